This design comes from an exercise in tuning for small area on the open sky130 flow, not from production work.
RTL that was checked went through simulation tests only; none was proved equivalent to the original.
Runs are listed by start time; runs that overlapped did not see each other's results, and the first one shown may already differ from the original design.
Some runs may be left out. An edit can pass the tests and still lose a function that they never use.
Only the layout flow was run in runs 3 and 4; the RTL was not checked for function there.
No activity file was given, so power comes from the tool's default toggle rates.

`design/flow/config.mk`:
```
export PLATFORM = sky130hd
export DESIGN_NAME = f405_sio
export DESIGN_NICKNAME = f405_sio
export VERILOG_FILES = /design/flow/design.v
export SDC_FILE = /design/flow/constraint.sdc
export NUM_CORES = 4
export LEC_CHECK = 0
export CAP_MARGIN = 20
export CORE_MARGIN = 2
export CORE_UTILIZATION = 40
export SLEW_MARGIN = 20
```
`design/flow/constraint.sdc`:
```
create_clock -name core_clock -period 12.0 [get_ports {clk}]
set_input_delay 2.4000 -clock core_clock [delete_from_list [all_inputs] [get_ports {clk}]]
set_output_delay 2.4000 -clock core_clock [all_outputs]
set_load 0.01 [all_outputs]
```
`design/flow/design.v`:
```
module f405_sio (
    input  wire        clk,
    input  wire        rst,
    input  wire        cmd_valid,
    output wire        cmd_ready,
    input  wire [39:0] cmd_word,
    output wire        resp_valid,
    output wire [31:0] resp_data,
    output wire [1:0]  resp_err,
    output wire        line_out,
    input  wire        raw_we,
    input  wire [2:0]  raw_ch,
    input  wire [15:0] raw_data,
    input  wire        scan_done,
    input  wire [2:0]  cfg_fail,
    output wire        scan_ack
);
    localparam [7:0] OP_CTEN    = 8'h01;
    localparam [7:0] OP_GOALC   = 8'h02;
    localparam [7:0] OP_GOALMS  = 8'h03;
    localparam [7:0] OP_REACHED = 8'h04;
    localparam [7:0] OP_SLEEP   = 8'h05;
    localparam [7:0] OP_TXINIT  = 8'h08;
    localparam [7:0] OP_TX      = 8'h09;
    localparam [7:0] OP_TXIDX   = 8'h0A;
    localparam [7:0] OP_ACQINIT = 8'h10;
    localparam [7:0] OP_ACQRD   = 8'h11;
    localparam [2:0] S_IDLE = 3'd0;
    localparam [2:0] S_EXEC = 3'd1;    
    localparam [2:0] S_MD   = 3'd2;    
    localparam [2:0] S_SLP  = 3'd3;    
    localparam [2:0] S_TXE  = 3'd4;    
    localparam [2:0] S_TXH  = 3'd5;    
    localparam [2:0] S_TXL  = 3'd6;    
    localparam [2:0] S_TXG  = 3'd7;    
    localparam [1:0] MD_LOAD = 2'd0;
    localparam [1:0] MD_MUL  = 2'd1;
    localparam [1:0] MD_DIV  = 2'd2;
    reg  [31:0] cnt;
    reg         cnt_en;
    reg  [31:0] f_hz;
    reg  [31:0] t0h, t0l, t1h, t1l, trst;
    reg  [31:0] goal;
    reg  [23:0] shift;
    reg  [4:0]  bitcnt;
    reg         line;
    reg         irq_mask;
    reg  [2:0]  seq;
    reg  [39:0] cmdreg;
    reg         waiting;
    reg  [1:0]  md_phase;
    reg  [5:0]  md_cnt;
    reg  [2:0]  md_idx;
    reg  [31:0] md_a;
    reg  [63:0] md_b;
    reg  [63:0] md_p;
    reg  [30:0] md_rem;
    reg  [4:0]  cursor;
    reg         scan_pend;
    reg         irq_armed;
    reg         upd_active;
    reg  [2:0]  upd_ch;
    wire [7:0]  op  = cmdreg[39:32];
    wire [31:0] arg = cmdreg[31:0];
    function reached;
        input [31:0] c;
        input [31:0] g;
        reg   [31:0] d;
        begin
            d = c - g;
            reached = ~d[31];
        end
    endfunction
    function eff_zero;
        input [31:0] t;
        begin
            eff_zero = (t == 32'd0) | (t[31] & (|t[30:0]));
        end
    endfunction
    function [23:0] palette;
        input [2:0] idx;
        begin
            case (idx)
                3'd0: palette = 24'h000000;
                3'd1: palette = 24'h0000FF;
                3'd2: palette = 24'hFF0000;
                3'd3: palette = 24'hFF00FF;
                3'd4: palette = 24'h00FF00;
                3'd5: palette = 24'h00FFFF;
                3'd6: palette = 24'hFFFF00;
                default: palette = 24'hFFFFFF;
            endcase
        end
    endfunction
    function [31:0] nom_ns;
        input [2:0] idx;
        begin
            case (idx)
                3'd0: nom_ns = 32'd350;
                3'd1: nom_ns = 32'd800;
                3'd2: nom_ns = 32'd700;
                3'd3: nom_ns = 32'd600;
                default: nom_ns = 32'd50000;
            endcase
        end
    endfunction
    wire upd_start = scan_pend & irq_armed & ~irq_mask & ~upd_active;
    wire fg_run    = ~upd_active & ~upd_start;
    assign cmd_ready = (seq == S_IDLE) & ~upd_active;
    assign scan_ack  = upd_start;
    assign line_out  = line;
    wire accept = cmd_valid & cmd_ready;
    wire        md_goalms = (op == OP_GOALMS);
    wire [31:0] md_a_sel  = md_goalms ? arg  : nom_ns(md_idx);
    wire [31:0] md_b_sel  = md_goalms ? f_hz : arg;
    wire [29:0] md_d      = md_goalms ? 30'd1000 : 30'd1000000000;
    wire [31:0] md_rem_sh  = {md_rem, md_p[63]};
    wire        md_qbit    = (md_rem_sh >= {2'b00, md_d});
    wire [31:0] md_rem_nx  = md_qbit ? (md_rem_sh - {2'b00, md_d}) : md_rem_sh;
    wire [63:0] md_quot    = {md_p[62:0], md_qbit};
    wire        md_last    = (seq == S_MD) & (md_phase == MD_DIV) & (md_cnt == 6'd63);
    wire        md_final   = md_last & (md_goalms | (md_idx == 3'd4));
    reg  [15:0] raw  [0:4];
    reg  [31:0] acc  [0:4];
    reg  [15:0] filt [0:4];
    wire [16*160-1:0] ring_flat;
    wire        ch_step  = upd_active & (upd_ch < 3'd5);
    wire [7:0]  ring_idx = {upd_ch, cursor};
    wire [15:0] ring_old = ring_flat[ring_idx*16 +: 16];
    wire [15:0] samp     = raw[upd_ch];
    wire [31:0] acc_a1   = acc[upd_ch] - {16'd0, ring_old};
    wire [31:0] acc_a2   = acc_a1 + {16'd0, samp};
    wire acq_clear = fg_run & (seq == S_EXEC) & (op == OP_ACQINIT);
    genvar gc, gk;
    generate
        for (gc = 0; gc < 5; gc = gc + 1) begin : g_ch
            always @(posedge clk) begin
                if (raw_we && raw_ch == gc)
                    raw[gc] <= raw_data;
            end
            always @(posedge clk) begin
                if (rst || acq_clear) begin
                    acc[gc]  <= 32'd0;
                    filt[gc] <= 16'd0;
                end else if (ch_step && upd_ch == gc) begin
                    acc[gc]  <= acc_a2;
                    filt[gc] <= acc_a2[20:5];
                end
            end
            for (gk = 0; gk < 32; gk = gk + 1) begin : g_slot
                reg [15:0] slot;
                always @(posedge clk) begin
                    if (rst || acq_clear)
                        slot <= 16'd0;
                    else if (ch_step && upd_ch == gc && cursor == gk)
                        slot <= samp;
                end
                assign ring_flat[(gc*32+gk)*16 +: 16] = slot;
            end
        end
    endgenerate
    always @(posedge clk) begin
        if (rst) begin
            upd_active <= 1'b0;
            upd_ch     <= 3'd0;
            cursor     <= 5'd0;
            scan_pend  <= 1'b0;
            irq_armed  <= 1'b0;
        end else begin
            if (upd_start) begin
                upd_active <= 1'b1;
                upd_ch     <= 3'd0;
            end else if (upd_active) begin
                if (upd_ch < 3'd5) begin
                    upd_ch <= upd_ch + 3'd1;
                end else begin
                    cursor     <= cursor + 5'd1;
                    upd_active <= 1'b0;
                    upd_ch     <= 3'd0;
                end
            end
            if (acq_clear) begin
                cursor    <= 5'd0;
                irq_armed <= 1'b1;
            end
            if (scan_done && irq_armed)
                scan_pend <= 1'b1;
            else if (upd_start || acq_clear)
                scan_pend <= 1'b0;
        end
    end
    always @(posedge clk) begin
        if (rst)
            cnt <= 32'd0;
        else if (cnt_en)
            cnt <= cnt + 32'd1;
    end
    wire goal_hit  = reached(cnt, goal);
    wire slp_begin = (seq == S_SLP) & ~waiting;
    wire slp_done  = (seq == S_SLP) & (waiting ? goal_hit : eff_zero(arg));
    wire op_legal  = (op == OP_CTEN) | (op == OP_GOALC) | (op == OP_GOALMS) |
                     (op == OP_REACHED) | (op == OP_SLEEP) | (op == OP_TXINIT) |
                     (op == OP_TX) | (op == OP_TXIDX) | (op == OP_ACQINIT) |
                     (op == OP_ACQRD);
    wire bad_ch    = (arg >= 32'd5);
    reg        rv;
    reg [31:0] rd;
    reg [1:0]  re;
    always @(*) begin
        rv = 1'b0;
        rd = 32'd0;
        re = 2'd0;
        if (fg_run) begin
            case (seq)
                S_EXEC: begin
                    rv = 1'b1;
                    if (!op_legal)
                        re = 2'd1;
                    else if (op == OP_GOALC)
                        rd = cnt + arg;
                    else if (op == OP_REACHED)
                        rd = {31'd0, reached(cnt, arg)};
                    else if (op == OP_ACQINIT)
                        rd = {29'd0, cfg_fail};
                    else if (op == OP_ACQRD) begin
                        if (bad_ch)
                            re = 2'd2;
                        else
                            rd = {16'd0, filt[arg[2:0]]};
                    end
                end
                S_MD: begin
                    rv = md_final;
                    if (md_goalms)
                        rd = cnt + md_quot[31:0];
                end
                S_SLP: rv = slp_done;
                S_TXG: rv = goal_hit;
                default: ;
            endcase
        end
    end
    assign resp_valid = rv;
    assign resp_data  = rd;
    assign resp_err   = re;
    wire [31:0] t_high_cur  = shift[23] ? t1h : t0h;
    wire [31:0] t_low_cur   = shift[23] ? t1l : t0l;
    wire [31:0] t_high_next = shift[22] ? t1h : t0h;
    always @(posedge clk) begin
        if (rst) begin
            cnt_en   <= 1'b0;
            f_hz     <= 32'd0;
            t0h      <= 32'd0;
            t0l      <= 32'd0;
            t1h      <= 32'd0;
            t1l      <= 32'd0;
            trst     <= 32'd0;
            goal     <= 32'd0;
            shift    <= 24'd0;
            bitcnt   <= 5'd0;
            line     <= 1'b0;
            irq_mask <= 1'b0;
            seq      <= S_IDLE;
            cmdreg   <= 40'd0;
            waiting  <= 1'b0;
            md_phase <= MD_LOAD;
            md_cnt   <= 6'd0;
            md_idx   <= 3'd0;
            md_a     <= 32'd0;
            md_b     <= 64'd0;
            md_p     <= 64'd0;
            md_rem   <= 31'd0;
        end else begin
            if (accept) begin
                cmdreg <= cmd_word;
                case (cmd_word[39:32])
                    OP_SLEEP:            seq <= S_SLP;
                    OP_TX, OP_TXIDX:     seq <= S_TXE;
                    OP_GOALMS, OP_TXINIT: begin
                        seq      <= S_MD;
                        md_phase <= MD_LOAD;
                        md_idx   <= 3'd0;
                    end
                    default:             seq <= S_EXEC;
                endcase
            end else if (fg_run) begin
                case (seq)
                    S_EXEC: begin
                        if (op == OP_CTEN)
                            cnt_en <= 1'b1;
                        seq <= S_IDLE;
                    end
                    S_MD: begin
                        case (md_phase)
                            MD_LOAD: begin
                                md_a     <= md_a_sel;
                                md_b     <= {32'd0, md_b_sel};
                                md_p     <= 64'd0;
                                md_cnt   <= 6'd0;
                                md_phase <= MD_MUL;
                            end
                            MD_MUL: begin
                                if (md_a[0])
                                    md_p <= md_p + md_b;
                                md_a   <= md_a >> 1;
                                md_b   <= md_b << 1;
                                md_cnt <= md_cnt + 6'd1;
                                if (md_cnt == 6'd31) begin
                                    md_cnt   <= 6'd0;
                                    md_rem   <= 31'd0;
                                    md_phase <= MD_DIV;
                                end
                            end
                            default: begin
                                md_rem <= md_rem_nx[30:0];
                                md_p   <= md_quot;
                                md_cnt <= md_cnt + 6'd1;
                                if (md_cnt == 6'd63) begin
                                    md_phase <= MD_LOAD;
                                    if (md_goalms) begin
                                        seq <= S_IDLE;
                                    end else begin
                                        case (md_idx)
                                            3'd0: t0h  <= md_quot[31:0];
                                            3'd1: t0l  <= md_quot[31:0];
                                            3'd2: t1h  <= md_quot[31:0];
                                            3'd3: t1l  <= md_quot[31:0];
                                            default: trst <= md_quot[31:0];
                                        endcase
                                        md_idx <= md_idx + 3'd1;
                                        if (md_idx == 3'd4) begin
                                            f_hz <= arg;
                                            seq  <= S_IDLE;
                                        end
                                    end
                                end
                            end
                        endcase
                    end
                    S_SLP: begin
                        if (slp_begin) begin
                            goal <= cnt + arg;
                            if (eff_zero(arg))
                                seq <= S_IDLE;
                            else
                                waiting <= 1'b1;
                        end else if (goal_hit) begin
                            waiting <= 1'b0;
                            seq     <= S_IDLE;
                        end
                    end
                    S_TXE: begin
                        irq_mask <= 1'b1;
                        shift    <= (op == OP_TX) ? arg[23:0] : palette(arg[2:0]);
                        bitcnt   <= 5'd24;
                        seq      <= S_TXH;
                    end
                    S_TXH: begin
                        if (!line) begin
                            line <= 1'b1;
                            goal <= cnt + t_high_cur;
                        end else if (goal_hit) begin
                            line <= 1'b0;
                            goal <= cnt + t_low_cur;
                            seq  <= S_TXL;
                        end
                    end
                    S_TXL: begin
                        if (goal_hit) begin
                            shift  <= {shift[22:0], 1'b0};
                            bitcnt <= bitcnt - 5'd1;
                            if (bitcnt != 5'd1) begin
                                line <= 1'b1;
                                goal <= cnt + t_high_next;
                                seq  <= S_TXH;
                            end else begin
                                irq_mask <= 1'b0;
                                goal     <= cnt + trst;
                                seq      <= S_TXG;
                            end
                        end
                    end
                    S_TXG: begin
                        if (goal_hit)
                            seq <= S_IDLE;
                    end
                    default: ;
                endcase
            end
        end
    end
endmodule
```
`design/flow/run.sh`:
```
#!/bin/bash
# synth_recipe.tcl (not shown) runs the flow's synth.tcl, then flattens the netlist and writes it again
# the make line also repeats each setting of config.mk as NAME=value (left out here)
make -C /OpenROAD-flow-scripts/flow DESIGN_CONFIG=/design/flow/config.mk WORK_HOME=/design/flow/orfs CLKGATE_MAP_FILE= SYNTH_SCRIPT=/design/flow/synth_recipe.tcl finish
```
==> summary.md, run 1 <==
| Metric | Value |
|---|---|
| Max incr delay on CP | `0.57 ns` |
| Mapped Cells | `18300` |
| Postcts setup bufs | `0` |
| Max-slew violations | `0` |
| Area Growth Syn to Fin | `10.4%` |
| Die Y | `622 um` |
| Num CTS Buffers | `347` |
| Core Util, Final | `44.4%` |
| Distinct cells, synth | `94` |
| Syn avg cell area | `8.34 um^2` |
| Critical path type | `reg2out` |
| Fin. Hold Viols | `0` |
| YS warnings | `4` |
| Ratio of cells with drive above 1 in the final layout | `10.8%` |
| Final setup violation count | `0` |
| EDFF count, synth | `80` |
| Max_cap viols | `0` |
| # rows | `226` |
| Hold Crit Class | `reg2reg` |
| Clk Latency, worst-skew pair | `0.96 ns` |
| Num ports | `105` |
| First-pass GRT wire length | `738 mm` |
| WL/cell | `21.5 um` |
| Critical-path cell list | `nor3_2 > nand4b_1 > nor2_4 > inv_2 > ha_1 > o21a_1 > nor2_1 > o31a_1 > o31ai_4 > o21ai_2 > a31o_2 > inv_2 > ha_1 > a21o_1 > a21oi_1 > o21a_1 > o31ai_1 > o21ai_0 > o32a_1 > o41ai_1 > a31oi_1 > xnor2_1 > o22ai_1 > clkdlybuf4s50_1` |
| Minimum clock period | `10.87 ns` |
| Worst-Margin Slew | `1.20 ns` |
| Async S/R FF share, synth | `0%` |
| Dpl hpwl | `291 mm` |
| Crit path DAT | `8.47 ns` |
| P_leak | `62.9 nW` |
| Top post-synthesis cells by count | `5624 x nor2_1, 3290 x a21oi_1, 3210 x dfxtp_1` |
| H-tree level count | `5` |
| RePlAce Congestion | `0.920` |
| PwrDens | `147 mW/mm^2` |
| Dpl cells | `22100` |
| Fill cells | `36500` |
| Post-synthesis sequential area ratio | `43.7%` |
| Routed vias | `128000` |
| Die W | `622 um` |
| Crit-path leading delay family | `compound AO/OA/AOI/OAI gates` |
| Post-CTS sizing | `0` |
| FMAX | `92.0 MHz` |
| Core Footprint | `0.379 mm^2` |
| Hold_buf cts | `0` |
| Setup Skew | `0.0685 ns` |
| Final nets | `17700` |
| Syn_nets | `18600` |
| Finished Cell Area | `0.168 mm^2` |
| Top FF cell, synth | `dfxtp_1` |
| GR Overflow Total | `0` |
| Final Cycle Share | `90.6%` |
| Final WL | `487 mm` |
| Initial antenna violation count | `20` |
| Worst path required time | `9.60 ns` |
| Outcome | `finished clean` |
| Share of the synthesized area in the top cell type | `42.1%` |
| Top-count cell post-synth | `nor2_1` |
| Worst Setup Start Kind | `flip-flop` |
| CTS tree | `done` |
| Initial Util | `40.2%` |
| Synth area leaders | `dfxtp_1 42%, nor2_1 14%, mux4_2 13%, a21oi_1 11%, clkbuf_1 3.5%` |
| Final cell count without fillers | `22700` |
| Clock sink count | `3290` |
| Max-slew headroom at the worst pin | `20.0%` |
| Multi-input gate area | `0.0792 mm^2` |
| Largest net degree at the start of global routing | `209` |
| Sequential cell area | `0.0667 mm^2` |
| Longest Clk Path Bufs | `4` |
| Drt drc | `0` |
| WP buf/inv | `3` |
| Antenna viol nets, final | `0` |
| Vias in the first global route | `118000` |
| CTS Root Cell | `clkbuf_16` |
| Crit path max-delay cell type | `clkdlybuf4s50_1` |
| Setup crit end kind | `output pin` |
| Worst-path fanout max | `28` |
| Yosys top cell by area | `dfxtp_1` |
| Placed instance area | `0.157 mm^2` |
| Setup ws final | `1.13 ns` |
| Vias/cell | `5.63` |
| VDD IR-drop max | `0.170 mV` |
| Initial DRC Count | `13800` |
| Dpl ws | `2.11 ns` |
| Mapped cell area | `0.153 mm^2` |
| Tot Pwr | `24.7 mW` |
| RSZ-0062 raised after global routing | `no` |
| Setup TNS | `0 ns` |
| Port bufs | `104` |
| Drt first pass iters | `8` |
| Hold slack | `0.451 ns` |
| Register bit total from synthesis | `3290` |
| Clock-pin slew on the worst setup and hold paths | `0.06 ns` |
| Gr usage total | `24.3%` |
| Die area | `0.386 mm^2` |
==> layer usage <==
layer,share of wire [%],track usage (%),vias to the layer above
met3,7.8,3.24,807
li1,-,-,60800
met5,0.011,0,-
met2,45,38.5,4648
met1,44,34.1,61500
met4,3.6,8.26,8
==> path summary, 6_finish.rpt <==
| path | endpoint | slack (ns) | cells past startpoint | start |
|---|---|---|---|---|
| max reg2reg | filt[4][13] | 3.75 | 19 | cursor[0] |
| min reg2reg | f_hz[18] | 0.45 | 2 | f_hz[18] |
| max | resp_data[31] | 1.13 | 24 | cmdreg[39] |
| min | f_hz[18] | 0.45 | 2 | f_hz[18] |
==> layout by cell type, fill, tap and decap left out, types with 73 or more instances in the layout <==
master / count
clkdlybuf4s50_1: 103
xnor2_1: 125
nor2_1: 5616
a211oi_1: 74
dfxtp_1: 3201
a22oi_1: 104
ha_1: 262
o21ai_0: 239
xor2_1: 81
nor3_1: 108
nand3_1: 125
buf_4: 286
clkbuf_16: 357
a21oi_1: 3290
nand2_1: 1168
a221oi_1: 74
mux2i_1: 73
mux4_2: 860
inv_1: 169
edfxtp_1: 80
a21o_1: 113
clkbuf_8: 85
==> worst min-delay path: stages (launching register included) <==
cell	delay [ns]
dfxtp_1	0.30
nand2_1	0.05
a21oi_1	0.05
==> power breakdown <==
part / internal, mW / switching [mW]
clock network: 6.58 / 4.66
logic: 0.579 / 1.48
registers: 11.1 / 0.273
==> registers in the layout (all words and copies together) (netlist names), 40 cells and up <==
register	count
raw	80
filt	75
md_b	64
cmdreg	40
g_ch.g_slot.slot	2560
md_p	64
==> area by class of cell <==
class | count | share of cell area (%)
clock buffer | 510 | 6.15
multi-input combinational | 13200 | 47.0
inverter | 177 | 0.394
sequential | 3290 | 39.6
tap | 5016 | 3.73
timing repair buffer | 416 | 2.20
antenna | 9 | 0.0134
clock inverter | 121 | 0.885
==> cell families after synthesis <==
family	after synthesis	share of synthesized area, %
XOR/XNOR	206	1.18
flip-flops	3290	43.7
adder cells (fa/ha/maj)	285	2.43
buffers and inverters	1834	4.68
AO/OA/AOI/OAI	4335	15.7
multiplexers	945	13.3
AND/OR/NAND/NOR	7395	19.0
==> run 2: changes to the inputs <==
==> design/flow/design.v (replaced) <==
module f405_sio (
    input  wire        clk,
    input  wire        rst,
    input  wire        cmd_valid,
    output wire        cmd_ready,
    input  wire [39:0] cmd_word,
    output wire        resp_valid,
    output wire [31:0] resp_data,
    output wire [1:0]  resp_err,
    output wire        line_out,
    input  wire        raw_we,
    input  wire [2:0]  raw_ch,
    input  wire [15:0] raw_data,
    input  wire        scan_done,
    input  wire [2:0]  cfg_fail,
    output wire        scan_ack
);
    localparam [7:0] OP_CTEN    = 8'h01;
    localparam [7:0] OP_GOALC   = 8'h02;
    localparam [7:0] OP_GOALMS  = 8'h03;
    localparam [7:0] OP_REACHED = 8'h04;
    localparam [7:0] OP_SLEEP   = 8'h05;
    localparam [7:0] OP_TXINIT  = 8'h08;
    localparam [7:0] OP_TX      = 8'h09;
    localparam [7:0] OP_TXIDX   = 8'h0A;
    localparam [7:0] OP_ACQINIT = 8'h10;
    localparam [7:0] OP_ACQRD   = 8'h11;
    localparam [4:0] S_IDLE  = 5'd0;
    localparam [4:0] S_CTEN  = 5'd1;    
    localparam [4:0] S_GOALC = 5'd2;    
    localparam [4:0] S_REACH = 5'd3;    
    localparam [4:0] S_ACQI  = 5'd4;    
    localparam [4:0] S_BADCH = 5'd5;    
    localparam [4:0] S_ILL   = 5'd6;    
    localparam [4:0] S_ZERO  = 5'd7;    
    localparam [4:0] S_RD0   = 5'd8;    
    localparam [4:0] S_RDW   = 5'd9;    
    localparam [4:0] S_RDS   = 5'd10;   
    localparam [4:0] S_SLP0  = 5'd11;   
    localparam [4:0] S_SLP1  = 5'd12;   
    localparam [4:0] S_MDI   = 5'd13;   
    localparam [4:0] S_MUL   = 5'd14;   
    localparam [4:0] S_DIV   = 5'd15;   
    localparam [4:0] S_TXS   = 5'd16;   
    localparam [4:0] S_TXH   = 5'd17;   
    localparam [4:0] S_TXL   = 5'd18;   
    localparam [4:0] S_TXG   = 5'd19;   
    reg  [4:0]  st;
    reg         is_ms;       
    reg  [31:0] cnt;
    reg         cnt_en;
    reg  [31:0] f_hz;
    reg  [64:0] tab;         
    reg  [31:0] H, L;        
    reg  [16:0] R;           
    reg  [5:0]  mcnt;
    reg  [2:0]  midx;
    reg  [4:0]  bitn;
    reg         line;
    reg         mask;
    reg  [2:0]  c;           
    reg  [4:0]  j;           
    reg  [5:0]  m;           
    reg         armed;
    reg         pend;
    reg         upd_act;
    reg  [2559:0] win;
    reg  [15:0]   rr0, rr1, rr2, rr3, rr4;
    wire [15:0]   wexit = win[2559:2544];
    wire boundary  = (c == 3'd0) & (j == 5'd0);
    wire upd_start = boundary & armed & pend & ~mask;
    wire ins       = upd_start | upd_act;
    assign scan_ack = upd_start;
    always @(posedge clk)
        win <= {win[2543:0], ins ? rr4 : wexit};
    wire       raw_ok = raw_we & (raw_ch < 3'd5);
    reg  [2:0] wstage;
    always @(*) begin
        case ({c, raw_ch})
            {3'd0,3'd0}: wstage = 3'd0; {3'd0,3'd1}: wstage = 3'd4; {3'd0,3'd2}: wstage = 3'd3;
            {3'd0,3'd3}: wstage = 3'd2; {3'd0,3'd4}: wstage = 3'd1;
            {3'd1,3'd0}: wstage = 3'd1; {3'd1,3'd1}: wstage = 3'd0; {3'd1,3'd2}: wstage = 3'd4;
            {3'd1,3'd3}: wstage = 3'd3; {3'd1,3'd4}: wstage = 3'd2;
            {3'd2,3'd0}: wstage = 3'd2; {3'd2,3'd1}: wstage = 3'd1; {3'd2,3'd2}: wstage = 3'd0;
            {3'd2,3'd3}: wstage = 3'd4; {3'd2,3'd4}: wstage = 3'd3;
            {3'd3,3'd0}: wstage = 3'd3; {3'd3,3'd1}: wstage = 3'd2; {3'd3,3'd2}: wstage = 3'd1;
            {3'd3,3'd3}: wstage = 3'd0; {3'd3,3'd4}: wstage = 3'd4;
            {3'd4,3'd0}: wstage = 3'd4; {3'd4,3'd1}: wstage = 3'd3; {3'd4,3'd2}: wstage = 3'd2;
            {3'd4,3'd3}: wstage = 3'd1; {3'd4,3'd4}: wstage = 3'd0;
            default:     wstage = 3'd7;
        endcase
    end
    always @(posedge clk) begin
        rr0 <= (raw_ok && wstage == 3'd0) ? raw_data : rr4;
        rr1 <= (raw_ok && wstage == 3'd1) ? raw_data : rr0;
        rr2 <= (raw_ok && wstage == 3'd2) ? raw_data : rr1;
        rr3 <= (raw_ok && wstage == 3'd3) ? raw_data : rr2;
        rr4 <= (raw_ok && wstage == 3'd4) ? raw_data : rr3;
    end
    wire [4:0]  jm1    = j - 5'd1;
    wire        valid  = m[5] | (jm1 < m[4:0]);
    wire        take   = (c == L[2:0]) & valid;
    reg  [7:0]  kconst;
    always @(*) begin
        case (midx)
            3'd0: kconst = 8'd7;
            3'd1: kconst = 8'd1;
            3'd2: kconst = 8'd7;
            3'd3: kconst = 8'd3;
            default: kconst = 8'd125;
        endcase
    end
    wire        kbit   = (mcnt[5:3] == 3'd0) & kconst[mcnt[2:0]];
    wire        mulbit = is_ms ? L[0] : kbit;
    wire        rd_acc = ((st == S_RDW) & boundary & ~upd_start) |
                         ((st == S_RDS) & ~boundary);
    wire        dec    = (st == S_TXH) | (st == S_TXL) | (st == S_TXG);
    wire [31:0] B      = ({32{(st == S_MUL) & mulbit}} & f_hz) |
                         ({32{rd_acc & take}} & {16'd0, wexit}) |
                         {32{dec}};
    wire [32:0] sum    = {1'b0, H} + {1'b0, B};
    wire [17:0] dv     = is_ms ? 18'd125 : 18'd78125;
    wire [17:0] rt     = {R, H[31]};
    wire        q      = (rt >= dv);
    wire [17:0] rn     = q ? (rt - dv) : rt;
    reg  [5:0]  dsteps;      
    reg  [5:0]  dshift;      
    always @(*) begin
        if (is_ms) begin
            dsteps = 6'd61; dshift = 6'd63;
        end else begin
            case (midx)
                3'd0: begin dsteps = 6'd56; dshift = 6'd45; end   
                3'd1: begin dsteps = 6'd60; dshift = 6'd48; end   
                3'd2: begin dsteps = 6'd57; dshift = 6'd45; end   
                3'd3: begin dsteps = 6'd58; dshift = 6'd46; end   
                default: begin dsteps = 6'd59; dshift = 6'd41; end   
            endcase
        end
    end
    wire div_last = (mcnt == dsteps - 6'd1);
    wire        sub    = (st == S_REACH) | (st == S_SLP1);
    wire [31:0] csum   = cnt + (L ^ {32{sub}}) + {31'd0, sub};
    wire        reach  = ~csum[31];
    wire        tdone  = (H[31:1] == 31'd0);
    wire [17:0] th_cur = L[23] ? {6'd0, tab[41:30]} : {7'd0, tab[64:54]};
    wire [17:0] tl_cur = L[23] ? {6'd0, tab[29:18]} : {6'd0, tab[53:42]};
    wire [17:0] th_nxt = L[22] ? {6'd0, tab[41:30]} : {7'd0, tab[64:54]};
    wire rv = (st == S_CTEN) | (st == S_GOALC) | (st == S_REACH) | (st == S_ACQI) |
              (st == S_BADCH) | (st == S_ILL) | (st == S_ZERO) |
              ((st == S_RDS) & boundary) | ((st == S_SLP1) & reach) |
              ((st == S_TXG) & tdone);
    assign resp_valid = rv;
    assign resp_err   = (st == S_ILL) ? 2'd1 : (st == S_BADCH) ? 2'd2 : 2'd0;
    assign resp_data  = ({32{st == S_GOALC}} & csum) |
                        {31'd0, (st == S_REACH) & reach} |
                        {29'd0, {3{st == S_ACQI}} & cfg_fail} |
                        {16'd0, {16{st == S_RDS}} & H[20:5]};
    assign cmd_ready  = (st == S_IDLE) & ~upd_act;
    assign line_out   = line;
    wire accept = cmd_valid & cmd_ready;
    wire [7:0]  cop = cmd_word[39:32];
    function [23:0] palette;
        input [2:0] idx;
        begin
            palette = {{8{idx[1]}}, {8{idx[2]}}, {8{idx[0]}}};
        end
    endfunction
    wire acq_clear = (st == S_ACQI);
    always @(posedge clk) begin
        if (rst) begin
            c       <= 3'd0;
            j       <= 5'd0;
            m       <= 6'd0;
            armed   <= 1'b0;
            pend    <= 1'b0;
            upd_act <= 1'b0;
        end else begin
            c <= (c == 3'd4) ? 3'd0 : c + 3'd1;
            if (upd_start)
                upd_act <= 1'b1;
            else if (c == 3'd4)
                upd_act <= 1'b0;
            if (c == 3'd4 && !upd_act)
                j <= j - 5'd1;
            if (acq_clear)
                m <= 6'd0;
            else if (c == 3'd4 && upd_act && !m[5])
                m <= m + 6'd1;
            if (acq_clear)
                armed <= 1'b1;
            if (scan_done && armed)
                pend <= 1'b1;
            else if (upd_start || acq_clear)
                pend <= 1'b0;
        end
    end
    always @(posedge clk) begin
        if (rst)
            cnt <= 32'd0;
        else if (cnt_en)
            cnt <= cnt + 32'd1;
    end
    always @(posedge clk) begin
        if (rst) begin
            st     <= S_IDLE;
            is_ms  <= 1'b0;
            cnt_en <= 1'b0;
            f_hz   <= 32'd0;
            tab    <= 65'd0;
            line   <= 1'b0;
            mask   <= 1'b0;
        end else begin
            case (st)
                S_IDLE: begin
                    if (accept) begin
                        case (cop)
                            OP_CTEN:    st <= S_CTEN;
                            OP_GOALC:   st <= S_GOALC;
                            OP_GOALMS:  begin st <= S_MDI; is_ms <= 1'b1; end
                            OP_REACHED: st <= S_REACH;
                            OP_SLEEP:   st <= S_SLP0;
                            OP_TXINIT:  begin st <= S_MDI; is_ms <= 1'b0; f_hz <= cmd_word[31:0]; end
                            OP_TX, OP_TXIDX: begin st <= S_TXS; mask <= 1'b1; end
                            OP_ACQINIT: st <= S_ACQI;
                            OP_ACQRD:   st <= (cmd_word[31:0] < 32'd5) ? S_RD0 : S_BADCH;
                            default:    st <= S_ILL;
                        endcase
                    end
                end
                S_CTEN: begin cnt_en <= 1'b1; st <= S_IDLE; end
                S_GOALC, S_REACH, S_ACQI, S_BADCH, S_ILL, S_ZERO: st <= S_IDLE;
                S_RD0: st <= S_RDW;
                S_RDW: if (boundary && !upd_start) st <= S_RDS;
                S_RDS: if (boundary) st <= S_IDLE;
                S_SLP0: st <= S_SLP1;
                S_SLP1: if (reach) st <= S_IDLE;
                S_MDI: st <= S_MUL;
                S_MUL: if (mcnt == 6'd31) st <= S_DIV;
                S_DIV: begin
                    if (div_last) begin
                        if (is_ms)
                            st <= S_GOALC;
                        else if (midx == 3'd4)
                            st <= S_ZERO;
                        else
                            st <= S_MDI;
                    end
                    if (!is_ms && mcnt >= dshift)
                        tab <= {tab[63:0], q};
                end
                S_TXS: begin line <= 1'b1; st <= S_TXH; end
                S_TXH: if (tdone) begin line <= 1'b0; st <= S_TXL; end
                S_TXL: begin
                    if (tdone) begin
                        if (bitn == 5'd23) begin
                            mask <= 1'b0;
                            st   <= S_TXG;
                        end else begin
                            line <= 1'b1;
                            st   <= S_TXH;
                        end
                    end
                end
                S_TXG: if (tdone) st <= S_IDLE;
                default: st <= S_IDLE;
            endcase
        end
    end
    always @(posedge clk) begin
        if (accept)
            L <= (cop == OP_TXIDX) ? {8'd0, palette(cmd_word[2:0])} : cmd_word[31:0];
        else if (st == S_MUL)
            L <= {sum[0], L[31:1]};
        else if (st == S_DIV)
            L <= {L[30:0], q};
        else if (st == S_SLP0)
            L <= csum;
        else if (st == S_TXL && tdone)
            L <= {L[30:0], 1'b0};
        case (st)
            S_MDI, S_RD0: H <= 32'd0;
            S_MUL:        H <= sum[32:1];
            S_DIV:        H <= {H[30:0], L[31]};
            S_RDW, S_RDS: if (rd_acc) H <= sum[31:0];
            S_TXS:        H <= {14'd0, th_cur};
            S_TXH:        H <= tdone ? {14'd0, tl_cur} : sum[31:0];
            S_TXL:        H <= tdone ? ((bitn == 5'd23) ? {14'd0, tab[17:0]} : {14'd0, th_nxt})
                                     : sum[31:0];
            S_TXG:        H <= sum[31:0];
            default: ;
        endcase
        case (st)
            S_MDI: begin R <= 17'd0; mcnt <= 6'd0; end
            S_MUL: mcnt <= (mcnt == 6'd31) ? 6'd0 : mcnt + 6'd1;
            S_DIV: begin R <= rn[16:0]; mcnt <= mcnt + 6'd1; end
            default: ;
        endcase
        if (st == S_IDLE)
            midx <= 3'd0;
        else if (st == S_DIV && div_last)
            midx <= midx + 3'd1;
        if (st == S_TXS)
            bitn <= 5'd0;
        else if (st == S_TXL && tdone)
            bitn <= bitn + 5'd1;
    end
endmodule
==> summary.md, run 2 <==
| Metric | Value |
|---|---|
| Hold_buf cts | `0 (unchanged)` |
| Core Footprint | `0.178 mm^2 (-53%)` |
| Mapped Cells | `4801 (-74%)` |
| YS warnings | `1 (-3)` |
| Most frequent cells in the layout | `2803 x dfxtp_1, 295 x clkbuf_16, 248 x nor2_1, 206 x nand2_1, 137 x a21oi_1` |
| Final WL | `120 mm (-75%)` |
| VDD IR-drop max | `0.124 mV (-27%)` |
| H-tree level count | `5 (unchanged)` |
| Final Cycle Share | `68.6% (-22 points)` |
| Setup crit end kind | `output pin` |
| GR Overflow Total | `0 (unchanged)` |
| Area Growth Syn to Fin | `18.0%` |
| Core Util, Final | `47.3% (+2.9 points)` |
| Ratio of cells with drive above 1 in the final layout | `11.2% (+0.39 points)` |
| Routed vias | `34000 (-73%)` |
| Vias/cell | `4.45 (-21%)` |
| Max-slew violations | `0 (unchanged)` |
| Top Registers | `win: 2560 flops, tab: 65 flops` |
| Critical path type | `reg2out` |
| Setup Skew | `0.0686 ns (+0.0000927 ns)` |
| Initial DRC Count | `2006 (-85%)` |
| Register bit total from synthesis | `2890 (-12%)` |
| Minimum clock period | `8.23 ns (-2.64 ns)` |
| EDFF count, synth | `87 (+8.8%)` |
| Num ports | `105 (unchanged)` |
| Worst-Margin Slew | `1.06 ns (-0.140 ns)` |
| WL/cell | `15.7 um (-27%)` |
| Max reg flops | `2560 (unchanged)` |
| Distinct cells, synth | `86 (-8.5%)` |
| Die W | `426 um (-31%)` |
| Fin. Hold Viols | `0 (unchanged)` |
| Syn avg cell area | `14.9 um^2 (+78%)` |
| Port bufs | `104 (unchanged)` |
| Post-CTS sizing | `0 (unchanged)` |
| Initial Util | `40.1% (-0.094 points)` |
| Drt drc | `0 (unchanged)` |
| Dpl ws | `4.63 ns (+2.52 ns)` |
| Final nets | `5256 (-70%)` |
| P_leak | `33.9 nW (-46%)` |
| Crit path DAT | `5.83 ns (-2.64 ns)` |
| Worst path required time | `9.60 ns (about the same)` |
| Share of the synthesized area in the top cell type | `78.6% (+36 points)` |
| FMAX | `121 MHz (+32%)` |
| Max-slew headroom at the worst pin | `29.0% (+9.0 points)` |
| Die Y | `426 um (-31%)` |
| Setup ws final | `3.77 ns (+2.64 ns)` |
| # rows | `155 (-31%)` |
| Final cell count without fillers | `7636 (-66%)` |
| Postcts setup bufs | `0 (unchanged)` |
| Mapped cell area | `0.0714 mm^2 (-53%)` |
| Num CTS Buffers | `284 (-18%)` |
| Antenna viol nets, final | `0 (unchanged)` |
| Final setup violation count | `0 (unchanged)` |
| Initial antenna violation count | `14 (-30%)` |
| Top post-synthesis cells by count | `2803 x dfxtp_1, 252 x nor2_1, 207 x nand2_1` |
| PwrDens | `236 mW/mm^2 (+61%)` |
| Async S/R FF share, synth | `0% (unchanged)` |
| Worst Setup Start Kind | `flip-flop` |
| Clock sink count | `2890 (-12%)` |
| Outcome | `finished clean` |
| RePlAce Congestion | `0.862 (-6.2%)` |
| Vias in the first global route | `34200 (-71%)` |
| Hold Crit Class | `reg2reg` |
| RSZ-0062 raised after global routing | `no` |
| Commonest non-fill, non-tap cell in the layout | `dfxtp_1` |
| Die area | `0.182 mm^2 (-53%)` |
| Top-count cell post-synth | `dfxtp_1` |
| Yosys top cell by area | `dfxtp_1` |
| Dpl hpwl | `72.8 mm (-75%)` |
| Top FF cell, synth | `dfxtp_1` |
| Clock-pin slew on the worst setup and hold paths | `0.06 ns (about the same)` |
| Synth area leaders | `dfxtp_1 79%, edfxtp_1 3.7%, ha_1 1.8%, mux2_2 1.6%, mux2i_1 1.5%` |
| Post-synthesis sequential area ratio | `82.3% (+39 points)` |
| Dpl cells | `7156 (-68%)` |
| Largest net degree at the start of global routing | `77 (-63%)` |
| Drt first pass iters | `7 (-1)` |
| CTS Root Cell | `clkbuf_16` |
| Clk Latency, worst-skew pair | `0.90 ns (-0.06 ns)` |
| CTS tree | `done` |
| Setup TNS | `0 ns (unchanged)` |
| Finished Cell Area | `0.0842 mm^2 (-50%)` |
| Longest Clk Path Bufs | `4 (unchanged)` |
| Worst-path fanout max | `32 (+14%)` |
| Max_cap viols | `0 (unchanged)` |
| Syn_nets | `4970 (-73%)` |
| Gr usage total | `13.4% (-11 points)` |
| Placed instance area | `0.0751 mm^2 (-52%)` |
| First-pass GRT wire length | `192 mm (-74%)` |
| Largest register by flop count | `win` |
-- run 2: per-layer routing --
metal | vias to the layer above | part of all wire [%] | track usage, %
met5 | - | 0.011 | 0
met4 | 2 | 2.9 | 5.24
met3 | 260 | 5.9 | 3.34
met2 | 859 | 41 | 19.1
met1 | 16200 | 50 | 19.3
li1 | 16700 | - | -
-- run 2: report_power, final --
part	switching, mW	total, mW	internal (mW)
Clock	3.40	8.47	5.07
Sequential	0.185	10.1	9.95
Combinational	0.764	1.31	0.547
Total	4.35	19.9	15.6
-- run 2: cells by family after synthesis --
logic type               count (synthesis)  synth area share, %
flip-flops                            2890                 82.3
multiplexers                           212                 3.15
buffers and inverters                  177                0.968
AND/OR/NAND/NOR                        704                 4.51
adder cells (fa/ha/maj)                103                 1.82
AO/OA/AOI/OAI                          557                 5.31
XOR/XNOR                               158                 1.94
-- run 2: metrics by stage --
| stage | power [mW] | hold WS (ns) |
|---|---|---|
| after floorplan | 11.1 | 0.310 |
| after global placement | 11.6 | 0.310 |
| after detailed placement | 11.6 | 0.312 |
| after CTS | 20.2 | 0.252 |
| after global routing | 20.7 | 0.265 |
| final | 19.9 | 0.260 |
-- run 2: final cells by class --
type	count	area (um^2)
Multi-Input combinational cell	1734	12000
Clock inverter	68	678
Fill cell	15200	93600
Tap cell	2355	2950
Clock buffer	410	8410
Inverter	47	176
Sequential cell	2890	58700
Timing Repair Buffer	130	1230
Antenna cell	2	5.00
-- run 2: worst max-delay path, cell delays in order, from the launching register on --
cell and delay, ns:
dfxtp_1 0.76, and4bb_2 0.37, nor2_1 0.08, nor2_4 0.07, buf_4 0.50, xor2_1 0.26
ha_1 0.29, a31o_1 0.25, a211oi_2 0.29, a21oi_2 0.16, o41ai_4 0.40, o21ai_1 0.25
a311oi_1 0.36, xnor2_1 0.18, and2_1 0.17, clkdlybuf4s50_1 0.57
-- run 2: worst paths after layout --
kind / start / end / slack (ns) / cells after the start
setup / recovery: st[2] / resp_data[19] / 3.77 / 15
hold / removal: win[1174] / win[1190] / 0.26 / 0
setup reg to reg: st[3] / H[28] / 6.25 / 18
hold reg to reg: win[1174] / win[1190] / 0.26 / 0
==> run 3: changes to the inputs <==
==> design/flow/design.v (replaced) <==
module f405_sio (
    input  wire        clk,
    input  wire        rst,
    input  wire        cmd_valid,
    output wire        cmd_ready,
    input  wire [39:0] cmd_word,
    output wire        resp_valid,
    output wire [31:0] resp_data,
    output wire [1:0]  resp_err,
    output wire        line_out,
    input  wire        raw_we,
    input  wire [2:0]  raw_ch,
    input  wire [15:0] raw_data,
    input  wire        scan_done,
    input  wire [2:0]  cfg_fail,
    output wire        scan_ack
);
    localparam [7:0] OP_CTEN    = 8'h01;
    localparam [7:0] OP_GOALC   = 8'h02;
    localparam [7:0] OP_GOALMS  = 8'h03;
    localparam [7:0] OP_REACHED = 8'h04;
    localparam [7:0] OP_SLEEP   = 8'h05;
    localparam [7:0] OP_TXINIT  = 8'h08;
    localparam [7:0] OP_TX      = 8'h09;
    localparam [7:0] OP_TXIDX   = 8'h0A;
    localparam [7:0] OP_ACQINIT = 8'h10;
    localparam [7:0] OP_ACQRD   = 8'h11;
    localparam [4:0] S_IDLE  = 5'd0;
    localparam [4:0] S_RESP  = 5'd1;    
    localparam [4:0] S_CTEN  = 5'd2;    
    localparam [4:0] S_ZERO  = 5'd3;    
    localparam [4:0] S_ACQ0  = 5'd4;    
    localparam [4:0] S_ACQI  = 5'd5;    
    localparam [4:0] S_BADCH = 5'd6;    
    localparam [4:0] S_ILL   = 5'd7;    
    localparam [4:0] S_SNAP  = 5'd8;    
    localparam [4:0] S_ADD   = 5'd9;    
    localparam [4:0] S_SHR   = 5'd10;   
    localparam [4:0] S_RD0   = 5'd11;   
    localparam [4:0] S_RDW   = 5'd12;   
    localparam [4:0] S_RDS   = 5'd13;   
    localparam [4:0] S_SLP0  = 5'd14;   
    localparam [4:0] S_SLP1  = 5'd15;   
    localparam [4:0] S_MDI   = 5'd16;   
    localparam [4:0] S_MUL   = 5'd17;   
    localparam [4:0] S_DIV   = 5'd18;   
    localparam [4:0] S_TXS   = 5'd19;   
    localparam [4:0] S_TXH   = 5'd20;   
    localparam [4:0] S_TXL   = 5'd21;   
    localparam [4:0] S_TXG   = 5'd22;   
    reg  [4:0]  st;
    reg         is_ms;       
    reg         is_rch;      
    reg         is_idx;      
    reg  [31:0] cnt;
    reg         cnt_en;
    reg  [31:0] f_hz;
    reg         tv;          
    reg  [53:0] tab;         
    reg  [31:0] H, L;
    reg         cy;
    reg  [16:0] R;           
    reg  [5:0]  mcnt;
    reg  [1:0]  midx;
    reg  [4:0]  bitn;
    reg         line;
    reg         mask;
    reg  [2:0]  c;           
    reg  [4:0]  j;           
    reg  [5:0]  m;           
    reg         armed;
    reg         pend;
    reg         upd_act;
    reg  [2559:0] win;
    reg  [15:0]   rr0, rr1, rr2, rr3, rr4;
    wire [15:0]   wexit = win[2559:2544];
    wire boundary  = (c == 3'd0) & (j == 5'd0);
    wire upd_start = boundary & armed & pend & ~mask;
    wire ins       = upd_start | upd_act;
    assign scan_ack = upd_start;
    always @(posedge clk)
        win <= {win[2543:0], ins ? rr4 : wexit};
    wire       raw_ok = raw_we & (raw_ch < 3'd5);
    reg  [2:0] wstage;
    always @(*) begin
        case ({c, raw_ch})
            {3'd0,3'd0}: wstage = 3'd0; {3'd0,3'd1}: wstage = 3'd4; {3'd0,3'd2}: wstage = 3'd3;
            {3'd0,3'd3}: wstage = 3'd2; {3'd0,3'd4}: wstage = 3'd1;
            {3'd1,3'd0}: wstage = 3'd1; {3'd1,3'd1}: wstage = 3'd0; {3'd1,3'd2}: wstage = 3'd4;
            {3'd1,3'd3}: wstage = 3'd3; {3'd1,3'd4}: wstage = 3'd2;
            {3'd2,3'd0}: wstage = 3'd2; {3'd2,3'd1}: wstage = 3'd1; {3'd2,3'd2}: wstage = 3'd0;
            {3'd2,3'd3}: wstage = 3'd4; {3'd2,3'd4}: wstage = 3'd3;
            {3'd3,3'd0}: wstage = 3'd3; {3'd3,3'd1}: wstage = 3'd2; {3'd3,3'd2}: wstage = 3'd1;
            {3'd3,3'd3}: wstage = 3'd0; {3'd3,3'd4}: wstage = 3'd4;
            {3'd4,3'd0}: wstage = 3'd4; {3'd4,3'd1}: wstage = 3'd3; {3'd4,3'd2}: wstage = 3'd2;
            {3'd4,3'd3}: wstage = 3'd1; {3'd4,3'd4}: wstage = 3'd0;
            default:     wstage = 3'd7;
        endcase
    end
    always @(posedge clk) begin
        rr0 <= (raw_ok && wstage == 3'd0) ? raw_data : rr4;
        rr1 <= (raw_ok && wstage == 3'd1) ? raw_data : rr0;
        rr2 <= (raw_ok && wstage == 3'd2) ? raw_data : rr1;
        rr3 <= (raw_ok && wstage == 3'd3) ? raw_data : rr2;
        rr4 <= (raw_ok && wstage == 3'd4) ? raw_data : rr3;
    end
    wire [4:0]  jm1    = j - 5'd1;
    wire        valid  = m[5] | (jm1 < m[4:0]);
    wire        take   = (c == L[2:0]) & valid;
    reg  [7:0]  kconst;
    always @(*) begin
        case (midx)
            2'd0: kconst = 8'd7;      
            2'd1: kconst = 8'd1;      
            2'd2: kconst = 8'd3;      
            default: kconst = 8'd125;  
        endcase
    end
    wire        kbit   = (mcnt[5:3] == 3'd0) & kconst[mcnt[2:0]];
    wire        mulbit = tv & (is_ms ? L[0] : kbit);
    wire        rd_acc = ((st == S_RDW) & boundary & ~upd_start) |
                         ((st == S_RDS) & ~boundary);
    wire        dec    = (st == S_TXH) | (st == S_TXL) | (st == S_TXG) |
                         ((st == S_SLP1) & cnt_en);
    wire [31:0] B      = ({32{(st == S_MUL) & mulbit}} & f_hz) |
                         ({32{rd_acc & take}} & {16'd0, wexit}) |
                         {32{dec}};
    wire [32:0] sum    = {1'b0, H} + {1'b0, B};
    wire        sa     = H[0] ^ is_rch;
    wire        ss     = sa ^ L[0] ^ cy;
    wire        sc     = (sa & L[0]) | (sa & cy) | (L[0] & cy);
    wire [17:0] dv     = is_ms ? 18'd125 : 18'd78125;
    wire [17:0] rt     = {R, H[31]};
    wire        q      = (rt >= dv);
    wire [17:0] rn     = q ? (rt - dv) : rt;
    reg  [5:0]  dsteps;      
    reg  [5:0]  dshift;      
    always @(*) begin
        if (is_ms) begin
            dsteps = 6'd61; dshift = 6'd63;
        end else begin
            case (midx)
                2'd0: begin dsteps = 6'd57; dshift = 6'd45; end   
                2'd1: begin dsteps = 6'd60; dshift = 6'd48; end   
                2'd2: begin dsteps = 6'd58; dshift = 6'd46; end   
                default: begin dsteps = 6'd59; dshift = 6'd41; end   
            endcase
        end
    end
    wire div_last = (mcnt == dsteps - 6'd1);
    wire        tdone  = (H[31:1] == 31'd0);
    wire        hzero  = tdone & ~H[0];
    wire [4:0]  bitn1  = bitn + 5'd1;
    wire        pb_cur = bitn[4]  ? L[0] : bitn[3]  ? L[2] : L[1];
    wire        pb_nxt = bitn1[4] ? L[0] : bitn1[3] ? L[2] : L[1];
    wire        b_cur  = is_idx ? pb_cur : L[23];
    wire        b_nxt  = is_idx ? pb_nxt : L[22];
    wire [11:0] t1h    = tab[53:42];
    wire [11:0] t0h    = {1'b0, tab[53:43]};
    wire [11:0] th_cur = b_cur ? t1h : t0h;
    wire [11:0] th_nxt = b_nxt ? t1h : t0h;
    wire [11:0] tl_cur = b_cur ? tab[29:18] : tab[41:30];
    wire rv = (st == S_RESP) | (st == S_CTEN) | (st == S_ACQI) |
              (st == S_BADCH) | (st == S_ILL) |
              (((st == S_SLP1) | (st == S_TXG)) & hzero);
    assign resp_valid = rv;
    assign resp_err   = {st == S_BADCH, st == S_ILL};
    assign resp_data  = {H[31:3], (st == S_ACQI) ? cfg_fail : H[2:0]};
    assign cmd_ready  = (st == S_IDLE) & ~upd_act;
    assign line_out   = line;
    wire accept = cmd_valid & cmd_ready;
    wire [7:0]  cop = cmd_word[39:32];
    wire acq_clear = (st == S_ACQI);
    always @(posedge clk) begin
        if (rst) begin
            c       <= 3'd0;
            j       <= 5'd0;
            m       <= 6'd0;
            armed   <= 1'b0;
            pend    <= 1'b0;
            upd_act <= 1'b0;
        end else begin
            c <= (c == 3'd4) ? 3'd0 : c + 3'd1;
            if (upd_start)
                upd_act <= 1'b1;
            else if (c == 3'd4)
                upd_act <= 1'b0;
            if (c == 3'd4 && !upd_act)
                j <= j - 5'd1;
            if (acq_clear)
                m <= 6'd0;
            else if (c == 3'd4 && upd_act && !m[5])
                m <= m + 6'd1;
            if (acq_clear)
                armed <= 1'b1;
            if (scan_done && armed)
                pend <= 1'b1;
            else if (upd_start || acq_clear)
                pend <= 1'b0;
        end
    end
    always @(posedge clk) begin
        if (rst)
            cnt <= 32'd0;
        else if (cnt_en)
            cnt <= cnt + 32'd1;
    end
    always @(posedge clk) begin
        if (rst) begin
            st     <= S_IDLE;
            cnt_en <= 1'b0;
            tv     <= 1'b0;
            line   <= 1'b0;
            mask   <= 1'b0;
        end else begin
            case (st)
                S_IDLE: begin
                    if (accept) begin
                        case (cop)
                            OP_CTEN:    st <= S_ZERO;
                            OP_GOALC:   st <= S_SNAP;
                            OP_GOALMS:  st <= S_MDI;
                            OP_REACHED: st <= S_SNAP;
                            OP_SLEEP:   st <= S_SLP0;
                            OP_TXINIT:  begin st <= S_MDI; tv <= 1'b1; end
                            OP_TX, OP_TXIDX: begin st <= S_TXS; mask <= 1'b1; end
                            OP_ACQINIT: st <= S_ACQ0;
                            OP_ACQRD:   st <= (cmd_word[31:0] < 32'd5) ? S_RD0 : S_BADCH;
                            default:    st <= S_ILL;
                        endcase
                    end
                end
                S_ZERO:  st <= is_ms ? S_CTEN : S_RESP;
                S_CTEN:  begin cnt_en <= 1'b1; st <= S_IDLE; end
                S_ACQ0:  st <= S_ACQI;
                S_RESP, S_ACQI, S_BADCH, S_ILL: st <= S_IDLE;
                S_SNAP:  st <= S_ADD;
                S_ADD:   if (mcnt == 6'd31) st <= is_rch ? S_SHR : S_RESP;
                S_SHR:   if (mcnt == 6'd30) st <= S_RESP;
                S_RD0:   st <= S_RDW;
                S_RDW:   if (boundary && !upd_start) st <= S_RDS;
                S_RDS:   if (boundary) st <= S_SHR;
                S_SLP0:  st <= S_SLP1;
                S_SLP1:  if (hzero) st <= S_IDLE;
                S_MDI:   st <= S_MUL;
                S_MUL:   if (mcnt == 6'd31) st <= S_DIV;
                S_DIV: begin
                    if (div_last) begin
                        if (is_ms)
                            st <= S_SNAP;
                        else if (midx == 2'd3)
                            st <= S_ZERO;
                        else
                            st <= S_MDI;
                    end
                end
                S_TXS: begin line <= 1'b1; st <= S_TXH; end
                S_TXH: if (tdone) begin line <= 1'b0; st <= S_TXL; end
                S_TXL: begin
                    if (tdone) begin
                        if (bitn == 5'd23) begin
                            mask <= 1'b0;
                            st   <= S_TXG;
                        end else begin
                            line <= 1'b1;
                            st   <= S_TXH;
                        end
                    end
                end
                S_TXG: if (hzero) st <= S_IDLE;
                default: st <= S_IDLE;
            endcase
        end
    end
    always @(posedge clk) begin
        if (accept) begin
            is_ms  <= (cop == OP_CTEN) | (cop == OP_GOALMS);
            is_rch <= (cop == OP_REACHED);
            is_idx <= (cop == OP_TXIDX);
        end
        if (accept && cop == OP_TXINIT)
            f_hz <= cmd_word[31:0];
        if (st == S_DIV && !is_ms && mcnt >= dshift)
            tab <= {tab[52:0], q};
        if (accept)
            L <= cmd_word[31:0];
        else if (st == S_MUL || st == S_ADD || st == S_SHR)
            L <= {sum[0], L[31:1]};
        else if (st == S_DIV)
            L <= {L[30:0], q};
        else if (st == S_TXL && tdone && !is_idx)
            L <= {L[30:0], 1'b0};
        if (accept)
            H <= cmd_word[31:0];
        else begin
            case (st)
                S_ZERO, S_ACQ0, S_MDI, S_RD0: H <= 32'd0;
                S_SNAP:       H <= cnt;
                S_MUL, S_SHR: H <= sum[32:1];
                S_ADD:        H <= {ss, sum[31:1]};
                S_DIV:        H <= {H[30:0], L[31]};
                S_RDW, S_RDS: if (rd_acc) H <= sum[31:0];
                S_SLP0:       if (H[31] & (|H[30:0])) H <= 32'd0;
                S_SLP1:       H <= sum[31:0];
                S_TXS:        H <= {20'd0, th_cur & {12{tv}}};
                S_TXH:        H <= tdone ? {20'd0, tl_cur & {12{tv}}} : sum[31:0];
                S_TXL:        H <= tdone ? ((bitn == 5'd23) ? {14'd0, tab[17:0] & {18{tv}}}
                                                            : {20'd0, th_nxt & {12{tv}}})
                                         : sum[31:0];
                S_TXG:        H <= sum[31:0];
                default: ;
            endcase
        end
        if (st == S_SNAP)
            cy <= 1'b0;
        else if (st == S_ADD)
            cy <= sc;
        case (st)
            S_MDI:  begin R <= 17'd0; mcnt <= 6'd0; end
            S_SNAP, S_RD0: mcnt <= 6'd0;
            S_MUL, S_ADD: mcnt <= (mcnt == 6'd31) ? 6'd0 : mcnt + 6'd1;
            S_SHR:  mcnt <= mcnt + 6'd1;
            S_RDS:  mcnt <= is_rch ? 6'd0 : 6'd26;    
            S_DIV:  begin R <= rn[16:0]; mcnt <= mcnt + 6'd1; end
            default: ;
        endcase
        if (st == S_IDLE)
            midx <= 2'd0;
        else if (st == S_DIV && div_last)
            midx <= midx + 2'd1;
        if (accept)
            bitn <= 5'd0;
        else if (st == S_TXL && tdone)
            bitn <= bitn1;
    end
endmodule
--- a/design/flow/config.mk
+++ b/design/flow/config.mk
@@ -5,7 +5,10 @@
 export SDC_FILE = /design/flow/constraint.sdc
 export NUM_CORES = 4
 export LEC_CHECK = 0
+export ABC_AREA = 1
 export CAP_MARGIN = 20
 export CORE_MARGIN = 2
-export CORE_UTILIZATION = 40
+export CORE_UTILIZATION = 70
+export CTS_BUF_LIST = sky130_fd_sc_hd__clkbuf_8
+export CTS_CLUSTER_SIZE = 24
 export SLEW_MARGIN = 20
==> summary.md, run 3 <==
| Metric | Value |
|---|---|
| Outcome | `finished clean` |
| Top post-synthesis cells by count | `2706 x dfxtp_1, 690 x nand2_1, 307 x inv_1` |
| PwrDens | `235 mW/mm^2 (-0.65%)` |
| Initial antenna violation count | `8 (-6)` |
| Clk Latency, worst-skew pair | `0.99 ns (+0.09 ns)` |
| Clock sink count | `2882 (-0.28%)` |
| GR Overflow Total | `0 (unchanged)` |
| Register bit total from synthesis | `2882 (-0.28%)` |
| Num ports | `105 (unchanged)` |
| CTS tree | `done` |
| Initial DRC Count | `3270 (+63%)` |
| End of the critical path | `resp_data[0]` |
| Dpl hpwl | `81.8 mm (+12%)` |
| Crit path DAT | `3.53 ns (-2.30 ns)` |
| Largest net degree at the start of global routing | `55 (-29%)` |
| Worst r2r path cells | `21 (+3)` |
| Critical-path cell list | `clkdlybuf4s50_1 > nand2_1 > o21ai_0 > clkdlybuf4s50_1` |
| Num CTS Buffers | `401 (+41%)` |
| Mapped cell area | `0.0708 mm^2 (-0.85%)` |
| Largest register by flop count | `win` |
| RSZ-0062 raised after global routing | `no` |
| Crit path launch | `cfg_fail[0]` |
| Tot Pwr | `19.0 mW (-4.4%)` |
| Mapped Cells | `5174 (+7.8%)` |
| GR peak layer | `met2` |
| P_leak | `34.3 nW (+1.2%)` |
| Commonest non-fill, non-tap cell in the layout | `dfxtp_1` |
| Syn_nets | `5317 (+7.0%)` |
| Worst-path fanout max | `1 (-97%)` |
| RR Startpoint | `c[0]` |
| Drt first pass iters | `5 (-2)` |
| Die area | `0.104 mm^2 (-43%)` |
| CTS Root Cell | `clkbuf_8` |
| Hold Crit Class | `reg2reg` |
| Longest Clk Path Bufs | `4 (unchanged)` |
| Most frequent cells in the layout | `2706 x dfxtp_1, 690 x nand2_1, 497 x clkbuf_8, 435 x inv_1, 237 x nor2_1` |
| WL/cell | `19.8 um (+26%)` |
| Share of the synthesized area in the top cell type | `76.6% (-2.1 points)` |
| VDD IR-drop max | `0.200 mV (+61%)` |
| Top-count cell post-synth | `dfxtp_1` |
| Post-synthesis sequential area ratio | `84.0% (+1.7 points)` |
| Most frequent CP cell | `clkdlybuf4s50_1` |
| FF-to-FF setup slack | `6.96 ns (+0.71 ns)` |
| YS warnings | `1 (unchanged)` |
| Synth area leaders | `dfxtp_1 77%, edfxtp_1 7.5%, nand2_1 3.7%, inv_1 1.6%, ha_1 1.3%` |
| Max-slew headroom at the worst pin | `25.5% (-3.6 points)` |
| Final Cycle Share | `49.4% (-19 points)` |
| Met2 Use GR | `44.6% (+25 points)` |
| Met1 GRT Util | `37.6% (+18 points)` |
| Postcts setup bufs | `0 (unchanged)` |
| RePlAce Congestion | `0.932 (+8.1%)` |
| Vias/cell | `5.10 (+15%)` |
| Vias in the first global route | `38400 (+12%)` |
| Final WL | `142 mm (+18%)` |
| Final nets | `5732 (+9.1%)` |
| Ratio of cells with drive above 1 in the final layout | `10.8% (-0.33 points)` |
| Fin. Hold Viols | `0 (unchanged)` |
| Port bufs | `104 (unchanged)` |
| Routed vias | `36700 (+7.9%)` |
| Gr usage total | `28.0% (+15 points)` |
| Worst R2R End | `H[28]` |
| Initial Util | `70.7% (+31 points)` |
| GR Util met3 | `7.09% (+3.7 points)` |
| Setup Skew | `0.102 ns (+0.0335 ns)` |
| Top Registers | `win: 2560 flops, tab: 54 flops` |
| Minimum clock period | `5.93 ns (-2.30 ns)` |
| H-tree level count | `5 (unchanged)` |
| Max reg flops | `2560 (unchanged)` |
| Top FF cell, synth | `dfxtp_1` |
| EDFF count, synth | `176 (+100%)` |
| Final setup violation count | `0 (unchanged)` |
| Async S/R FF share, synth | `0% (unchanged)` |
| Die Y | `322 um (-24%)` |
| Setup TNS | `0 ns (unchanged)` |
| Max-slew violations | `0 (unchanged)` |
| Post-CTS sizing | `0 (unchanged)` |
| Clock-pin slew on the worst setup and hold paths | `0.07 ns (about the same)` |
| Worst-Margin Slew | `1.12 ns (+0.0563 ns)` |
| Fill cells | `4852 (-68%)` |
| Core Footprint | `0.100 mm^2 (-44%)` |
| Area Growth Syn to Fin | `14.5%` |
| Distinct cells, synth | `52 (-40%)` |
| Syn avg cell area | `13.7 um^2 (-8.0%)` |
| First-pass GRT wire length | `221 mm (+15%)` |
| Crit path max-delay cell type | `clkdlybuf4s50_1` |
| Critical path type | `in2out` |
| Worst Setup Start Kind | `input pin` |
| # rows | `116 (-25%)` |
| Hold_buf cts | `0 (unchanged)` |
| Yosys top cell by area | `dfxtp_1` |
| Drt drc | `0 (unchanged)` |
| Max_cap viols | `0 (unchanged)` |
| FMAX | `169 MHz (+39%)` |
| Max incr delay on CP | `0.55 ns (-0.21 ns)` |
| Die W | `322 um (-24%)` |
| Antenna viol nets, final | `0 (unchanged)` |
| Setup crit end kind | `output pin` |
| Worst path required time | `9.60 ns (about the same)` |
==> run 3: changes by cell type after synthesis, moves of 52 or more <==
cell / change
o21ai_1: +71
mux2_2: -103
dfxtp_1: -97
inv_1: +261
nand3_1: +140
xnor2_1: -60
clkbuf_1: -67
xor2_1: -61
o21ai_0: +52
mux2i_1: -84
edfxtp_1: +89
nand2_1: +483
==> run 3: report_power, final <==
part           leakage (nW)  internal, mW  switching [mW]
Combinational          6.21         0.437           0.870
Sequential             23.4          10.0           0.238
Clock                  4.65          3.97            3.52
Total                  34.3          14.4            4.63
==> run 3: cell type report <==
| class | instances | area (um^2) | area share [%] |
|---|---|---|---|
| Sequential cell | 2882 | 59500 | 73.4 |
| Multi-Input combinational cell | 1861 | 9490 | 11.7 |
| Clock buffer | 497 | 6840 | 8.44 |
| Tap cell | 1298 | 1620 | 2.01 |
| Inverter | 322 | 1210 | 1.50 |
| Clock inverter | 199 | 1180 | 1.46 |
| Timing Repair Buffer | 121 | 1180 | 1.46 |
| Antenna cell | 4 | 10.0 | 0.0124 |
==> run 3: worst min-delay path by stage <==
stage / from / cells past startpoint / to / slack (ns)
after floorplan: win[984] / 0 / win[1000] / 0.31
after global placement: win[717] / 0 / win[733] / 0.31
after detailed placement: win[1581] / 0 / win[1597] / 0.31
after CTS: win[1229] / 0 / win[1245] / 0.25
after global routing: win[1229] / 0 / win[1245] / 0.25
final: win[1229] / 0 / win[1245] / 0.26
==> run 3: logic make-up (layout without fill, tap and decap cells) <==
group | Yosys count | in the layout | synth area share, %
other cells | 0 | 4 | 0
buf+inv | 431 | 1139 | 2.59
xor+xnor | 37 | 37 | 0.458
flops | 2882 | 2882 | 84.0
mux | 25 | 25 | 0.354
compound gates | 437 | 437 | 3.37
simple gates | 1286 | 1286 | 7.83
fa+ha+maj | 76 | 76 | 1.37
==> run 3: per-stage QoR <==
| stage | utilization (%) | cell area [um^2] | setup slack [ns] | hold slack (ns) | std cells |
|---|---|---|---|---|---|
| floorplan | - | 70800 | 7.03 | 0.310 | 5174 |
| global placement | 72.8 | 72900 | 6.04 | 0.310 | 6482 |
| detailed placement | 72.8 | 72900 | 6.06 | 0.312 | 6483 |
| CTS | 80.9 | 81000 | 6.06 | 0.248 | 7179 |
| global route | 80.9 | 81000 | 6.00 | 0.255 | 7181 |
| finish | 80.9 | 81000 | 6.07 | 0.260 | 7184 |
==> run 3: metal layers <==
layer | vias up | wire [um]
li1 | 17500 | -
met1 | 17400 | 60700
met2 | 1418 | 66400
met3 | 324 | 11200
met4 | 12 | 3820
met5 | - | 76
==> run 3: worst max-delay path: cells and delay by family <==
kind | cells | cell delay, ns
buf+inv | 2 | 1.00
simple gates | 1 | 0.04
compound gates | 1 | 0.09
==> run 4: changes to the inputs <==
==> design/flow/flow/run.sh (new file) <==
#!/bin/bash
# Standard layout with a leaner clock tree: no dummy loads, larger sink clusters.
set -euo pipefail
export CTS_ARGS="-sink_clustering_enable -repair_clock_nets -dont_use_dummy_load -buf_list sky130_fd_sc_hd__clkbuf_8 -sink_clustering_size 16 -sink_clustering_max_diameter 60"
bash standard.sh > standard_make.log 2>&1
==> design/flow/standard.sh (new file) <==
#!/bin/bash
# synth_recipe.tcl (not shown) runs the flow's synth.tcl, then flattens the netlist and writes it again
# the make line also repeats each setting of config.mk as NAME=value (left out here)
make -C /OpenROAD-flow-scripts/flow DESIGN_CONFIG=/design/flow/config.mk WORK_HOME=/design/flow/orfs CLKGATE_MAP_FILE= SYNTH_SCRIPT=/design/flow/synth_recipe.tcl "${@:-finish}"
--- a/design/flow/config.mk
+++ b/design/flow/config.mk
@@ -9,6 +9,4 @@
 export CAP_MARGIN = 20
 export CORE_MARGIN = 2
 export CORE_UTILIZATION = 70
-export CTS_BUF_LIST = sky130_fd_sc_hd__clkbuf_8
-export CTS_CLUSTER_SIZE = 24
 export SLEW_MARGIN = 20
removed: design/flow/run.sh
==> summary.md, run 4 <==
| Metric | Value |
|---|---|
| Area Growth Syn to Fin | `7.15%` |
| Final nets | `5537 (-3.4%)` |
| Sequential cell area | `0.0595 mm^2 (unchanged)` |
| Hold_buf cts | `0 (unchanged)` |
| P_leak | `31.1 nW (-9.2%)` |
| Top-count cell post-synth | `dfxtp_1` |
| Dpl cells | `6483 (unchanged)` |
| Setup Skew | `0.113 ns (+0.0111 ns)` |
| Setup ws final | `6.07 ns (-0.00133 ns)` |
| Vias in the first global route | `34300 (-11%)` |
| RePlAce Congestion | `0.932 (unchanged)` |
| Post-CTS sizing | `0 (unchanged)` |
| Syn avg cell area | `13.7 um^2 (unchanged)` |
| Post-synthesis adder-cell area fraction | `1.37% (unchanged)` |
| Antenna viol nets, final | `0 (unchanged)` |
| Setup crit end kind | `output pin` |
| Dpl hpwl | `81.8 mm (unchanged)` |
| RR Startpoint | `j[0]` |
| Register bit total from synthesis | `2882 (unchanged)` |
| Critical path type | `in2out` |
| Postcts setup bufs | `0 (unchanged)` |
| Compound-cell area share of the yosys netlist | `3.37% (unchanged)` |
| YS warnings | `1 (unchanged)` |
| Clock sink count | `2882 (unchanged)` |
| Crit path max-delay cell type | `clkdlybuf4s50_1` |
| Most frequent cells in the layout | `2706 x dfxtp_1, 690 x nand2_1, 306 x inv_1, 237 x nor2_1, 206 x clkbuf_8` |
| Top post-synthesis cells by count | `2706 x dfxtp_1, 690 x nand2_1, 307 x inv_1` |
| RSZ-0062 raised after global routing | `no` |
| Hold Crit Class | `reg2reg` |
| Outcome | `finished clean` |
| Worst-Margin Slew | `1.09 ns (-0.0314 ns)` |
| CTS tree | `done` |
| Die area | `0.104 mm^2 (unchanged)` |
| Num CTS Buffers | `206 (-49%)` |
| Setup TNS | `0 ns (unchanged)` |
| Crit path launch | `cfg_fail[2]` |
| Drt first pass iters | `8 (+3)` |
| Ratio of cells with drive above 1 in the final layout | `5.16% (-5.7 points)` |
| Crit path DAT | `3.53 ns (about the same)` |
| Mapped Cells | `5174 (unchanged)` |
| Commonest non-fill, non-tap cell in the layout | `dfxtp_1` |
| Post-synthesis mux area share | `0.354% (unchanged)` |
| Post-synthesis sequential area ratio | `84.0% (unchanged)` |
| Max-slew headroom at the worst pin | `27.6% (+2.1 points)` |
| Largest net degree at the start of global routing | `55 (unchanged)` |
| Drt drc | `0 (unchanged)` |
| GR Overflow Total | `0 (unchanged)` |
| Simple-Gate Fraction of Synth Area | `7.83% (unchanged)` |
| Async S/R FF share, synth | `0% (unchanged)` |
| Share of the synthesized area in the top cell type | `76.6% (unchanged)` |
| Routed vias | `34300 (-6.4%)` |
| EDFF count, synth | `176 (unchanged)` |
| Final setup violation count | `0 (unchanged)` |
| Fin. Hold Viols | `0 (unchanged)` |
| Dpl ws | `6.06 ns (unchanged)` |
| Critical-path cell list | `clkdlybuf4s50_1 > nand2_1 > nand2_1 > clkdlybuf4s50_1` |
| Longest Clk Path Bufs | `3 (-1)` |
| Die W | `322 um (unchanged)` |
| Final cell count without fillers | `6696 (-6.8%)` |
| Worst-path fanout max | `1 (unchanged)` |
| Hold_sp | `win[673]` |
| FMAX | `169 MHz (about the same)` |
| Core Util, Final | `75.7% (-5.2 points)` |
| Initial DRC Count | `3065 (-6.3%)` |
| H-tree level count | `4 (-1)` |
| Gr usage total | `24.7% (-3.3 points)` |
| # rows | `116 (unchanged)` |
| Clock-pin slew on the worst setup and hold paths | `0.09 ns (+0.02 ns)` |
| Num ports | `105 (unchanged)` |
| Minimum clock period | `5.93 ns (+0.00133 ns)` |
| Vias/cell | `5.12 (+0.40%)` |
| Xor and xnor area share after synthesis | `0.458% (unchanged)` |
| Multi-input gate area | `0.00949 mm^2 (unchanged)` |
| Max incr delay on CP | `0.53 ns (-0.02 ns)` |
| WL/cell | `18.8 um (-5.3%)` |
| CTS Root Cell | `clkbuf_8` |
| Main combinational cell family by area after synthesis | `simple AND/OR/NAND/NOR gates` |
| PwrDens | `207 mW/mm^2 (-12%)` |
| Largest register by flop count | `win` |
| Distinct cells, synth | `52 (unchanged)` |
| Yosys top cell by area | `dfxtp_1` |
| Top Registers | `win: 2560 flops, tab: 54 flops` |
| Crit-path leading delay family | `buffers and inverters` |
| Initial Util | `70.7% (unchanged)` |
| Core Footprint | `0.100 mm^2 (unchanged)` |
| Final Cycle Share | `49.4% (about the same)` |
| Fill cells | `5817 (+20%)` |
| Synth area leaders | `dfxtp_1 77%, edfxtp_1 7.5%, nand2_1 3.7%, inv_1 1.6%, ha_1 1.3%` |
| First-pass GRT wire length | `195 mm (-11%)` |
| Mapped cell area | `0.0708 mm^2 (unchanged)` |
| Syn_nets | `5317 (unchanged)` |
| Worst path required time | `9.60 ns (about the same)` |
| Top FF cell, synth | `dfxtp_1` |
| Clk Latency, worst-skew pair | `0.90 ns (-0.09 ns)` |
| Max reg flops | `2560 (unchanged)` |
| WP buf/inv | `2 (unchanged)` |
| Max_cap viols | `0 (unchanged)` |
| VDD IR-drop max | `0.162 mV (-19%)` |
| Die Y | `322 um (unchanged)` |
| Final WL | `126 mm (-12%)` |
| Worst Setup Start Kind | `input pin` |
| Max-slew violations | `0 (unchanged)` |
| Initial antenna violation count | `9 (+1)` |
| Port bufs | `104 (unchanged)` |
run 4: cell counts after synthesis:
Identical to the previous run, type by type.
run 4: report_power, final:
part           leakage, nW  internal, mW  total (mW)  switching, mW
logic                 6.21         0.437        1.27          0.834
registers             23.4          9.98        10.2          0.229
clock network         1.48          1.53        4.18           2.65
run 4: worst paths after layout:
| check | end | slack [ns] | cells after the start |
|---|---|---|---|
| worst max-delay path | resp_data[2] | 6.07 | 4 |
| worst min-delay path | win[689] | 0.28 | 0 |
| worst max register to register | H[9] | 7.11 | 23 |
| worst min register to register | win[689] | 0.28 | 0 |
run 4: per-layer routing:
| metal | global-route usage [%] | vias up | part of all wire, % |
|---|---|---|---|
| met2 | 37.4 | 1084 | 44 |
| met1 | 35.7 | 16200 | 46 |
| met4 | 7.39 | 10 | 2.3 |
| li1 | - | 16800 | - |
| met3 | 6.07 | 229 | 7.7 |
| met5 | 0 | - | 0.055 |
run 4: layout make-up:
type / count / area share (%)
Tap cell: 1298 / 2.14
Antenna cell: 6 / 0.0198
Clock buffer: 206 / 3.74
Inverter: 322 / 1.60
Sequential cell: 2882 / 78.4
Timing Repair Buffer: 121 / 1.56
Multi-Input combinational cell: 1861 / 12.5
run 4: through the flow:
stage	total power, mW	hold slack [ns]	cell area [um^2]
finish	15.7	0.276	75800
detailed placement	11.7	0.312	72900
global placement	11.6	0.310	72900
floorplan	11.2	0.310	70800
global route	16.3	0.289	75800
CTS	15.7	0.276	75800
run 4: logic make-up after synthesis:
kind of cell | count (synthesis)
AO/OA/AOI/OAI | 437
XOR/XNOR | 37
adder cells (fa/ha/maj) | 76
buffers and inverters | 431
flip-flops | 2882
multiplexers | 25
AND/OR/NAND/NOR | 1286
==> run 5: changes to the inputs <==
--- a/design/flow/design.v
+++ b/design/flow/design.v
@@ -155,11 +155,19 @@
     wire        pb_nxt = bitn1[4] ? L[0] : bitn1[3] ? L[2] : L[1];
     wire        b_cur  = is_idx ? pb_cur : L[23];
     wire        b_nxt  = is_idx ? pb_nxt : L[22];
+    wire        lastb  = (bitn == 5'd23);
+    wire        bsel   = (st == S_TXL) ? b_nxt : b_cur;
     wire [11:0] t1h    = tab[53:42];
     wire [11:0] t0h    = {1'b0, tab[53:43]};
-    wire [11:0] th_cur = b_cur ? t1h : t0h;
-    wire [11:0] th_nxt = b_nxt ? t1h : t0h;
-    wire [11:0] tl_cur = b_cur ? tab[29:18] : tab[41:30];
+    wire [11:0] thv    = bsel ? t1h : t0h;
+    wire [11:0] tlv    = bsel ? tab[29:18] : tab[41:30];
+    wire        h_fr   = (st == S_TXS) | (st == S_TXH) | (st == S_TXL);
+    wire        h_ld   = (st == S_ZERO) | (st == S_ACQ0) | (st == S_MDI) | (st == S_RD0) |
+                         ((st == S_SLP0) & H[31] & (|H[30:0])) |
+                         (st == S_TXS) | (((st == S_TXH) | (st == S_TXL)) & tdone);
+    wire        h_shr  = (st == S_MUL) | (st == S_SHR) | (st == S_ADD);
+    wire [17:0] tsel   = {18{tv & h_fr}} & ((st == S_TXH) ? {6'd0, tlv} :
+                                     ((st == S_TXL) & lastb) ? tab[17:0] : {6'd0, thv});
     wire rv = (st == S_RESP) | (st == S_CTEN) | (st == S_ACQI) |
               (st == S_BADCH) | (st == S_ILL) |
               (((st == S_SLP1) | (st == S_TXG)) & hzero);
@@ -258,7 +266,7 @@
                 S_TXH: if (tdone) begin line <= 1'b0; st <= S_TXL; end
                 S_TXL: begin
                     if (tdone) begin
-                        if (bitn == 5'd23) begin
+                        if (lastb) begin
                             mask <= 1'b0;
                             st   <= S_TXG;
                         end else begin
@@ -292,25 +300,16 @@
             L <= {L[30:0], 1'b0};
         if (accept)
             H <= cmd_word[31:0];
-        else begin
-            case (st)
-                S_ZERO, S_ACQ0, S_MDI, S_RD0: H <= 32'd0;
-                S_SNAP:       H <= cnt;
-                S_MUL, S_SHR: H <= sum[32:1];
-                S_ADD:        H <= {ss, sum[31:1]};
-                S_DIV:        H <= {H[30:0], L[31]};
-                S_RDW, S_RDS: if (rd_acc) H <= sum[31:0];
-                S_SLP0:       if (H[31] & (|H[30:0])) H <= 32'd0;
-                S_SLP1:       H <= sum[31:0];
-                S_TXS:        H <= {20'd0, th_cur & {12{tv}}};
-                S_TXH:        H <= tdone ? {20'd0, tl_cur & {12{tv}}} : sum[31:0];
-                S_TXL:        H <= tdone ? ((bitn == 5'd23) ? {14'd0, tab[17:0] & {18{tv}}}
-                                                            : {20'd0, th_nxt & {12{tv}}})
-                                         : sum[31:0];
-                S_TXG:        H <= sum[31:0];
-                default: ;
-            endcase
-        end
+        else if (h_ld)
+            H <= {14'd0, tsel};
+        else if (st == S_SNAP)
+            H <= cnt;
+        else if (h_shr)
+            H <= {sum[32] | ((st == S_ADD) & ss), sum[31:1]};
+        else if (st == S_DIV)
+            H <= {H[30:0], L[31]};
+        else
+            H <= sum[31:0];
         if (st == S_SNAP)
             cy <= 1'b0;
         else if (st == S_ADD)
==> design/flow/flow/run.sh (replaced) <==
#!/bin/bash
# The standard layout, with a leaner clock tree: no dummy loads and
# sink clusters of up to 16 flip-flops per clkbuf_8 leaf buffer.
set -euo pipefail
export CTS_ARGS="-sink_clustering_enable -repair_clock_nets -dont_use_dummy_load -buf_list sky130_fd_sc_hd__clkbuf_8 -sink_clustering_size 16 -sink_clustering_max_diameter 60"
bash standard.sh > standard_make.log 2>&1
==> summary.md, run 5 <==
| Metric | Value |
|---|---|
| Outcome | `finished clean` |
| First-pass GRT wire length | `186 mm (-4.6%)` |
| Critical path type | `in2out` |
| Async S/R FF share, synth | `0% (unchanged)` |
| CTS Root Cell | `clkbuf_8` |
| Fin. Hold Viols | `0 (unchanged)` |
| Postcts setup bufs | `0 (unchanged)` |
| Mapped Cells | `5159 (-0.29%)` |
| Area Growth Syn to Fin | `7.16% (about the same)` |
| Syn_nets | `5296 (-0.39%)` |
| Worst R2R End | `H[11]` |
| Worst path required time | `9.60 ns (about the same)` |
| FMAX | `168 MHz (-0.43%)` |
| Worst Setup Start Kind | `input pin` |
| Top FF cell, synth | `dfxtp_1` |
| Setup crit end kind | `output pin` |
| # rows | `116 (unchanged)` |
| Mapped cell area | `0.0702 mm^2 (-0.81%)` |
| Setup Skew | `0.0886 ns (-0.0246 ns)` |
| Worst r2r path cells | `29 (+26%)` |
| Die W | `321 um (-0.40%)` |
| Hold Crit Class | `reg2reg` |
| Commonest non-fill, non-tap cell in the layout | `dfxtp_1` |
| RR Startpoint | `j[0]` |
| CTS tree | `done` |
| Top-count cell post-synth | `dfxtp_1` |
| Distinct cells, synth | `55 (+5.8%)` |
| Most frequent cells in the layout | `2738 x dfxtp_1, 729 x nand2_1, 283 x inv_1, 202 x clkbuf_8, 200 x nor2_1` |
| Worst-Margin Slew | `1.07 ns (-0.0201 ns)` |
| RSZ-0062 raised after global routing | `no` |
| RePlAce Congestion | `0.922 (-1.1%)` |
| Yosys top cell by area | `dfxtp_1` |
| Num ports | `105 (unchanged)` |
| Int Power | `11.9 mW (-0.61%)` |
| Port bufs | `104 (unchanged)` |
| Top Registers | `win: 2560 flops, tab: 54 flops` |
| Minimum clock period | `5.96 ns (+0.0257 ns)` |
| Hold_sp | `win[415]` |
| Vias/cell | `5.03 (-1.8%)` |
| Initial antenna violation count | `11 (+2)` |
| Share of the synthesized area in the top cell type | `78.1% (+1.5 points)` |
| Final cell count without fillers | `6671 (-0.37%)` |
| Antenna viol nets, final | `0 (unchanged)` |
| Combinational power share | `8.0% (about the same)` |
| Max reg flops | `2560 (unchanged)` |
| Post-CTS sizing | `0 (unchanged)` |
| VDD IR-drop max | `0.179 mV (+11%)` |
| Dpl cells | `6461 (-0.34%)` |
| H-tree level count | `4 (unchanged)` |
| Max-slew headroom at the worst pin | `28.8% (+1.2 points)` |
| Clk Latency, worst-skew pair | `0.87 ns (-0.03 ns)` |
| Clock-pin slew on the worst setup and hold paths | `0.09 ns (about the same)` |
| Largest net degree at the start of global routing | `69 (+25%)` |
| Final setup violation count | `0 (unchanged)` |
| Initial Util | `70.4% (-0.26 points)` |
| Top post-synthesis cells by count | `2738 x dfxtp_1, 731 x nand2_1, 285 x inv_1` |
| Hold_buf cts | `0 (unchanged)` |
| Die area | `0.103 mm^2 (-0.80%)` |
| Worst-path fanout max | `1 (unchanged)` |
| Clock Power Share | `26.6% (about the same)` |
| Core Footprint | `0.0997 mm^2 (-0.43%)` |
| Post-synthesis sequential area ratio | `84.3% (+0.23 points)` |
| Max_cap viols | `0 (unchanged)` |
| YS warnings | `1 (unchanged)` |
| Max-slew violations | `0 (unchanged)` |
| Flop pwr share | `65.4% (+0.2 points)` |
| Largest register by flop count | `win` |
| EDFF count, synth | `144 (-18%)` |
| Dpl ws | `6.04 ns (-0.0213 ns)` |
| GR Overflow Total | `0 (unchanged)` |
| Final WL | `121 mm (-3.8%)` |
| Dpl hpwl | `79.0 mm (-3.4%)` |
| Psw | `3.65 mW (-1.7%)` |
| Ratio of cells with drive above 1 in the final layout | `5.14% (-0.013 points)` |
| Syn avg cell area | `13.6 um^2 (-0.52%)` |
| Longest Clk Path Bufs | `3 (unchanged)` |
| Hold slack | `0.283 ns (+0.00738 ns)` |
| Register bit total from synthesis | `2882 (unchanged)` |
| Fill cells | `5752 (-1.1%)` |
| Routed vias | `33600 (-2.1%)` |
| Setup ws final | `6.04 ns (-0.0257 ns)` |
| Gr usage total | `23.7% (-1.1 points)` |
| Setup TNS | `0 ns (unchanged)` |
| Initial DRC Count | `2583 (-16%)` |
| PwrDens | `206 mW/mm^2 (about the same)` |
| Synth area leaders | `dfxtp_1 78%, edfxtp_1 6.2%, nand2_1 3.9%, inv_1 1.5%, ha_1 1.2%` |
| Die Y | `321 um (-0.40%)` |
| WL/cell | `18.1 um (-3.5%)` |
| FF-to-FF setup slack | `7.06 ns (-0.05 ns)` |
| P_leak | `30.7 nW (-1.4%)` |
| Switching Fraction | `23.5% (-0.20 points)` |
| Clock sink count | `2882 (unchanged)` |
| Drt first pass iters | `6 (-2)` |
| Drt drc | `0 (unchanged)` |
| Final nets | `5506 (-0.56%)` |
| Crit path launch | `cfg_fail[0]` |
| Num CTS Buffers | `202 (-1.9%)` |
| Crit path DAT | `3.56 ns (+0.03 ns)` |
| End of the critical path | `resp_data[0]` |
| Vias in the first global route | `33600 (-2.2%)` |
| Core Util, Final | `75.4% (-0.27 points)` |
| Final Cycle Share | `49.7% (+0.21 points)` |
==> run 5: cell families after synthesis <==
kind of cell    share of synthesized area, %
buf+inv                                 2.52
mux                                    0.358
simple gates                            7.58
fa+ha+maj                               1.27
flops                                   84.3
xor+xnor                               0.349
compound gates                          3.67
==> run 5: routing by layer <==
metal	vias to the layer above	track usage [%]	wire length (um)
met5	-	0	61
met4	10	7.15	2760
met3	218	6.30	9040
met2	862	35.7	52800
met1	15800	33.9	56100
li1	16700	-	-
==> run 5: area by class of cell <==
cell class              count  area, um^2  area share, %
well taps                1298        1620           2.16
inverters                 311        1170           1.55
repair buffers            118        1180           1.57
multi-input cells        1854        9310           12.4
clock buffers             202        2780           3.70
diodes                      6        15.0         0.0200
flip-flops and latches   2882       59100           78.6
==> run 5: power by group through the flow <==
stage	Sequential [mW]	Combinational [mW]	Clock, mW
global route	10.2	1.38	4.59
detailed placement	10.4	1.21	0
floorplan	10.2	0.864	0
global placement	10.4	1.18	0
finish	10.2	1.24	4.13
CTS	10.2	1.23	4.24
==> run 5: how the worst min path moves through the flow <==
stage           endpoint  cells after the start
2_1_floorplan  win[1000]                      0
3_3_place_gp    win[802]                      0
3_5_place_dp    win[114]                      0
4_1_cts         win[431]                      0
5_1_grt         win[848]                      0
6_report        win[431]                      0
==> run 5: through the flow <==
step	power (mW)	instance area, um^2
floorplan	11.1	70200
global placement	11.5	72400
detailed placement	11.6	72400
CTS	15.6	75200
global route	16.1	75200
finish	15.5	75200
==> run 5: critical path, cell delays in order <==
cell and delay (ns):
clkdlybuf4s50_1 0.45, nand2_1 0.04, o21ai_0 0.10, clkdlybuf4s50_1 0.56
==> run 6: changes to the inputs <==
==> design/flow/flow/run.sh (replaced) <==
#!/bin/bash
# The standard layout, with a leaner clock tree: no dummy loads and
# sink clusters of up to 16 flip-flops per clkbuf_8 leaf buffer.
set -euo pipefail
export CTS_ARGS="-sink_clustering_enable -repair_clock_nets -dont_use_dummy_load -buf_list sky130_fd_sc_hd__clkbuf_8 -sink_clustering_size 18 -sink_clustering_max_diameter 50"
bash standard.sh > standard_make.log 2>&1
--- a/design/flow/config.mk
+++ b/design/flow/config.mk
@@ -8,5 +8,6 @@
 export ABC_AREA = 1
 export CAP_MARGIN = 20
 export CORE_MARGIN = 2
-export CORE_UTILIZATION = 70
+export CORE_UTILIZATION = 85
+export PLACE_DENSITY = 0.9
 export SLEW_MARGIN = 20
==> summary.md, run 6 <==
| Metric | Value |
|---|---|
| Async S/R FF share, synth | `0% (unchanged)` |
| Dpl hpwl | `132 mm (+67%)` |
| Initial Util | `85.6% (+15 points)` |
| Port bufs | `104 (unchanged)` |
| Post-synthesis mux area share | `0.358% (unchanged)` |
| Err | `[ERROR GRT-0116] Global routing finished with congestion. Check the congestion regions in the DRC Viewer.` |
| EDFF count, synth | `144 (unchanged)` |
| Syn_nets | `5296 (unchanged)` |
| Synth area leaders | `dfxtp_1 78%, edfxtp_1 6.2%, nand2_1 3.9%, inv_1 1.5%, ha_1 1.2%` |
| # rows | `105 (-9.5%)` |
| Main combinational cell family by area after synthesis | `simple AND/OR/NAND/NOR gates` |
| Die W | `291 um (-9.1%)` |
| Die Y | `291 um (-9.1%)` |
| Register bit total from synthesis | `2882 (unchanged)` |
| Longest Clk Path Bufs | `3 (unchanged)` |
| Syn avg cell area | `13.6 um^2 (unchanged)` |
| Mapped Cells | `5159 (unchanged)` |
| Distinct cells, synth | `55 (unchanged)` |
| Mapped cell area | `0.0702 mm^2 (unchanged)` |
| Num CTS Buffers | `181 (-10%)` |
| Top-count cell post-synth | `dfxtp_1` |
| CTS Root Cell | `clkbuf_8` |
| Post-synthesis adder-cell area fraction | `1.27% (unchanged)` |
| Largest net degree at the start of global routing | `69` |
| RePlAce Congestion | `0.890 (-3.5%)` |
| Compound-cell area share of the yosys netlist | `3.67% (unchanged)` |
| Num ports | `105 (unchanged)` |
| Postcts setup bufs | `0 (unchanged)` |
| YS warnings | `1 (unchanged)` |
| Failed at | `5_1_grt` |
| Share of the synthesized area in the top cell type | `78.1% (unchanged)` |
| Outcome | `did not finish` |
| Top post-synthesis cells by count | `2738 x dfxtp_1, 731 x nand2_1, 285 x inv_1` |
| Hold_buf cts | `0 (unchanged)` |
| Post-CTS sizing | `0 (unchanged)` |
| First-pass GRT wire length | `376 mm` |
| Clock sink count | `2882 (unchanged)` |
| Post-synthesis sequential area ratio | `84.3% (unchanged)` |
| Top FF cell, synth | `dfxtp_1` |
| Gr usage total | `61.3%` |
| Simple-Gate Fraction of Synth Area | `7.58% (unchanged)` |
| H-tree level count | `4 (unchanged)` |
| Xor and xnor area share after synthesis | `0.349% (unchanged)` |
| GR Overflow Total | `568` |
| Dpl cells | `6232 (-3.5%)` |
| Vias in the first global route | `50900` |
| Yosys top cell by area | `dfxtp_1` |
-- run 6: layer usage --
layer	global-route usage, %	overflow
met1	60.9	10
met2	80.2	334
met3	46.3	5
met4	54.8	218
met5	23.4	1
-- run 6: metrics by stage --
stage,power (mW),setup slack (ns),instance area [um^2]
after floorplan,11.1,6.92,70200
after global placement,11.5,6.00,72100
after detailed placement,11.9,5.52,72100
after CTS,16.0,5.72,74600
-- run 6: kinds of logic after synthesis --
kind of cell,Yosys count
AOI/OAI and AO/OA,477
xor gates and xnor gates,28
adders and majority gates,70
buffers and inverters,423
DFF,2882
muxes,25
and+or+nand+nor,1254
-- run 6: power by group through the flow --
stage	clock network, mW	registers (mW)	logic [mW]
4_1_cts	4.17	10.2	1.60
3_5_place_dp	0	10.4	1.43
3_3_place_gp	0	10.4	1.17
2_1_floorplan	0	10.2	0.864
-- run 6: worst max path at each step --
stage / end / slack [ns] / depth (start not counted)
after floorplan: resp_data[2] / 6.92 / 1
after global placement: resp_data[0] / 6.00 / 4
after detailed placement: rr0[10] / 5.52 / 11
after CTS: H[10] / 5.72 / 23

[separate check: timing with driven ports]
The flow's constraints put no driver on any port. The routed layouts listed below were extracted and timed again, unchanged, in two steps.
Step 1: set_driving_cell puts a clkbuf_16 on clk and a buf_2 on each other input, an assumption about the parent block.
Step 2 moves the port delays by t, midway between the first and last clock arrival at a register: inputs arrive t later, outputs are due t later. That takes back most of the time a late clock gives input paths.
Three values: no drivers, after step 1, after step 2; two values: the first two.
run	t (ns)	slack for setup (ns)	worst setup path at the end	slew at the worst register clock pin (ns)
run 1	1.044	1.130 / 1.019 / 2.063	register to output	0.07 / 0.07
run 2	0.928	3.769 / 3.695 / 4.624	register to output	0.07 / 0.07
run 3	1.011	6.068 / 6.034 / 6.034	input to output	0.08 / 0.08
run 4	0.907	6.067 / 6.022 / 6.022	input to output	0.11 / 0.11
run 5	0.898	6.041 / 6.013 / 6.013	input to output	0.11 / 0.11
After both steps setup and hold are still met in every run listed. For run 4, which loses most, drivers alone change the setup slack by -0.045 ns; drivers and shift together by -0.045 ns.
